Source: an optimization exercise on an open RTL-to-GDS flow (aim: small area, a short achievable clock period and few clock cycles). Production flows keep margins and buffers that such runs may drop. Only simulation tests tie the RTL to the original design; equivalence was not proved. Runs are listed by start time; runs that overlapped did not see each other's results, and the first one shown may already differ from the original design. The series may have gaps, and a smaller design here may also do less where the tests do not look. Power is estimated from default activity; no workload was simulated.

<file path="flow/design.v">
module bct_encoder (
    input  wire        clk,
    input  wire        rst,
    input  wire        start,
    output wire        ready,
    input  wire [15:0] cfg_len,     
    input  wire [1:0]  cfg_wsel,    
    input  wire        cfg_list,    
    input  wire        cfg_skip,    
    input  wire [5:0]  cfg_bw,      
    input  wire [15:0] cfg_mcl,     
    output reg         done,
    output reg         rd_req,
    output reg  [15:0] rd_idx,
    input  wire        rd_valid,
    input  wire [31:0] rd_data,
    output wire        out_valid,
    output wire [7:0]  out_data,
    input  wire        out_ready
);
    localparam S_IDLE    = 4'd0;
    localparam S_HDR     = 4'd1;
    localparam S_HDR2    = 4'd2;
    localparam S_POP     = 4'd3;
    localparam S_DECIDE  = 4'd4;
    localparam S_LIT_REQ = 4'd5;
    localparam S_LIT_WT  = 4'd6;
    localparam S_LIT_PUT = 4'd7;
    localparam S_ZC      = 4'd8;
    localparam S_ZC_WT   = 4'd9;
    localparam S_ZC_PUT  = 4'd10;
    localparam S_CLOSE   = 4'd11;
    localparam S_DONE    = 4'd12;
    localparam STACK_DEPTH = 32;
    reg [3:0]  state;
    reg [15:0] len_r;
    reg [5:0]  w_r;
    reg [5:0]  ebw_r;
    reg        list_r;
    reg        skip_r;
    reg [15:0] mcl_r;
    reg [15:0] stk_from [0:STACK_DEPTH-1];
    reg [15:0] stk_len  [0:STACK_DEPTH-1];
    reg [5:0]  stk_bp   [0:STACK_DEPTH-1];
    reg [5:0]  sp;
    reg [15:0] c_from;
    reg [15:0] c_len;
    reg [5:0]  c_bp;
    reg [15:0] idx;
    reg [15:0] lo;
    reg [15:0] hi;
    reg [31:0] elem;
    reg [39:0] acc;
    reg [5:0]  cnt;
    reg        closing;
    function [4:0] bits_len16;
        input [15:0] v;
        integer k;
        begin
            bits_len16 = 5'd0;
            for (k = 0; k < 16; k = k + 1)
                if (v[k]) bits_len16 = k[4:0] + 5'd1;
        end
    endfunction
    function [31:0] size_mask;
        input [5:0] n;
        begin
            size_mask = (n >= 6'd32) ? 32'hFFFF_FFFF : ((32'd1 << n) - 32'd1);
        end
    endfunction
    reg        put_en;
    reg [31:0] put_val;
    reg [5:0]  put_n;
    wire room       = (cnt < 6'd8);
    wire [5:0] out_n = (cnt >= 6'd8) ? 6'd8 : cnt;
    assign out_valid = (cnt >= 6'd8) || (closing && cnt != 6'd0);
    assign out_data  = acc[7:0];
    assign ready     = (state == S_IDLE);
    wire [31:0] put_masked = put_val & size_mask(put_n);
    always @(posedge clk) begin
        if (rst) begin
            cnt     <= 6'd0;
            closing <= 1'b0;
        end else if (state == S_IDLE && start) begin
            acc     <= 40'd0;
            cnt     <= 6'd0;
            closing <= 1'b0;
        end else if (put_en) begin
            acc <= acc | ({8'd0, put_masked} << cnt);
            cnt <= cnt + put_n;
        end else if (out_valid && out_ready) begin
            acc <= acc >> 8;
            cnt <= cnt - out_n;
        end else if (state == S_CLOSE) begin
            closing <= 1'b1;
        end
    end
    wire [15:0] mid     = lo + ((hi - lo) >> 1);
    wire [5:0]  bp_m1   = c_bp - 6'd1;
    wire        is_full = skip_r && !list_r && ({17'd0, c_len} == (33'd1 << c_bp));
    wire [15:0] n_zeros = lo;
    wire [15:0] n_ones  = c_len - lo;
    wire [4:0]  sp_cur  = sp[4:0];
    wire [4:0]  sp_top  = sp[4:0] - 5'd1;
    wire [4:0]  sp_nxt  = sp[4:0] + 5'd1;
    always @(*) begin
        put_en  = 1'b0;
        put_val = 32'd0;
        put_n   = 6'd0;
        case (state)
            S_HDR: begin
                put_en  = room;
                put_val = list_r ? {16'd0, len_r} : {16'd0, len_r - 16'd1};
                put_n   = list_r ? 6'd32 : w_r;
            end
            S_HDR2: begin
                put_en  = room;
                put_val = 32'd0;
                put_n   = 6'd25;
            end
            S_LIT_PUT: begin
                put_en  = room;
                put_val = elem;
                put_n   = c_bp;
            end
            S_ZC_PUT: begin
                put_en  = room;
                put_val = {16'd0, n_zeros};
                put_n   = {1'b0, bits_len16(c_len)};
            end
            default: ;
        endcase
    end
    always @(posedge clk) begin
        if (rst) begin
            state  <= S_IDLE;
            done   <= 1'b0;
            rd_req <= 1'b0;
            sp     <= 6'd0;
        end else begin
            done <= 1'b0;
            case (state)
                S_IDLE: begin
                    if (start) begin
                        len_r  <= cfg_len;
                        w_r    <= 6'd8 << cfg_wsel;
                        ebw_r  <= (cfg_bw == 6'd0) ? (6'd8 << cfg_wsel) : cfg_bw;
                        list_r <= cfg_list;
                        skip_r <= cfg_skip;
                        mcl_r  <= cfg_mcl;
                        sp     <= 6'd0;
                        state  <= S_HDR;
                    end
                end
                S_HDR: begin
                    if (room) begin
                        if (list_r) begin
                            state <= S_HDR2;
                        end else begin
                            state <= S_POP;
                            if (len_r != 16'd0) begin
                                stk_from[0] <= 16'd0;
                                stk_len[0]  <= len_r;
                                stk_bp[0]   <= ebw_r;
                                sp          <= 6'd1;
                            end
                        end
                    end
                end
                S_HDR2: begin
                    if (room) begin
                        state <= S_POP;
                        if (len_r != 16'd0) begin
                            stk_from[0] <= 16'd0;
                            stk_len[0]  <= len_r;
                            stk_bp[0]   <= ebw_r;
                            sp          <= 6'd1;
                        end
                    end
                end
                S_POP: begin
                    if (sp == 6'd0) begin
                        state <= S_CLOSE;
                    end else begin
                        c_from <= stk_from[sp_top];
                        c_len  <= stk_len[sp_top];
                        c_bp   <= stk_bp[sp_top];
                        sp     <= sp - 6'd1;
                        state  <= S_DECIDE;
                    end
                end
                S_DECIDE: begin
                    if (is_full) begin
                        state <= S_POP;
                    end else if (c_len <= mcl_r) begin
                        idx   <= 16'd0;
                        state <= S_LIT_REQ;
                    end else begin
                        lo    <= 16'd0;
                        hi    <= c_len;
                        state <= S_ZC;
                    end
                end
                S_LIT_REQ: begin
                    rd_req <= 1'b1;
                    rd_idx <= c_from + idx;
                    state  <= S_LIT_WT;
                end
                S_LIT_WT: begin
                    if (rd_valid) begin
                        rd_req <= 1'b0;
                        elem   <= rd_data;
                        state  <= S_LIT_PUT;
                    end
                end
                S_LIT_PUT: begin
                    if (room) begin
                        if (idx + 16'd1 == c_len) begin
                            state <= S_POP;
                        end else begin
                            idx   <= idx + 16'd1;
                            state <= S_LIT_REQ;
                        end
                    end
                end
                S_ZC: begin
                    if (lo < hi) begin
                        rd_req <= 1'b1;
                        rd_idx <= c_from + mid;
                        state  <= S_ZC_WT;
                    end else begin
                        state <= S_ZC_PUT;
                    end
                end
                S_ZC_WT: begin
                    if (rd_valid) begin
                        rd_req <= 1'b0;
                        elem   <= rd_data;
                        state  <= S_ZC;
                        if (rd_data[bp_m1[4:0]])
                            hi <= rd_idx - c_from;
                        else
                            lo <= rd_idx - c_from + 16'd1;
                    end
                end
                S_ZC_PUT: begin
                    if (room) begin
                        state <= S_POP;
                        if (bp_m1 != 6'd0) begin
                            if (n_zeros != 16'd0 && n_ones != 16'd0) begin
                                stk_from[sp_cur]        <= c_from;
                                stk_len[sp_cur]         <= n_zeros;
                                stk_bp[sp_cur]          <= bp_m1;
                                stk_from[sp_nxt] <= c_from + n_zeros;
                                stk_len[sp_nxt]  <= n_ones;
                                stk_bp[sp_nxt]   <= bp_m1;
                                sp                  <= sp + 6'd2;
                            end else if (n_zeros != 16'd0) begin
                                stk_from[sp_cur] <= c_from;
                                stk_len[sp_cur]  <= n_zeros;
                                stk_bp[sp_cur]   <= bp_m1;
                                sp           <= sp + 6'd1;
                            end else if (n_ones != 16'd0) begin
                                stk_from[sp_cur] <= c_from + n_zeros;
                                stk_len[sp_cur]  <= n_ones;
                                stk_bp[sp_cur]   <= bp_m1;
                                sp           <= sp + 6'd1;
                            end
                        end
                    end
                end
                S_CLOSE: begin
                    if (closing && cnt == 6'd0)
                        state <= S_DONE;
                end
                S_DONE: begin
                    done  <= 1'b1;
                    state <= S_IDLE;
                end
                default: state <= S_IDLE;
            endcase
        end
    end
endmodule
</file>
<file path="flow/run.sh">
#!/bin/bash
# synth_recipe.tcl (not shown) runs the flow's synth.tcl, then flattens the netlist and writes it again
# the make line also repeats each setting of config.mk as NAME=value (left out here)
make -C /OpenROAD-flow-scripts/flow DESIGN_CONFIG=/design/flow/config.mk WORK_HOME=/design/flow/orfs CLKGATE_MAP_FILE= SYNTH_SCRIPT=/design/flow/synth_recipe.tcl finish
</file>
<file path="flow/config.mk">
export PLATFORM = sky130hd
export DESIGN_NAME = bct_encoder
export DESIGN_NICKNAME = bct_encoder
export VERILOG_FILES = /design/flow/design.v
export SDC_FILE = /design/flow/constraint.sdc
export NUM_CORES = 4
export LEC_CHECK = 0
export CAP_MARGIN = 20
export CORE_MARGIN = 2
export CORE_UTILIZATION = 40
export SLEW_MARGIN = 20
</file>
<file path="flow/constraint.sdc">
create_clock -name core_clock -period 8.0 [get_ports {clk}]
set_input_delay 1.6000 -clock core_clock [delete_from_list [all_inputs] [get_ports {clk}]]
set_output_delay 1.6000 -clock core_clock [all_outputs]
set_load 0.01 [all_outputs]
</file>
==> results.cfg, run 1 <==
[run_status]
status = complete, no violations

[sta]
layout_setup_ws_ns = 0.985
worst_clock_skew_ns = 0.0604
final-setup-viol-count = 0
tightest_slew_ns = 1.19
hold_viol_final = 0
post-route-period-util_pct = 87.7
fmax_mhz = 143
rsz0062_at_grt = false
fin_crit_ns = 7.02
totalNegativeSetupSlack_ns = 0
drv_slew = 0
relSlewSlack_pct = 20.4

[detailed_routing]
routed_wl_mm = 255
drt_iter0_drc = 7234
ant_nets = 0
drc = 0
vias = 56500
wl_per_cell_microns = 27.5
first_pass_iters = 7
routed_via_density = 6.08

[clocking]
cts_setup_buffers = 0
insertion_delay_ns = 0.86
htree_levels = 4
cts_made_buffers = 160
clockRootBuffer = clkbuf_16
cts_tree = built
cts_resized = 0
cts_hold_buf = 0
cts.reportedPaths.clkPinSlew_ns = 0.06
clk_path_buf_depth = 3
cts.sinks = 1452

[global_routing]
grt_pass1_wl_mm = 373
grt_max_degree = 138
overflow = 0
grt_use_total_pct = 25.2
antenna_found_initial = 10
first_global_vias = 53900

[synth]
synth_comb_area_leader = multiplexers
syn-cell-area_sq_mm = 0.0789
synth_compound_gate_area_share_pct = 12.5
yosysUniqueCellTypes = 107
synth_cells = 6737
synth_edf_count = 1433
netlist_top_cells_count = edfxtp_1 (1433), nand2_1 (1176), o21ai_0 (1068), clkbuf_1 (477), mux4_2 (398)
synth_area_leaders = edfxtp_1 (55%), mux4_2 (11%), o21ai_0 (6.8%)
synthSimpleGateAreaFrac_pct = 10.3
synth_fa_ha_area_share_pct = 2.63
ys_seq_area_share_pct = 55.0
syn-mean-instance-area_sq_um = 11.7
synth_xor_xnor_area_share_pct = 1.68
synth_mux_area_share_pct = 13.4
ys_warn_count = 1
ys_async_sr_fraction_pct = 0
synthFlopType = edfxtp_1
yosysMostFrequentCell = edfxtp_1
synth_top_area_share_pct = 54.5
synth_fp_nets = 6969
synth-seq-cells = 1452
synth_area_leader_cell = edfxtp_1

[setup_path]
cp_max_fo = 26
startpoint_type = flop
critPathRequiredTime_ns = 8.46
cp-end-kind = flop
crit_arrival_ns = 7.48
worstSetupPathType = flop to flop

[final_layout]
fin_nets = 6752
area_delta_synth_final_pct = 11.7
nFillCells = 17700
drive_gt1_share_pct = 16.5
regArea_sq_mm = 0.0434
multiInputGateArea_sq_mm = 0.0330

[die]
start_util_pct = 40.1
fp-row-count = 163
die_w_microns = 448
io_pins = 107
dieArea_sq_mm = 0.201
die_y_microns = 448
coreArea_sq_mm = 0.197

[power_and_ir_drop]
pwr_density_cell_mw_per_mm2 = 259
p_total_mw = 22.8
p_leak_nw = 28.7
peakVddDrop_v = 0.000242

[min_path]
hold_class = flop to flop

[place]
numPortBuffers = 106
routabilityCongestion = 0.961
dp_slack_ns = 1.25
dp_hpwl_mm = 165

[run]
max_cap_viol_count = 0
==> worst paths after layout <==
| check | endpoint | depth (start not counted) | slack (ns) | from |
|---|---|---|---|---|
| setup / recovery | stk_len[22][13] | 15 | 0.98 | lo[1] |
| hold / removal | closing | 2 | 0.53 | closing |
| setup reg to reg | stk_len[22][13] | 15 | 0.98 | lo[1] |
| hold reg to reg | closing | 2 | 0.53 | closing |
==> cell usage in the layout, fill, tap and decap left out, drive strengths merged, types with 14 or more instances in the layout <==
cell	netlist	final
nor2b	24	24
clkdlybuf4s50	0	106
xor2	76	76
nor3	76	76
nand2b	26	26
nand2	1177	1177
and2	19	19
a211oi	16	16
dfxtp	19	19
nor4	29	29
or3	19	19
clkinv	3	85
mux2i	106	106
and4	22	22
and3	33	33
ha	131	131
clkbuf	494	181
mux2	52	52
fa	22	22
o211ai	14	14
buf	199	208
a31oi	27	27
nand3	114	114
mux4	398	398
a21oi	272	272
nor2	249	249
o32ai	19	19
edfxtp	1433	1433
o21ai	1138	1138
inv	139	144
nand4	48	48
a21o	27	27
xnor2	75	75
o21a	25	25
==> state kept, by name (all words and copies together), names as in the netlist, 3 cells and up <==
register  count
acc          40
sp            6
rd_idx       16
cnt           6
c_len        16
hi           16
stk_bp      192
w_r           3
c_from       16
ebw_r         6
lo           16
state         4
stk_len     512
stk_from    512
len_r        16
elem         32
mcl_r        16
idx          16
c_bp          6
==> per-stage QoR <==
step | hold WS, ns | cell area [sq um] | util [%] | std cells
finish | 0.526 | 88100 | 44.8 | 9289
global route | 0.540 | 88100 | 44.8 | 9288
CTS | 0.513 | 88100 | 44.7 | 9285
detailed placement | 0.502 | 82900 | 42.1 | 8996
global placement | 0.496 | 82800 | 42.1 | 8994
floorplan | 0.481 | 78900 | - | 6737
==> per-layer routing <==
metal  global-route usage (%)  up-vias  routed length [microns]
li1                         -    24700                        -
met5                        0        -                       26
met3                     4.47      533                    24600
met2                     40.0     3118                   119000
met1                     34.3    28100                   100000
met4                     10.4        4                    11100
==> report_power, final <==
part	switching [mW]	internal, mW	leakage (nW)	total, mW
combinational	3.96	2.38	12.8	6.34
clock	3.27	4.14	2.52	7.41
sequential	0.201	8.85	13.4	9.05
==> cells by family (layout without fill, tap and decap cells) <==
kind of cell             count (synthesis)  count (layout)
XOR/XNOR                               151             151
buffers and inverters                  835             745
AO/OA/AOI/OAI                         1720            1720
multiplexers                           556             556
adder cells (fa/ha/maj)                153             153
flip-flops                            1452            1452
AND/OR/NAND/NOR                       1870            1870
other                                    0               2
==> worst max-delay path: stages, from the launching register on <==
cell and delay [ns]:
edfxtp_1 0.63, inv_1 0.27, ha_1 0.33, nor2b_1 0.14
o2111ai_1 0.27, a41o_1 0.27, o211a_1 0.21, o31ai_1 0.13
xnor2_2 0.70, buf_4 0.52, or2_1 0.28, nor3_4 0.09
a21oi_4 0.19, nand3_1 0.83, o21ai_4 1.15, buf_4 0.51
==> layout make-up <==
class                      instances  area share, %
multi-input combinational       4450           37.4
clock inverter                   108           1.27
inverter                         142          0.605
tap                             2640           3.75
clock buffer                     181           4.63
antenna                            2        0.00568
timing repair buffer             314           3.09
sequential                      1452           49.3
Testbench counts, summed over its fixed seeds: cycles 425,130.
==> inputs of run 2 (changes only) <==
==> flow/design.v (replaced) <==
module bct_encoder (
    input  wire        clk,
    input  wire        rst,
    input  wire        start,
    output wire        ready,
    input  wire [15:0] cfg_len,     
    input  wire [1:0]  cfg_wsel,    
    input  wire        cfg_list,    
    input  wire        cfg_skip,    
    input  wire [5:0]  cfg_bw,      
    input  wire [15:0] cfg_mcl,     
    output reg         done,
    output reg         rd_req,
    output reg  [15:0] rd_idx,
    input  wire        rd_valid,
    input  wire [31:0] rd_data,
    output wire        out_valid,
    output wire [7:0]  out_data,
    input  wire        out_ready
);
    localparam K = 6;               
    localparam S_IDLE  = 4'd0;
    localparam S_HDR   = 4'd1;
    localparam S_RDL   = 4'd2;      
    localparam S_RDF   = 4'd3;      
    localparam S_NODE  = 4'd4;
    localparam S_SRCH  = 4'd5;
    localparam S_EMIT  = 4'd6;
    localparam S_LITW  = 4'd7;
    localparam S_LITP  = 4'd8;
    localparam S_LITL  = 4'd9;
    localparam S_POP   = 4'd10;
    localparam S_RECD  = 4'd11;
    localparam S_CLOSE = 4'd12;
    reg [3:0]  state;
    reg [15:0] len_r;
    reg [1:0]  wsel_r;
    reg        list_r;
    reg        skip_r;
    reg [15:0] mcl_r;
    reg [31:0] ebwmask;             
    reg [15:0] f, e, l;
    reg [5:0]  b;
    reg [31:0] lowmask;             
    reg [4:0]  nb;                  
    reg        lit_f;               
    reg        pw2;                 
    reg [3:0]  lg2;                 
    reg [31:0] F, L;
    reg [15:0] lo, hi;
    reg        rec;                 
    reg        issued;              
    reg [31:0] pend;                
    reg [15:0] stk [0:K-1];
    reg [2:0]  scnt;
    reg [47:0] acc;
    reg [5:0]  cnt;
    reg        closing;
    integer j;
    function [4:0] msb16;           
        input [15:0] v;
        integer k;
        begin
            msb16 = 5'd0;
            for (k = 0; k < 16; k = k + 1)
                if (v[k]) msb16 = k[4:0];
        end
    endfunction
    function [31:0] tmask;          
        input [5:0] n;
        integer k;
        begin
            for (k = 0; k < 32; k = k + 1)
                tmask[k] = (n > k);
        end
    endfunction
    reg        put_en;
    reg [31:0] put_val;
    reg [5:0]  put_n;
    wire room = (cnt <= 6'd16);
    assign out_valid = (cnt >= 6'd8) || (closing && cnt != 6'd0);
    assign out_data  = acc[7:0];
    assign ready     = (state == S_IDLE);
    wire        drain  = out_valid && out_ready;
    wire [47:0] merged = acc | ({16'd0, put_val} << cnt[4:0]);
    wire [5:0]  cnt_p  = cnt + (put_en ? put_n : 6'd0);
    always @(posedge clk) begin
        if (rst) begin
            cnt     <= 6'd0;
            closing <= 1'b0;
        end else if (state == S_IDLE) begin
            acc     <= 48'd0;
            cnt     <= 6'd0;
            closing <= 1'b0;
        end else begin
            if (state == S_CLOSE) closing <= 1'b1;
            if (drain) begin
                acc <= put_en ? (merged >> 8) : (acc >> 8);
                cnt <= (cnt_p >= 6'd8) ? cnt_p - 6'd8 : 6'd0;
            end else begin
                if (put_en) acc <= merged;
                cnt <= cnt_p;
            end
        end
    end
    wire [31:0] bsel  = lowmask ^ {1'b0, lowmask[31:1]};    
    wire        bitF  = |(F & bsel);
    wire        bitL  = |(L & bsel);
    wire        full  = skip_r && !list_r && pw2 && (b == {2'b00, lg2});
    wire [16:0] sum1  = {1'b0, lo} + {1'b0, rd_idx};
    wire [15:0] idxp1 = rd_idx + 16'd1;
    wire [16:0] sum0  = {1'b0, idxp1} + {1'b0, hi};
    wire        cont1 = lo < rd_idx;
    wire        cont0 = idxp1 < hi;
    wire        pbit  = |(rd_data & bsel);
    wire        pmatch = ~|((rd_data ^ L) & ebwmask & ~lowmask);
    wire        pred  = rec ? pmatch : pbit;
    wire [16:0] fe    = {1'b0, f} + {1'b0, e};
    reg  [4:0]  lv;
    always @(*) begin
        lv = 5'd0;
        for (j = 31; j >= 1; j = j - 1)
            if (pend[j]) lv = j[4:0];
    end
    reg         l_we;
    reg  [15:0] l_new;
    wire [4:0]  l_msb = msb16(l_new);
    always @(*) begin
        put_en  = 1'b0;
        put_val = 32'd0;
        put_n   = 6'd0;
        l_we    = 1'b0;
        l_new   = e - lo;
        case (state)
            S_IDLE: begin
                l_we  = start;
                l_new = cfg_len;
            end
            S_HDR: begin
                put_en  = 1'b1;
                put_val = list_r ? {16'd0, len_r}
                                 : ({16'd0, len_r - 16'd1} & tmask(6'd8 << wsel_r));
                put_n   = list_r ? 6'd57 : (6'd8 << wsel_r);
            end
            S_NODE: begin
                if (full) begin
                end else if (lit_f) begin
                    put_en  = room;
                    put_val = F & lowmask;
                    put_n   = b;
                end else if (bitF || !bitL) begin
                    put_en  = room;
                    put_val = bitF ? 32'd0 : {16'd0, l};
                    put_n   = {1'b0, nb};
                end
            end
            S_EMIT: begin
                put_en  = room;
                put_val = {16'd0, lo - f};
                put_n   = {1'b0, nb};
                l_we    = room;
                l_new   = e - lo;
            end
            S_LITP: begin
                put_en  = room;
                put_val = F & lowmask;
                put_n   = b;
            end
            S_LITL: begin
                put_en  = room;
                put_val = L & lowmask;
                put_n   = b;
            end
            S_POP: begin
                l_we  = 1'b1;
                l_new = f - stk[0];
            end
            S_RECD: begin
                l_we  = 1'b1;
                l_new = e - lo;
            end
            default: ;
        endcase
    end
    always @(posedge clk) begin
        if (l_we) begin
            l     <= l_new;
            nb    <= (l_new == 16'd0) ? 5'd0 : l_msb + 5'd1;
            lg2   <= l_msb[3:0];
            pw2   <= (l_new != 16'd0) && ((l_new & (l_new - 16'd1)) == 16'd0);
            lit_f <= (l_new <= ((state == S_IDLE) ? cfg_mcl : mcl_r));
        end
    end
    always @(posedge clk) begin
        if (rst) begin
            state  <= S_IDLE;
            done   <= 1'b0;
            rd_req <= 1'b0;
            pend   <= 32'd0;
            scnt   <= 3'd0;
        end else begin
            done <= 1'b0;
            case (state)
                S_IDLE: begin
                    if (start) begin
                        len_r   <= cfg_len;
                        wsel_r  <= cfg_wsel;
                        list_r  <= cfg_list;
                        skip_r  <= cfg_skip;
                        mcl_r   <= cfg_mcl;
                        b       <= (cfg_bw == 6'd0) ? (6'd8 << cfg_wsel) : cfg_bw;
                        ebwmask <= tmask((cfg_bw == 6'd0) ? (6'd8 << cfg_wsel) : cfg_bw);
                        lowmask <= tmask((cfg_bw == 6'd0) ? (6'd8 << cfg_wsel) : cfg_bw);
                        f       <= 16'd0;
                        e       <= cfg_len;
                        rd_idx  <= cfg_len - 16'd1;
                        rd_req  <= (cfg_len != 16'd0);
                        rec     <= 1'b0;
                        pend    <= 32'd0;
                        scnt    <= 3'd0;
                        state   <= S_HDR;
                    end
                end
                S_HDR: begin
                    state <= (len_r == 16'd0) ? S_CLOSE : S_RDL;
                end
                S_RDL: begin
                    if (rd_valid) begin
                        L <= rd_data;
                        if (rec) begin
                            if (e == 16'd1) begin
                                lo     <= 16'd0;
                                rd_req <= 1'b0;
                                state  <= S_RECD;
                            end else begin
                                lo     <= 16'd0;
                                hi     <= e - 16'd1;
                                rd_idx <= (e - 16'd1) >> 1;
                                state  <= S_SRCH;
                            end
                        end else if (full) begin
                            rd_req <= 1'b0;
                            state  <= S_POP;
                        end else if (l == 16'd1) begin
                            F      <= rd_data;
                            rd_req <= 1'b0;
                            state  <= S_NODE;
                        end else begin
                            rd_idx <= f;
                            state  <= S_RDF;
                        end
                    end
                end
                S_RDF: begin
                    if (rd_valid) begin
                        F      <= rd_data;
                        rd_req <= 1'b0;
                        state  <= S_NODE;
                    end
                end
                S_NODE: begin
                    if (full) begin
                        state <= S_POP;
                    end else if (lit_f) begin
                        if (room) begin
                            lo <= f + 16'd1;
                            if (l == 16'd1) begin
                                state <= S_POP;
                            end else if (l == 16'd2) begin
                                state <= S_LITL;
                            end else begin
                                rd_idx <= f + 16'd1;
                                rd_req <= 1'b1;
                                state  <= S_LITW;
                            end
                        end
                    end else if (bitF || !bitL) begin
                        if (room) begin
                            if (b == 6'd1) begin
                                state <= S_POP;
                            end else begin
                                b       <= b - 6'd1;
                                lowmask <= {1'b0, lowmask[31:1]};
                            end
                        end
                    end else begin
                        lo <= f + 16'd1;
                        hi <= e - 16'd1;
                        F  <= L;
                        if (l == 16'd2) begin
                            state <= S_EMIT;
                        end else begin
                            rd_idx <= fe[16:1];
                            rd_req <= 1'b1;
                            state  <= S_SRCH;
                        end
                    end
                end
                S_SRCH: begin
                    if (rd_valid) begin
                        if (pred) begin
                            hi <= rd_idx;
                            F  <= rd_data;
                            if (cont1) begin
                                rd_idx <= sum1[16:1];
                            end else begin
                                rd_req <= 1'b0;
                                state  <= rec ? S_RECD : S_EMIT;
                            end
                        end else begin
                            lo <= idxp1;
                            if (cont0) begin
                                rd_idx <= sum0[16:1];
                            end else begin
                                rd_req <= 1'b0;
                                state  <= rec ? S_RECD : S_EMIT;
                            end
                        end
                    end
                end
                S_EMIT: begin
                    if (room) begin
                        if (b == 6'd1) begin
                            state <= S_POP;
                        end else begin
                            pend[b - 6'd1] <= 1'b1;
                            stk[0] <= f;
                            for (j = 1; j < K; j = j + 1)
                                stk[j] <= stk[j-1];
                            if (scnt != K) scnt <= scnt + 3'd1;
                            f       <= lo;
                            b       <= b - 6'd1;
                            lowmask <= {1'b0, lowmask[31:1]};
                            state   <= S_NODE;
                        end
                    end
                end
                S_LITW: begin
                    if (rd_valid) begin
                        F <= rd_data;
                        if (room && (lo + 16'd2 < e)) begin
                            lo     <= lo + 16'd1;
                            rd_idx <= lo + 16'd1;
                            issued <= 1'b1;
                        end else begin
                            rd_req <= 1'b0;
                            issued <= 1'b0;
                        end
                        state <= S_LITP;
                    end
                end
                S_LITP: begin
                    if (room) begin
                        if (issued) begin
                            state <= S_LITW;
                        end else if (lo + 16'd2 < e) begin
                            lo     <= lo + 16'd1;
                            rd_idx <= lo + 16'd1;
                            rd_req <= 1'b1;
                            state  <= S_LITW;
                        end else begin
                            state <= S_LITL;
                        end
                    end
                end
                S_LITL: begin
                    if (room) state <= S_POP;
                end
                S_POP: begin
                    if (pend == 32'd0) begin
                        state <= S_CLOSE;
                    end else begin
                        pend[lv] <= 1'b0;
                        e        <= f;
                        b        <= {1'b0, lv};
                        lowmask  <= tmask({1'b0, lv});
                        rd_idx   <= f - 16'd1;
                        rd_req   <= 1'b1;
                        if (scnt != 3'd0) begin
                            f <= stk[0];
                            for (j = 0; j < K - 1; j = j + 1)
                                stk[j] <= stk[j+1];
                            scnt <= scnt - 3'd1;
                            rec  <= 1'b0;
                        end else begin
                            rec  <= 1'b1;
                        end
                        state <= S_RDL;
                    end
                end
                S_RECD: begin
                    f      <= lo;
                    rec    <= 1'b0;
                    rd_idx <= lo;
                    rd_req <= 1'b1;
                    state  <= S_RDF;
                end
                S_CLOSE: begin
                    if (cnt == 6'd0 || (closing && drain && cnt <= 6'd8)) begin
                        done  <= 1'b1;
                        state <= S_IDLE;
                    end
                end
                default: state <= S_IDLE;
            endcase
        end
    end
endmodule
==> run 2 against run 1 <==
Still clean on timing, DRC and antenna. Sequential cell count fell by 981. Maximum frequency rose by 17%. Final cell count fell by 43%. Clock skew fell by 0.039 ns. Utilization rose by 0.45 points. Largest cell class is now multi-input combinational cells.
==> results.cfg, run 2 <==
[global_routing]
antenna_found_initial = 5
grt_pass1_wl_mm = 207
grt_max_degree = 81
first_global_vias = 31000
overflow = 0
grt_use_total_pct = 30.2

[detailed_routing]
ant_nets = 0
drc = 0
drt_iter0_drc = 3711
routed_wl_mm = 141
routed_via_density = 6.19
vias = 32800
first_pass_iters = 27
wl_per_cell_microns = 26.6

[run]
max_cap_viol_count = 0

[final_layout]
area_delta_synth_final_pct = 12.1
multiInputGateArea_sq_mm = 0.0204
regArea_sq_mm = 0.0137
nFillCells = 8673
finalInstanceArea_sq_mm = 0.0400
layoutNonFillerInstCount = 5298
largestRegisters = stk x96, acc x48
regMostFlops = stk
layout_common_cells = nand2_1 (607), edfxtp_1 (423), nor2_1 (313)
final_util_pct = 45.2
largest_register_ffs = 96
fin_nets = 4352
drive_gt1_share_pct = 6.51
layout_commonest_cell = nand2_1

[place]
dp_hpwl_mm = 107
numPortBuffers = 106
dpl.cell_count = 5187
dp_slack_ns = 2.07
place_area_sq_mm = 0.0380
routabilityCongestion = 1.00

[clocking]
cts_hold_buf = 0
cts_setup_buffers = 0
cts.reportedPaths.clkPinSlew_ns = 0.06
cts_resized = 0
clk_path_buf_depth = 3
cts_made_buffers = 58
cts.sinks = 471
htree_levels = 2
clockRootBuffer = clkbuf_16
cts_tree = built
insertion_delay_ns = 0.67

[synth]
synth_cells = 4069
netlist_top_cells_count = nand2_1 (609), edfxtp_1 (423), nor2_1 (317), o21ai_0 (261), a21oi_1 (247)
synth_top_area_share_pct = 35.6
ys_seq_area_share_pct = 38.2
synthFlopType = edfxtp_1
ys_async_sr_fraction_pct = 0
ys_warn_count = 2
syn-cell-area_sq_mm = 0.0357
yosysMostFrequentCell = nand2_1
synth_fp_nets = 4338
synth_area_leaders = edfxtp_1 (36%), nand2_1 (6.4%), ha_1 (6.4%)
synth-seq-cells = 471
synth_edf_count = 423
synth_area_leader_cell = edfxtp_1
yosysUniqueCellTypes = 103
syn-mean-instance-area_sq_um = 8.78

[min_path]
hold_class = flop to flop
hold_end = stk[5][11]
min_path_cells = 0
hold_start = stk[4][11]

[sta]
layout_setup_ws_ns = 1.98
totalNegativeSetupSlack_ns = 0
fin_crit_ns = 6.02
worst_clock_skew_ns = 0.0212
relSlewSlack_pct = 18.0
hold_viol_final = 0
rsz0062_at_grt = false
fmax_mhz = 166
whs_ns = 0.445
post-route-period-util_pct = 75.3
final-setup-viol-count = 0
tightest_slew_ns = 1.22
drv_slew = 0

[die]
coreArea_sq_mm = 0.0885
io_pins = 107
die_y_microns = 303
start_util_pct = 40.4
dieArea_sq_mm = 0.0917
fp-row-count = 109
die_w_microns = 303

[setup_path]
cp_max_fo = 27
startpoint_type = flop
r2r-end = cnt[2]
critPathRequiredTime_ns = 8.57
cp-end-kind = flop
r2r_slack_ns = 1.98
crit_arrival_ns = 6.59
ff2ff_path_depth = 21
worstSetupPathType = flop to flop
r2r-start = lowmask[9]

[power_and_ir_drop]
pwr_density_cell_mw_per_mm2 = 362
p_leak_nw = 14.8
p_total_mw = 14.5
peakVddDrop_v = 0.000261

[run_status]
status = complete, no violations
## run 2: cell count changes in the layout (fill, tap and decap cells not counted), moves of 43 or more
cell | previous run | this run
edfxtp_1 | 1433 | 423
o21ai_0 | 1036 | 261
nand2_1 | 1170 | 607
mux4_2 | 398 | 12
buf_4 | 199 | 78
clkbuf_16 | 160 | 59
xnor2_1 | 62 | 161
inv_1 | 138 | 213
nor2_1 | 242 | 313
ha_1 | 129 | 182
a22oi_1 | 9 | 60
nor3_1 | 70 | 114
nand2b_1 | 26 | 69
## run 2: layer usage
layer	vias up	routed length (microns)	GRT usage, %
li1	15000	-	-
met1	15800	56700	38.6
met2	1581	65500	49.3
met3	392	10600	4.90
met4	4	8230	15.5
met5	-	20	0
## run 2: worst max-delay path by stage
stage           startpoint  slack, ns          to
5_1_grt         lowmask[9]       1.62      cnt[2]
6_report        lowmask[9]       1.98      cnt[2]
2_1_floorplan          rst       0.75  ebwmask[0]
3_3_place_gp   rd_data[19]       2.15       F[28]
3_5_place_dp   rd_data[19]       2.07       F[15]
4_1_cts         lowmask[9]       2.09      cnt[2]
## run 2: cell families after synthesis
| group | count (synthesis) | share of synthesized area (%) |
|---|---|---|
| AO/OA/AOI/OAI | 1123 | 21.0 |
| XOR/XNOR | 246 | 6.03 |
| adder cells (fa/ha/maj) | 191 | 6.85 |
| buffers and inverters | 449 | 4.94 |
| flip-flops | 471 | 38.2 |
| multiplexers | 111 | 3.66 |
| AND/OR/NAND/NOR | 1478 | 19.3 |
## run 2: final cells by class
cell class	instances	share of cell area, %
flip-flops and latches	471	34.1
inverters	218	2.05
diodes	1	0.00625
multi-input cells	3149	51.0
repair buffers	185	4.15
clock inverters	38	1.13
well taps	1165	3.64
clock buffers	71	3.85
## run 2: where the power goes
part	internal [mW]	total [mW]	switching [mW]	leakage, nW
Combinational	2.65	7.43	4.77	9.61
Sequential	3.53	4.23	0.704	4.27
Clock	1.66	2.84	1.18	0.961
## run 2: worst max-delay path: stages (launching register included)
cell and delay [ns]:
edfxtp_1 0.62, a221oi_1 0.35, a31oi_1 0.12, or4_4 0.60, nor4_4 0.48, a21boi_1 0.54
a21oi_1 0.27, a211o_1 0.34, a21o_1 0.19, buf_4 0.24, nand2_1 0.15, inv_1 0.05
ha_1 0.26, a21o_1 0.17, a21oi_1 0.22, o21bai_1 0.09, a21oi_1 0.17, xor2_1 0.18
xnor2_1 0.19, nor2b_1 0.09, a211o_1 0.36, nor3_1 0.22
Testbench counts for the RTL of run 2, summed over its fixed seeds: cycles 150,274.
==> inputs of run 3 (changes only) <==
==> flow/design.v (replaced) <==
module bct_encoder (
    input  wire        clk,
    input  wire        rst,
    input  wire        start,
    output wire        ready,
    input  wire [15:0] cfg_len,     
    input  wire [1:0]  cfg_wsel,    
    input  wire        cfg_list,    
    input  wire        cfg_skip,    
    input  wire [5:0]  cfg_bw,      
    input  wire [15:0] cfg_mcl,     
    output reg         done,
    output reg         rd_req,
    output reg  [15:0] rd_idx,
    input  wire        rd_valid,
    input  wire [31:0] rd_data,
    output wire        out_valid,
    output wire [7:0]  out_data,
    input  wire        out_ready
);
    localparam K = 6;               
    localparam S_IDLE  = 4'd0;
    localparam S_RDL   = 4'd1;      
    localparam S_RDF   = 4'd2;      
    localparam S_NODE  = 4'd3;
    localparam S_SRCH  = 4'd4;
    localparam S_EMIT  = 4'd5;
    localparam S_LITW  = 4'd6;
    localparam S_LITP  = 4'd7;
    localparam S_LITL  = 4'd8;
    localparam S_RECD  = 4'd9;
    localparam S_CLOSE = 4'd10;
    localparam S_POPH  = 4'd11;     
    reg [3:0]  state;
    reg        list_r;
    reg        skip_r;
    reg [15:0] mcl_r;
    reg [5:0]  ebw_r;
    reg [15:0] f, e, l;
    reg [5:0]  b;
    reg [31:0] lowmask;             
    reg [4:0]  nb;                  
    reg        lit_f;               
    reg        pw2;                 
    reg [3:0]  lg2;                 
    reg        lupd;                
    reg [31:0] F, L;
    reg [31:0] P, A;                
    reg        cv;                  
    reg [15:0] lo, hi;
    reg        rec;                 
    reg        issued;              
    reg [31:0] pend;                
    reg [15:0] stk [0:K-1];
    reg [2:0]  scnt;
    reg [47:0] acc;
    reg [5:0]  cnt;
    reg        closing;
    reg        pv;                  
    reg [31:0] pval;
    reg [5:0]  pn;
    integer j;
    function [4:0] msb16;           
        input [15:0] v;
        integer k;
        begin
            msb16 = 5'd0;
            for (k = 0; k < 16; k = k + 1)
                if (v[k]) msb16 = k[4:0];
        end
    endfunction
    function [31:0] tmask;          
        input [5:0] n;
        integer k;
        begin
            for (k = 0; k < 32; k = k + 1)
                tmask[k] = (n > k);
        end
    endfunction
    wire [5:0]  cnt_w = cnt + (pv ? pn : 6'd0);
    wire        room  = (cnt_w <= 6'd16);
    wire [31:0] bsel  = lowmask ^ {1'b0, lowmask[31:1]};    
    wire [31:0] bsel2 = {1'b0, bsel[31:1]};                 
    wire        bitF  = |(F & bsel);
    wire        bitL  = |(L & bsel);
    wire        bitF2 = |(F & bsel2);
    wire        bitL2 = |(L & bsel2);
    wire        setsk = skip_r && !list_r;
    wire        full  = setsk && pw2 && (b == {2'b00, lg2});
    wire        full2 = setsk && pw2 && (b == {2'b00, lg2} + 6'd1);
    wire        os1   = bitF || !bitL;                      
    wire        two   = os1 && (bitF2 || !bitL2) && !full2 && (b >= 6'd2) && (nb <= 5'd4);
    wire        b_one = (b == 6'd1);
    wire        b_two = (b == 6'd2);
    wire [3:0]  z1    = bitF  ? 4'd0 : l[3:0];
    wire [3:0]  z2    = bitF2 ? 4'd0 : l[3:0];
    wire [7:0]  zz    = {4'd0, z1} | ({4'd0, z2} << nb[2:0]);
    wire        node_sp2 = (state == S_NODE) && !full && !lit_f && !os1 && (l == 16'd2);
    wire        emit_now = room && (node_sp2 || (state == S_EMIT));
    wire [15:0] fp1      = f + 16'd1;
    wire [15:0] s_emit   = (state == S_NODE) ? fp1 : lo;
    wire [16:0] sum1  = {1'b0, lo} + {1'b0, rd_idx};
    wire [15:0] idxp1 = rd_idx + 16'd1;
    wire [16:0] sum0  = {1'b0, idxp1} + {1'b0, hi};
    wire        cont1 = lo < rd_idx;
    wire        cont0 = idxp1 < hi;
    wire        pbit  = |(rd_data & bsel);
    wire        pmatch = ~|((rd_data ^ L) & tmask(ebw_r) & ~lowmask);
    wire        pred  = rec ? pmatch : pbit;
    wire [16:0] fe    = {1'b0, f} + {1'b0, e};
    wire        lit_more = (lo + 16'd2 < e);
    reg  [4:0]  lv;
    always @(*) begin
        lv = 5'd0;
        for (j = 31; j >= 1; j = j - 1)
            if (pend[j]) lv = j[4:0];
    end
    reg do_pop;
    always @(*) begin
        do_pop = 1'b0;
        case (state)
            S_RDL:  do_pop = rd_valid && !rec && full;
            S_NODE: begin
                if (full)
                    do_pop = 1'b1;
                else if (lit_f)
                    do_pop = room && (l == 16'd1);
                else if (os1)
                    do_pop = room && (b_one || (two && b_two));
                else
                    do_pop = node_sp2 && room && b_one;
            end
            S_EMIT: do_pop = room && b_one;
            S_LITL: do_pop = room;
            default: ;
        endcase
    end
    reg        put_en;
    reg [31:0] put_val;
    reg [5:0]  put_n;
    always @(*) begin
        put_en  = 1'b0;
        put_val = 32'd0;
        put_n   = 6'd0;
        case (state)
            S_NODE: begin
                if (full) begin
                end else if (lit_f) begin
                    put_en  = room;
                    put_val = F & lowmask;
                    put_n   = b;
                end else if (os1) begin
                    put_en  = room;
                    put_val = two ? {24'd0, zz} : {16'd0, bitF ? 16'd0 : l};
                    put_n   = two ? {nb, 1'b0} : {1'b0, nb};
                end else begin
                    put_en  = node_sp2 && room;
                    put_val = 32'd1;
                    put_n   = {1'b0, nb};
                end
            end
            S_EMIT: begin
                put_en  = room;
                put_val = {16'd0, lo - f};
                put_n   = {1'b0, nb};
            end
            S_LITP: begin
                put_en  = room;
                put_val = F & lowmask;
                put_n   = b;
            end
            S_LITL: begin
                put_en  = room;
                put_val = L & lowmask;
                put_n   = b;
            end
            default: ;
        endcase
    end
    assign out_valid = (cnt >= 6'd8) || (closing && !pv && cnt != 6'd0);
    assign out_data  = acc[7:0];
    assign ready     = (state == S_IDLE);
    wire        drain  = out_valid && out_ready;
    wire [47:0] merged = acc | ({16'd0, pval} << cnt[4:0]);
    wire [5:0]  cnt_p  = cnt_w;
    wire [5:0]  cfg_w   = 6'd8 << cfg_wsel;
    wire [31:0] hdr_val = cfg_list ? {16'd0, cfg_len}
                                   : ({16'd0, cfg_len - 16'd1} & tmask(cfg_w));
    wire [5:0]  hdr_n   = cfg_list ? 6'd57 : cfg_w;
    always @(posedge clk) begin
        if (rst) begin
            pv      <= 1'b0;
        end else begin
            pv      <= put_en;
        end
        pval <= put_val;
        pn   <= put_n;
        if (rst) begin
            cnt     <= 6'd0;
            closing <= 1'b0;
        end else if (state == S_IDLE) begin
            acc     <= start ? {16'd0, hdr_val} : 48'd0;
            cnt     <= start ? hdr_n : 6'd0;
            closing <= start && (cfg_len == 16'd0);
        end else begin
            if (do_pop && pend == 32'd0) closing <= 1'b1;
            if (drain) begin
                acc <= pv ? (merged >> 8) : (acc >> 8);
                cnt <= (cnt_p >= 6'd8) ? cnt_p - 6'd8 : 6'd0;
            end else begin
                if (pv) acc <= merged;
                cnt <= cnt_p;
            end
        end
    end
    reg         fl_we;
    reg  [15:0] l_fl;
    wire [4:0]  l_msb = msb16(l_fl);
    always @(*) begin
        fl_we = 1'b0;
        l_fl  = e - s_emit;
        if (state == S_IDLE) begin
            fl_we = start;
            l_fl  = cfg_len;
        end else if (lupd) begin
            fl_we = 1'b1;
            l_fl  = l;
        end else if (emit_now || state == S_RECD) begin
            fl_we = 1'b1;
        end
    end
    always @(posedge clk) begin
        if (fl_we) begin
            nb    <= (l_fl == 16'd0) ? 5'd0 : l_msb + 5'd1;
            lg2   <= l_msb[3:0];
            pw2   <= (l_fl != 16'd0) && ((l_fl & (l_fl - 16'd1)) == 16'd0);
            lit_f <= (l_fl <= ((state == S_IDLE) ? cfg_mcl : mcl_r));
        end
    end
    always @(posedge clk) begin
        if (rst) begin
            state  <= S_IDLE;
            done   <= 1'b0;
            rd_req <= 1'b0;
            pend   <= 32'd0;
            scnt   <= 3'd0;
            lupd   <= 1'b0;
            cv     <= 1'b0;
        end else begin
            done <= 1'b0;
            lupd <= 1'b0;
            if (fl_we) l <= l_fl;
            case (state)
                S_IDLE: begin
                    if (start) begin
                        list_r  <= cfg_list;
                        skip_r  <= cfg_skip;
                        mcl_r   <= cfg_mcl;
                        ebw_r   <= (cfg_bw == 6'd0) ? cfg_w : cfg_bw;
                        b       <= (cfg_bw == 6'd0) ? cfg_w : cfg_bw;
                        lowmask <= tmask((cfg_bw == 6'd0) ? cfg_w : cfg_bw);
                        f       <= 16'd0;
                        e       <= cfg_len;
                        rd_idx  <= cfg_len - 16'd1;
                        rd_req  <= (cfg_len != 16'd0);
                        rec     <= 1'b0;
                        pend    <= 32'd0;
                        scnt    <= 3'd0;
                        state   <= (cfg_len == 16'd0) ? S_CLOSE : S_RDL;
                    end
                end
                S_RDL: begin
                    if (rd_valid) begin
                        L <= rd_data;
                        if (rec) begin
                            lo <= 16'd0;
                            if (e == 16'd1) begin
                                rd_req <= 1'b0;
                                state  <= S_RECD;
                            end else begin
                                hi     <= e - 16'd1;
                                rd_idx <= (e - 16'd1) >> 1;
                                state  <= S_SRCH;
                            end
                        end else if (full) begin
                            rd_req <= 1'b0;
                        end else if (l == 16'd1) begin
                            F      <= rd_data;
                            rd_req <= 1'b0;
                            state  <= S_NODE;
                        end else begin
                            rd_idx <= f;
                            state  <= S_RDF;
                        end
                    end
                end
                S_RDF: begin
                    if (rd_valid) begin
                        F      <= rd_data;
                        rd_req <= 1'b0;
                        state  <= S_NODE;
                    end
                end
                S_NODE: begin
                    if (full) begin
                    end else if (lit_f) begin
                        if (room) begin
                            lo <= fp1;
                            if (l == 16'd2) begin
                                state <= S_LITL;
                            end else if (l != 16'd1) begin
                                rd_idx <= fp1;
                                rd_req <= 1'b1;
                                state  <= S_LITW;
                            end
                        end
                    end else if (os1) begin
                        if (room) begin
                            if (two) begin
                                b       <= b - 6'd2;
                                lowmask <= {2'b00, lowmask[31:2]};
                            end else begin
                                b       <= b - 6'd1;
                                lowmask <= {1'b0, lowmask[31:1]};
                            end
                        end
                    end else if (l != 16'd2) begin
                        lo     <= fp1;
                        hi     <= e - 16'd1;
                        F      <= L;
                        if (!b_one) begin
                            P <= F;
                            A <= F;
                        end
                        rd_idx <= fe[16:1];
                        rd_req <= 1'b1;
                        state  <= S_SRCH;
                    end
                end
                S_SRCH: begin
                    if (rd_valid) begin
                        if (pred) begin
                            hi <= rd_idx;
                            F  <= rd_data;
                            if (cont1) begin
                                rd_idx <= sum1[16:1];
                            end else begin
                                rd_req <= 1'b0;
                                state  <= rec ? S_RECD : S_EMIT;
                            end
                        end else begin
                            lo <= idxp1;
                            if (!b_one) A <= rd_data;
                            if (cont0) begin
                                rd_idx <= sum0[16:1];
                            end else begin
                                rd_req <= 1'b0;
                                state  <= rec ? S_RECD : S_EMIT;
                            end
                        end
                    end
                end
                S_LITW: begin
                    if (rd_valid) begin
                        F <= rd_data;
                        if (room && lit_more) begin
                            lo     <= lo + 16'd1;
                            rd_idx <= lo + 16'd1;
                            issued <= 1'b1;
                        end else begin
                            rd_req <= 1'b0;
                            issued <= 1'b0;
                        end
                        state <= S_LITP;
                    end
                end
                S_LITP: begin
                    if (room) begin
                        if (issued) begin
                            state <= S_LITW;
                        end else if (lit_more) begin
                            lo     <= lo + 16'd1;
                            rd_idx <= lo + 16'd1;
                            rd_req <= 1'b1;
                            state  <= S_LITW;
                        end else begin
                            state <= S_LITL;
                        end
                    end
                end
                S_RECD: begin
                    f      <= lo;
                    rec    <= 1'b0;
                    rd_idx <= lo;
                    rd_req <= 1'b1;
                    state  <= S_RDF;
                end
                S_EMIT, S_LITL: ;
                S_POPH: state <= S_NODE;
                S_CLOSE: begin
                    if (!pv && (cnt == 6'd0 || (drain && cnt <= 6'd8))) begin
                        done  <= 1'b1;
                        state <= S_IDLE;
                    end
                end
                default: state <= S_IDLE;
            endcase
            if (emit_now && !b_one) begin
                pend[b - 6'd1] <= 1'b1;
                stk[0] <= f;
                for (j = 1; j < K; j = j + 1)
                    stk[j] <= stk[j-1];
                if (scnt != K) scnt <= scnt + 3'd1;
                f       <= s_emit;
                b       <= b - 6'd1;
                lowmask <= {1'b0, lowmask[31:1]};
                if (state == S_NODE) begin
                    F <= L;
                    P <= F;
                    A <= F;
                end
                cv      <= 1'b1;
                state   <= S_NODE;
            end
            if (do_pop) begin
                if (pend == 32'd0) begin
                    state <= S_CLOSE;
                end else begin
                    pend[lv] <= 1'b0;
                    e        <= f;
                    b        <= {1'b0, lv};
                    lowmask  <= tmask({1'b0, lv});
                    rd_idx   <= f - 16'd1;
                    rd_req   <= !cv;
                    cv       <= 1'b0;
                    F        <= P;
                    L        <= A;
                    if (scnt != 3'd0) begin
                        f    <= stk[0];
                        l    <= f - stk[0];
                        lupd <= 1'b1;
                        for (j = 0; j < K - 1; j = j + 1)
                            stk[j] <= stk[j+1];
                        scnt <= scnt - 3'd1;
                        rec  <= 1'b0;
                    end else begin
                        rec  <= 1'b1;
                    end
                    state <= cv ? S_POPH : S_RDL;
                end
            end
        end
    end
endmodule
--- a/flow/config.mk
+++ b/flow/config.mk
@@ -5,7 +5,9 @@
 export SDC_FILE = /design/flow/constraint.sdc
 export NUM_CORES = 4
 export LEC_CHECK = 0
+export ABC_CLOCK_PERIOD_IN_PS = 3500
 export CAP_MARGIN = 20
 export CORE_MARGIN = 2
 export CORE_UTILIZATION = 40
+export SETUP_SLACK_MARGIN = 4.5
 export SLEW_MARGIN = 20
==> run 3 against run 2 <==
Cell area grew 61%. Non-clock buffer count grew 686. Clock-buffer cell count grew 25. Still clean on timing, DRC and antenna. Register-to-register slack gained 1.5 ns. Clock power grew 19%. Clock skew grew 0.013 ns. Setup slack gained 1.5 ns. Combinational power grew 120%. First-iteration DRC count grew 110%. Sequential cell count grew 61.
==> results.cfg, run 3 <==
[synth]
syn-cell-area_sq_mm = 0.0465
yosysUniqueCellTypes = 97
synth_fa_ha_area_share_pct = 5.43
ys_seq_area_share_pct = 32.5
synthFlopType = edfxtp_1
synth_area_leader_cell = edfxtp_1
synth_edf_count = 443
netlist_top_cells_count = nand2_1 (558), nor2_1 (488), edfxtp_1 (443), clkbuf_1 (414), o21ai_0 (370)
synth_xor_xnor_area_share_pct = 4.69
synth_top_area_share_pct = 28.6
synthSimpleGateAreaFrac_pct = 16.3
synth_compound_gate_area_share_pct = 27.6
synth_cells = 5536
ys_async_sr_fraction_pct = 0
synth_mux_area_share_pct = 7.38
yosysMostFrequentCell = nand2_1
synth_comb_area_leader = compound AO/OA/AOI/OAI gates
syn-mean-instance-area_sq_um = 8.39
ys_warn_count = 2
synth-seq-cells = 532
synth_area_leaders = edfxtp_1 (29%), ha_1 (5.1%), mux2i_1 (4.6%)
synth_fp_nets = 5810

[sta]
relSlewSlack_pct = 26.0
whs_ns = 0.501
hold_viol_final = 0
drv_slew = 0
worst_clock_skew_ns = 0.0342
fin_crit_ns = 4.51
fmax_mhz = 222
post-route-period-util_pct = 56.3
tightest_slew_ns = 1.11
final-setup-viol-count = 0
rsz0062_at_grt = true
layout_setup_ws_ns = 3.49
totalNegativeSetupSlack_ns = 0

[final_layout]
finalInstanceArea_sq_mm = 0.0644
nFillCells = 10100
largest_register_ffs = 96
layout_common_cells = nand2_1 (490), buf_4 (462), edfxtp_1 (443)
area_delta_synth_final_pct = 38.5
drive_gt1_share_pct = 29.8
layout_commonest_cell = nand2_1
layoutNonFillerInstCount = 7560
largestRegisters = stk x96, acc x48
fin_nets = 6247
regMostFlops = stk

[setup_path]
startpoint_type = flop
cp-end-kind = flop
worstSetupPathType = flop to flop
critPathRequiredTime_ns = 8.56
cp_max_fo = 9
crit_arrival_ns = 5.06

[clocking]
cts.reportedPaths.clkPinSlew_ns = 0.07
htree_levels = 3
cts_made_buffers = 71
clk_path_buf_depth = 3
insertion_delay_ns = 0.69
cts_hold_buf = 0
cts_tree = built
clockRootBuffer = clkbuf_16
cts.sinks = 532

[global_routing]
grt_use_total_pct = 39.7
first_global_vias = 47900
grt_pass1_wl_mm = 346
grt_max_degree = 150
overflow = 0
antenna_found_initial = 9

[run_status]
status = complete, no violations

[detailed_routing]
routed_wl_mm = 249
ant_nets = 0
drc = 0
vias = 52300
routed_via_density = 6.92
first_pass_iters = 9
drt_iter0_drc = 7794
wl_per_cell_microns = 32.9

[run]
max_cap_viol_count = 0

[power_and_ir_drop]
peakVddDrop_v = 0.000233
pwr_density_cell_mw_per_mm2 = 389
p_leak_nw = 25.1

[min_path]
hold_class = flop to flop

[die]
coreArea_sq_mm = 0.116
fp-row-count = 125
io_pins = 107
die_w_microns = 345
dieArea_sq_mm = 0.119
start_util_pct = 40.1
die_y_microns = 345

[place]
numPortBuffers = 106
dp_hpwl_mm = 151
routabilityCongestion = 1.01
dpl.cell_count = 6778
dp_slack_ns = 1.77
place_area_sq_mm = 0.0492
## run 3: changes by cell type in the layout (fill, tap and decap cells not counted), sizes merged, moves of 90 or more
cell   before  now
buf        80  776
nor2      317  490
mux2i      76  212
o21ai     267  403
a31oi      54  160
a21oi     248  338
## run 3: layer usage
layer	vias to the layer above	global-route usage, %	routed length (microns)	part of all wire [%]
li1	21800	-	-	-
met1	25500	52.5	95900	39
met2	4004	57.2	102000	41
met3	1021	13.0	34100	14
met4	6	21.3	17200	6.9
met5	-	0	39	0.016
## run 3: kinds of logic (layout without fill, tap and decap cells)
| logic type | count (synthesis) | count (layout) |
|---|---|---|
| xor+xnor | 249 | 249 |
| flops | 532 | 532 |
| compound gates | 1900 | 1921 |
| mux | 311 | 311 |
| simple gates | 1640 | 1643 |
| fa+ha+maj | 198 | 198 |
| other cells | 0 | 5 |
| buf+inv | 706 | 1177 |
## run 3: report_power, final
group	total, mW	leakage, nW	switching (mW)	internal (mW)
Combinational	16.4	18.9	9.80	6.56
Sequential	5.31	5.03	1.18	4.13
Clock	3.37	1.15	1.44	1.93
Total	25.0	25.1	12.4	12.6
## run 3: final cells by class
type | instances | area, sq um | share of cell area, %
multi-input cells | 4322 | 34200 | 53.2
flip-flops and latches | 532 | 15100 | 23.5
repair buffers | 871 | 10000 | 15.5
clock buffers | 96 | 2000 | 3.11
well taps | 1524 | 1910 | 2.96
inverters | 174 | 718 | 1.12
clock inverters | 35 | 358 | 0.556
diodes | 5 | 12.5 | 0.0194
repair inverters | 1 | 5.00 | 0.00778
## run 3: final timing paths
path / cells past startpoint / from / slack (ns) / end
setup reg to reg: 16 / f[13] / 3.49 / nb[2]
hold reg to reg: 0 / stk[4][5] / 0.50 / stk[5][5]
hold / removal: 0 / stk[4][5] / 0.50 / stk[5][5]
setup / recovery: 16 / f[13] / 3.49 / nb[2]
## run 3: critical path: stages (launching register included)
cell and delay, ns:
edfxtp_1 0.68, inv_1 0.40, xnor2_2 0.46, mux2i_1 0.18
ha_1 0.31, nand2b_1 0.19, or3_4 0.34, or2_4 0.25
a211oi_4 0.20, o21ai_2 0.08, nand2_2 0.18, buf_6 0.13
nor2b_1 0.05, or3_4 0.41, ha_4 0.19, a21oi_1 0.19
a31o_2 0.13
## run 3: through the flow
step	util (%)	power (mW)
2_1_floorplan	-	13.1
3_3_place_gp	42.5	17.4
3_5_place_dp	42.5	17.4
4_1_cts	52.8	23.1
5_1_grt	55.6	25.8
6_report	55.6	25.0
## run 3: timing repair
item	in CTS	in global routing
gates resized for setup	1068	504
setup endpoints to repair	509	512
pin swaps	258	235
setup buffers	443	107
cloned	85	10
Testbench counts for the RTL of run 3, summed over its fixed seeds: cycles 121,501.
==> inputs of run 4 (changes only) <==
--- a/flow/config.mk
+++ b/flow/config.mk
@@ -5,9 +5,8 @@
 export SDC_FILE = /design/flow/constraint.sdc
 export NUM_CORES = 4
 export LEC_CHECK = 0
-export ABC_CLOCK_PERIOD_IN_PS = 3500
 export CAP_MARGIN = 20
 export CORE_MARGIN = 2
 export CORE_UTILIZATION = 40
-export SETUP_SLACK_MARGIN = 4.5
+export PLACE_DENSITY = 0.5
 export SLEW_MARGIN = 20
==> run 4 against run 3 <==
Sequential share of layout area up 6.0 points. Largest cell class unchanged. Non-clock buffer count shrank 613. Still clean on timing, DRC and antenna. Cell area down 20%. Critical path depth is 1 higher. Hold slack got worse by 0.014 ns. Register-to-register slack worse by 1.9 ns. Final cell count decreased by 8.4%. Largest power group unchanged.
==> results.cfg, run 4 <==
[run_status]
status = complete, no violations

[min_path]
hold_start = stk[4][9]
hold_end = stk[5][9]
hold_class = flop to flop
min_path_cells = 0

[final_layout]
largestRegisters = stk x96, acc x48
regArea_sq_mm = 0.0151
finalInstanceArea_sq_mm = 0.0512
largest_register_ffs = 96
layout_common_cells = nand2_1 (556), nor2_1 (482), edfxtp_1 (443)
multiInputGateArea_sq_mm = 0.0288
layoutNonFillerInstCount = 6927
area_delta_synth_final_pct = 10.3
final_util_pct = 44.3
layout_commonest_cell = nand2_1
nFillCells = 11500
regMostFlops = stk
drive_gt1_share_pct = 8.30
fin_nets = 5610

[detailed_routing]
ant_nets = 0
wl_per_cell_microns = 31.2
routed_via_density = 6.64
vias = 46000
first_pass_iters = 7
drc = 0
routed_wl_mm = 216
drt_iter0_drc = 6749

[global_routing]
grt_use_total_pct = 35.3
grt_pass1_wl_mm = 309
antenna_found_initial = 11
first_global_vias = 42300
grt_max_degree = 145
overflow = 0

[clocking]
cts.sinks = 532
cts_tree = built
cts_setup_buffers = 0
clk_path_buf_depth = 3
htree_levels = 3
cts.reportedPaths.clkPinSlew_ns = 0.07
cts_hold_buf = 0
insertion_delay_ns = 0.69
clockRootBuffer = clkbuf_16
cts_resized = 0
cts_made_buffers = 72

[die]
coreArea_sq_mm = 0.116
die_y_microns = 345
start_util_pct = 40.1
fp-row-count = 125
dieArea_sq_mm = 0.119
die_w_microns = 345
io_pins = 107

[synth]
syn-mean-instance-area_sq_um = 8.39
ys_seq_area_share_pct = 32.5
synth_fp_nets = 5810
ys_warn_count = 2
netlist_top_cells_count = nand2_1 (558), nor2_1 (488), edfxtp_1 (443), clkbuf_1 (414), o21ai_0 (370)
synth_cells = 5536
syn-cell-area_sq_mm = 0.0465
synth-seq-cells = 532
synth_area_leader_cell = edfxtp_1
synth_area_leaders = edfxtp_1 (29%), ha_1 (5.1%), mux2i_1 (4.6%)
synthFlopType = edfxtp_1
ys_async_sr_fraction_pct = 0
yosysMostFrequentCell = nand2_1
synth_edf_count = 443
synth_top_area_share_pct = 28.6
yosysUniqueCellTypes = 97

[setup_path]
crit_arrival_ns = 6.80
worstSetupPathType = flop to flop
r2r_slack_ns = 1.58
cp-end-kind = flop
r2r-end = rd_idx[10]
cp_max_fo = 13
startpoint_type = flop
r2r-start = rd_idx[2]
ff2ff_path_depth = 17
critPathRequiredTime_ns = 8.38

[place]
numPortBuffers = 106
dp_slack_ns = 1.57
place_area_sq_mm = 0.0487
routabilityCongestion = 1.06
dpl.cell_count = 6786
dp_hpwl_mm = 158

[sta]
relSlewSlack_pct = 21.8
tightest_slew_ns = 1.16
fin_crit_ns = 6.42
final-setup-viol-count = 0
hold_viol_final = 0
fmax_mhz = 156
post-route-period-util_pct = 80.3
whs_ns = 0.487
rsz0062_at_grt = false
worst_clock_skew_ns = 0.0322
drv_slew = 0
totalNegativeSetupSlack_ns = 0
layout_setup_ws_ns = 1.58

[power_and_ir_drop]
p_total_mw = 21.0
peakVddDrop_v = 0.000180
p_leak_nw = 19.2
pwr_density_cell_mw_per_mm2 = 410

[run]
max_cap_viol_count = 0
-- run 4: final cells by class --
type	count	share of cell area, %
Sequential cell	532	29.5
Antenna cell	8	0.0391
Tap cell	1524	3.72
Multi-Input combinational cell	4298	56.3
Inverter	174	1.28
Clock buffer	99	4.04
Clock inverter	34	0.755
Timing Repair Buffer	258	4.43
-- run 4: worst max-delay path: stages (launching register included) --
cell,delay (ns)
edfxtp_1,0.70
inv_1,0.29
nor4_1,0.72
nand2_1,0.21
or2_2,0.39
nor3b_1,0.24
xnor2_1,0.18
ha_1,0.44
nand4_1,0.15
nor4_1,0.33
a221oi_1,0.12
o21ai_0,0.37
a221oi_1,0.11
buf_4,0.24
a31oi_1,0.81
nor2_1,0.30
o221ai_1,0.34
a32oi_1,0.15
-- run 4: cells by family (layout without fill, tap and decap cells) --
family                     Yosys count  after routing  share of synthesized area [%]
muxes                              311            311                           7.38
other                                0              8                              0
adders and majority gates          198            198                           5.43
buffers and inverters              706            565                           6.06
DFF                                532            532                           32.5
and+or+nand+nor                   1640           1640                           16.3
AOI/OAI and AO/OA                 1900           1900                           27.6
xor gates and xnor gates           249            249                           4.69
-- run 4: worst max path at each step --
stage                    start  slack (ns)    endpoint  depth (start not counted)
finish               rd_idx[2]        1.58  rd_idx[10]                         17
global route         rd_idx[2]        1.11   rd_idx[5]                         17
CTS                  rd_idx[2]        1.80   rd_idx[6]                         17
detailed placement  rd_data[1]        1.57   rd_idx[6]                         12
global placement    rd_data[1]        1.70   rd_idx[5]                         12
floorplan                  rst        0.88        A[0]                          2
-- run 4: per-layer routing --
metal  global-route usage, %  vias up  routed length, microns
met1                    50.3    22400                   93500
met3                    8.34      529                   22200
met2                    50.3     2613                   88100
li1                        -    20400                       -
met5                       0        -                      72
met4                    16.1       12                   11900
-- run 4: where the power goes --
group | internal [mW] | total (mW) | switching, mW
clock | 1.97 | 3.41 | 1.44
combinational | 4.36 | 12.0 | 7.62
sequential | 4.13 | 5.63 | 1.50
==> inputs of run 5 (changes only) <==
--- a/flow/design.v
+++ b/flow/design.v
@@ -30,7 +30,6 @@
     localparam S_LITL  = 4'd8;
     localparam S_RECD  = 4'd9;
     localparam S_CLOSE = 4'd10;
-    localparam S_POPH  = 4'd11;     
     reg [3:0]  state;
     reg        list_r;
     reg        skip_r;
@@ -45,8 +44,6 @@
     reg [3:0]  lg2;                 
     reg        lupd;                
     reg [31:0] F, L;
-    reg [31:0] P, A;                
-    reg        cv;                  
     reg [15:0] lo, hi;
     reg        rec;                 
     reg        issued;              
@@ -245,7 +242,6 @@
             pend   <= 32'd0;
             scnt   <= 3'd0;
             lupd   <= 1'b0;
-            cv     <= 1'b0;
         end else begin
             done <= 1'b0;
             lupd <= 1'b0;
@@ -328,10 +324,6 @@
                         lo     <= fp1;
                         hi     <= e - 16'd1;
                         F      <= L;
-                        if (!b_one) begin
-                            P <= F;
-                            A <= F;
-                        end
                         rd_idx <= fe[16:1];
                         rd_req <= 1'b1;
                         state  <= S_SRCH;
@@ -350,7 +342,6 @@
                             end
                         end else begin
                             lo <= idxp1;
-                            if (!b_one) A <= rd_data;
                             if (cont0) begin
                                 rd_idx <= sum0[16:1];
                             end else begin
@@ -396,7 +387,6 @@
                     state  <= S_RDF;
                 end
                 S_EMIT, S_LITL: ;
-                S_POPH: state <= S_NODE;
                 S_CLOSE: begin
                     if (!pv && (cnt == 6'd0 || (drain && cnt <= 6'd8))) begin
                         done  <= 1'b1;
@@ -414,12 +404,7 @@
                 f       <= s_emit;
                 b       <= b - 6'd1;
                 lowmask <= {1'b0, lowmask[31:1]};
-                if (state == S_NODE) begin
-                    F <= L;
-                    P <= F;
-                    A <= F;
-                end
-                cv      <= 1'b1;
+                if (state == S_NODE) F <= L;
                 state   <= S_NODE;
             end
             if (do_pop) begin
@@ -431,10 +416,7 @@
                     b        <= {1'b0, lv};
                     lowmask  <= tmask({1'b0, lv});
                     rd_idx   <= f - 16'd1;
-                    rd_req   <= !cv;
-                    cv       <= 1'b0;
-                    F        <= P;
-                    L        <= A;
+                    rd_req   <= 1'b1;
                     if (scnt != 3'd0) begin
                         f    <= stk[0];
                         l    <= f - stk[0];
@@ -446,7 +428,7 @@
                     end else begin
                         rec  <= 1'b1;
                     end
-                    state <= cv ? S_POPH : S_RDL;
+                    state <= S_RDL;
                 end
             end
         end
==> run 5 against run 4 <==
Final cell count decreased by 9.1%. Setup slack gained 0.43 ns. Routed wire length fell by 14%. Clock-buffer cell count shrank 15. Register-to-register slack gained 0.43 ns. Largest power group unchanged. Highest routed layer unchanged. Cell area decreased by 12%. Clock skew down 0.0016 ns. Sequential share of layout area shrank 0.18 points.
==> results.cfg, run 5 <==
[run_status]
status = complete, no violations

[detailed_routing]
drc = 0
vias = 41400
wl_per_cell_microns = 29.5
first_pass_iters = 9
drt_iter0_drc = 5306
ant_nets = 0
routed_via_density = 6.58
routed_wl_mm = 185

[setup_path]
cp-end-kind = flop
cp_slowest_cell = dfxtp_1
crit_chain = nand3_2, nor2_1, a21oi_1, ha_1, o2111a_1, o21a_1, o31ai_1, a311oi_1, xor2_1, a221o_1, nor4_1, nand3_1, nor4b_1, nor2_1, a211oi_1
timing.critical_path.buf_inv = 0
r2r-start = state[1]
crit_top_cell = nor2_1
crit_arrival_ns = 6.51
worstSetupPathType = flop to flop
startpoint_type = flop
crit_family = simple AND/OR/NAND/NOR gates
max_stage_delay_ns = 0.79
cp_max_fo = 26
crit_start = state[1]
critPathRequiredTime_ns = 8.51

[sta]
rsz0062_at_grt = false
final-setup-viol-count = 0
layout_setup_ws_ns = 2.00
hold_viol_final = 0
relSlewSlack_pct = 18.4
worst_clock_skew_ns = 0.0306
tightest_slew_ns = 1.19
fmax_mhz = 167
drv_slew = 0
post-route-period-util_pct = 75.0
fin_crit_ns = 6.00
totalNegativeSetupSlack_ns = 0

[synth]
synth_area_leader_cell = edfxtp_1
synth_cells = 5002
syn-mean-instance-area_sq_um = 8.12
yosysUniqueCellTypes = 97
ys_seq_area_share_pct = 32.4
ys_async_sr_fraction_pct = 0
syn-cell-area_sq_mm = 0.0406
synth_top_area_share_pct = 28.0
netlist_top_cells_count = nand2_1 (568), nor2_1 (530), a21oi_1 (385), edfxtp_1 (379), clkbuf_1 (307)
synth-seq-cells = 467
yosysMostFrequentCell = nand2_1
synth_edf_count = 379
ys_warn_count = 2
synthFlopType = edfxtp_1
synth_fp_nets = 5277
synth_area_leaders = edfxtp_1 (28%), ha_1 (5.8%), nand2_1 (5.3%)

[clocking]
insertion_delay_ns = 0.69
cts_tree = built
cts_hold_buf = 0
htree_levels = 2
cts.sinks = 467
cts_setup_buffers = 0
clockRootBuffer = clkbuf_16
cts_made_buffers = 60
cts.reportedPaths.clkPinSlew_ns = 0.06
cts_resized = 0
clk_path_buf_depth = 3

[die]
dieArea_sq_mm = 0.104
die_w_microns = 323
start_util_pct = 40.5
coreArea_sq_mm = 0.100
fp-row-count = 116
die_y_microns = 323
io_pins = 107

[final_layout]
largest_register_ffs = 96
fin_nets = 5157
regMostFlops = stk
area_delta_synth_final_pct = 10.6
largestRegisters = stk x96, acc x48
layout_common_cells = nand2_1 (567), nor2_1 (518), a21oi_1 (385)
drive_gt1_share_pct = 6.67
layout_commonest_cell = nand2_1

[power_and_ir_drop]
peakVddDrop_v = 0.000173
combPwrFrac_pct = 54.6
p_clk_share_pct = 17.2
p_leak_nw = 16.7
swShare_pct = 49.4
pwr_density_cell_mw_per_mm2 = 373
seqPwrFrac_pct = 28.1
switching_power_mw = 8.28
intPower_mw = 8.49

[global_routing]
overflow = 0
grt_use_total_pct = 34.7
antenna_found_initial = 4
grt_pass1_wl_mm = 269
first_global_vias = 38500
grt_max_degree = 146

[run]
max_cap_viol_count = 0

[min_path]
hold_class = flop to flop
hold_start = stk[4][15]

[place]
dp_slack_ns = 1.92
routabilityCongestion = 1.01
dp_hpwl_mm = 136
numPortBuffers = 106
## run 5: changes by cell type in the layout (fill, tap and decap cells not counted), moves of 27 or more
cell,delta
mux2i_1,-134
o21ai_0,-93
edfxtp_1,-64
mux2_2,-63
a22o_1,-62
a21o_1,-59
a21oi_1,+50
buf_4,-39
nor2_1,+36
a31oi_1,+30
a32oi_1,+28
o221ai_1,-28
inv_1,+27
## run 5: power groups by stage
stage | registers, mW | logic [mW] | clock network, mW
after CTS | 4.67 | 8.95 | 2.93
after global routing | 4.76 | 9.84 | 3.02
after floorplan | 3.96 | 6.25 | 0
after global placement | 4.71 | 8.93 | 0
final | 4.72 | 9.16 | 2.89
after detailed placement | 4.71 | 8.92 | 0
## run 5: final timing paths
| kind | slack [ns] | depth (start not counted) | to |
|---|---|---|---|
| max | 2.00 | 15 | pw2 |
| min | 0.47 | 0 | stk[5][15] |
| max reg2reg | 2.00 | 15 | pw2 |
| min reg2reg | 0.47 | 0 | stk[5][15] |
## run 5: cell families (layout without fill, tap and decap cells)
logic type | count (synthesis) | in the layout | share of synthesized area (%)
and+or+nand+nor | 1699 | 1699 | 19.1
DFF | 467 | 467 | 32.4
AOI/OAI and AO/OA | 1678 | 1678 | 27.8
buffers and inverters | 603 | 535 | 5.90
xor gates and xnor gates | 243 | 243 | 5.24
adders and majority gates | 199 | 199 | 6.24
muxes | 113 | 113 | 3.31
other | 0 | 5 | 0
## run 5: worst reg2reg max path: stages, from the launching register on
cell and delay (ns):
dfxtp_1 0.79, nand3_2 0.72, nor2_1 0.44, a21oi_1 0.16, ha_1 0.46, o2111a_1 0.27
o21a_1 0.13, o31ai_1 0.09, a311oi_1 0.60, xor2_1 0.16, a221o_1 0.48, nor4_1 0.66
nand3_1 0.26, nor4b_1 0.32, nor2_1 0.09, a211oi_1 0.19
## run 5: layer usage
layer	global-route usage [%]	up-vias	wire [microns]
met2	54.3	2237	82500
met4	20.0	4	12400
met5	0	-	27
li1	-	18500	-
met1	45.5	20200	75800
met3	5.34	513	14700
## run 5: metrics by stage
step / total power [mW] / hold slack [ns] / utilization [%] / instance area, sq um / cells
floorplan: 10.2 / 0.451 / - / 40600 / 5002
global placement: 13.6 / 0.460 / 42.7 / 42800 / 6176
detailed placement: 13.6 / 0.465 / 42.7 / 42800 / 6177
CTS: 16.6 / 0.477 / 44.7 / 44900 / 6291
global route: 17.6 / 0.492 / 44.8 / 44900 / 6291
finish: 16.8 / 0.475 / 44.8 / 44900 / 6296
## run 5: area by class of cell
type	count	area, sq um
Timing Repair Buffer	220	1980
Sequential cell	467	13100
Multi-Input combinational cell	3932	25200
Fill cell	10000	55400
Antenna cell	5	12.5
Clock inverter	30	238
Tap cell	1357	1700
Clock buffer	84	1840
Inverter	201	762
Testbench counts for the RTL of run 5, summed over its fixed seeds: cycles 132,254.
==> inputs of run 6 (changes only) <==
--- a/flow/design.v
+++ b/flow/design.v
@@ -18,7 +18,7 @@
     output wire [7:0]  out_data,
     input  wire        out_ready
 );
-    localparam K = 6;               
+    localparam K = 5;               
     localparam S_IDLE  = 4'd0;
     localparam S_RDL   = 4'd1;      
     localparam S_RDF   = 4'd2;      
@@ -30,6 +30,7 @@
     localparam S_LITL  = 4'd8;
     localparam S_RECD  = 4'd9;
     localparam S_CLOSE = 4'd10;
+    localparam S_RECP  = 4'd11;     
     reg [3:0]  state;
     reg        list_r;
     reg        skip_r;
@@ -38,15 +39,11 @@
     reg [15:0] f, e, l;
     reg [5:0]  b;
     reg [31:0] lowmask;             
-    reg [4:0]  nb;                  
-    reg        lit_f;               
-    reg        pw2;                 
-    reg [3:0]  lg2;                 
-    reg        lupd;                
     reg [31:0] F, L;
     reg [15:0] lo, hi;
     reg        rec;                 
     reg        issued;              
+    reg        fk;                  
     reg [31:0] pend;                
     reg [15:0] stk [0:K-1];
     reg [2:0]  scnt;
@@ -83,10 +80,12 @@
     wire        bitF2 = |(F & bsel2);
     wire        bitL2 = |(L & bsel2);
     wire        setsk = skip_r && !list_r;
-    wire        full  = setsk && pw2 && (b == {2'b00, lg2});
-    wire        full2 = setsk && pw2 && (b == {2'b00, lg2} + 6'd1);
+    wire [4:0]  nb    = (l == 16'd0) ? 5'd0 : msb16(l) + 5'd1;    
+    wire        lit_f = (l <= mcl_r);
+    wire        full  = setsk && (bsel[31:15] == 17'd0) && (l == {bsel[14:0], 1'b0});
+    wire        full2 = setsk && (bsel[31:16] == 16'd0) && (l == bsel[15:0]);
     wire        os1   = bitF || !bitL;                      
-    wire        two   = os1 && (bitF2 || !bitL2) && !full2 && (b >= 6'd2) && (nb <= 5'd4);
+    wire        two   = os1 && (bitF2 || !bitL2) && !full2 && (b >= 6'd2) && (l[15:4] == 12'd0);
     wire        b_one = (b == 6'd1);
     wire        b_two = (b == 6'd2);
     wire [3:0]  z1    = bitF  ? 4'd0 : l[3:0];
@@ -98,14 +97,15 @@
     wire [15:0] s_emit   = (state == S_NODE) ? fp1 : lo;
     wire [16:0] sum1  = {1'b0, lo} + {1'b0, rd_idx};
     wire [15:0] idxp1 = rd_idx + 16'd1;
-    wire [16:0] sum0  = {1'b0, idxp1} + {1'b0, hi};
-    wire        cont1 = lo < rd_idx;
-    wire        cont0 = idxp1 < hi;
+    wire [17:0] sum0w = {1'b0, rd_idx, 1'b1} + {1'b0, hi, 1'b1};    
+    wire [16:0] sum0  = sum0w[17:1];
+    wire        cont1 = (lo != rd_idx);
+    wire        cont0 = (idxp1 != hi);
     wire        pbit  = |(rd_data & bsel);
-    wire        pmatch = ~|((rd_data ^ L) & tmask(ebw_r) & ~lowmask);
-    wire        pred  = rec ? pmatch : pbit;
+    wire        pmatch = ~|((F ^ L) & tmask(ebw_r) & ~lowmask);
+    wire        pred  = pbit;
     wire [16:0] fe    = {1'b0, f} + {1'b0, e};
-    wire        lit_more = (lo + 16'd2 < e);
+    wire        lit_more = (lo != hi);      
     reg  [4:0]  lv;
     always @(*) begin
         lv = 5'd0;
@@ -210,28 +210,19 @@
             end
         end
     end
-    reg         fl_we;
-    reg  [15:0] l_fl;
-    wire [4:0]  l_msb = msb16(l_fl);
+    reg         l_we;
+    reg  [15:0] l_new;
     always @(*) begin
-        fl_we = 1'b0;
-        l_fl  = e - s_emit;
+        l_we  = 1'b0;
+        l_new = e - lo;
         if (state == S_IDLE) begin
-            fl_we = start;
-            l_fl  = cfg_len;
-        end else if (lupd) begin
-            fl_we = 1'b1;
-            l_fl  = l;
+            l_we  = start;
+            l_new = cfg_len;
+        end else if (node_sp2) begin
+            l_we  = emit_now;
+            l_new = 16'd1;
         end else if (emit_now || state == S_RECD) begin
-            fl_we = 1'b1;
-        end
-    end
-    always @(posedge clk) begin
-        if (fl_we) begin
-            nb    <= (l_fl == 16'd0) ? 5'd0 : l_msb + 5'd1;
-            lg2   <= l_msb[3:0];
-            pw2   <= (l_fl != 16'd0) && ((l_fl & (l_fl - 16'd1)) == 16'd0);
-            lit_f <= (l_fl <= ((state == S_IDLE) ? cfg_mcl : mcl_r));
+            l_we  = 1'b1;
         end
     end
     always @(posedge clk) begin
@@ -241,11 +232,9 @@
             rd_req <= 1'b0;
             pend   <= 32'd0;
             scnt   <= 3'd0;
-            lupd   <= 1'b0;
         end else begin
             done <= 1'b0;
-            lupd <= 1'b0;
-            if (fl_we) l <= l_fl;
+            if (l_we) l <= l_new;
             case (state)
                 S_IDLE: begin
                     if (start) begin
@@ -257,12 +246,13 @@
                         lowmask <= tmask((cfg_bw == 6'd0) ? cfg_w : cfg_bw);
                         f       <= 16'd0;
                         e       <= cfg_len;
-                        rd_idx  <= cfg_len - 16'd1;
+                        rd_idx  <= 16'd0;
+                        fk      <= 1'b1;
                         rd_req  <= (cfg_len != 16'd0);
                         rec     <= 1'b0;
                         pend    <= 32'd0;
                         scnt    <= 3'd0;
-                        state   <= (cfg_len == 16'd0) ? S_CLOSE : S_RDL;
+                        state   <= (cfg_len == 16'd0) ? S_CLOSE : S_RDF;
                     end
                 end
                 S_RDL: begin
@@ -280,6 +270,10 @@
                             end
                         end else if (full) begin
                             rd_req <= 1'b0;
+                        end else if (fk) begin
+                            fk     <= 1'b0;
+                            rd_req <= 1'b0;
+                            state  <= S_NODE;
                         end else if (l == 16'd1) begin
                             F      <= rd_data;
                             rd_req <= 1'b0;
@@ -292,9 +286,16 @@
                 end
                 S_RDF: begin
                     if (rd_valid) begin
-                        F      <= rd_data;
-                        rd_req <= 1'b0;
-                        state  <= S_NODE;
+                        F <= rd_data;
+                        if (fk && l != 16'd1) begin
+                            rd_idx <= e - 16'd1;
+                            state  <= S_RDL;
+                        end else begin
+                            if (fk) L <= rd_data;
+                            fk     <= 1'b0;
+                            rd_req <= 1'b0;
+                            state  <= S_NODE;
+                        end
                     end
                 end
                 S_NODE: begin
@@ -302,6 +303,7 @@
                     end else if (lit_f) begin
                         if (room) begin
                             lo <= fp1;
+                            hi <= e - 16'd2;
                             if (l == 16'd2) begin
                                 state <= S_LITL;
                             end else if (l != 16'd1) begin
@@ -330,7 +332,11 @@
                     end
                 end
                 S_SRCH: begin
-                    if (rd_valid) begin
+                    if (rd_valid && rec) begin
+                        F      <= rd_data;
+                        rd_req <= 1'b0;
+                        state  <= S_RECP;
+                    end else if (rd_valid) begin
                         if (pred) begin
                             hi <= rd_idx;
                             F  <= rd_data;
@@ -355,8 +361,8 @@
                     if (rd_valid) begin
                         F <= rd_data;
                         if (room && lit_more) begin
-                            lo     <= lo + 16'd1;
-                            rd_idx <= lo + 16'd1;
+                            lo     <= idxp1;
+                            rd_idx <= idxp1;
                             issued <= 1'b1;
                         end else begin
                             rd_req <= 1'b0;
@@ -370,8 +376,8 @@
                         if (issued) begin
                             state <= S_LITW;
                         end else if (lit_more) begin
-                            lo     <= lo + 16'd1;
-                            rd_idx <= lo + 16'd1;
+                            lo     <= idxp1;
+                            rd_idx <= idxp1;
                             rd_req <= 1'b1;
                             state  <= S_LITW;
                         end else begin
@@ -379,6 +385,27 @@
                         end
                     end
                 end
+                S_RECP: begin
+                    if (pmatch) begin
+                        hi <= rd_idx;
+                        if (cont1) begin
+                            rd_idx <= sum1[16:1];
+                            rd_req <= 1'b1;
+                            state  <= S_SRCH;
+                        end else begin
+                            state  <= S_RECD;
+                        end
+                    end else begin
+                        lo <= idxp1;
+                        if (cont0) begin
+                            rd_idx <= sum0[16:1];
+                            rd_req <= 1'b1;
+                            state  <= S_SRCH;
+                        end else begin
+                            state  <= S_RECD;
+                        end
+                    end
+                end
                 S_RECD: begin
                     f      <= lo;
                     rec    <= 1'b0;
@@ -420,7 +447,6 @@
                     if (scnt != 3'd0) begin
                         f    <= stk[0];
                         l    <= f - stk[0];
-                        lupd <= 1'b1;
                         for (j = 0; j < K - 1; j = j + 1)
                             stk[j] <= stk[j+1];
                         scnt <= scnt - 3'd1;
==> run 6 against run 5 <==
Area after synthesis decreased by 2.6%. Critical path type unchanged. Cell area is 3.1% lower. Combinational power fell by 0.9%. Sequential power shrank 6.8%. Highest routed layer unchanged.
==> results.cfg, run 6 <==
[run_status]
status = complete, no violations

[die]
die_w_microns = 318
dieArea_sq_mm = 0.101
fp-row-count = 115
start_util_pct = 40.3
die_y_microns = 318
coreArea_sq_mm = 0.0981
io_pins = 107

[synth]
synthFlopType = edfxtp_1
synth-seq-cells = 440
synth_area_leader_cell = edfxtp_1
syn-mean-instance-area_sq_um = 8.22
ys_warn_count = 2
synth_top_area_share_pct = 26.8
ys_async_sr_fraction_pct = 0
ys_seq_area_share_pct = 31.2
synth_area_leaders = edfxtp_1 (27%), ha_1 (4.6%), dfxtp_1 (4.4%)
synth_fp_nets = 5042
synth_cells = 4811
yosysUniqueCellTypes = 96
netlist_top_cells_count = nand2_1 (414), nor2_1 (387), edfxtp_1 (353), o21ai_0 (322), a21oi_1 (307)
syn-cell-area_sq_mm = 0.0395
synth_edf_count = 353
yosysMostFrequentCell = nand2_1

[global_routing]
first_global_vias = 38500
grt_pass1_wl_mm = 274
antenna_found_initial = 5
grt_use_total_pct = 36.0
grt_max_degree = 86
overflow = 0

[setup_path]
crit_top_cell = buf_4
r2r-end = scnt[2]
crit_family = compound AO/OA/AOI/OAI gates
r2r-start = lowmask[30]
crit_arrival_ns = 6.40
cp_slowest_cell = buf_4
critPathRequiredTime_ns = 8.61
ff2ff_path_depth = 13
cp_max_fo = 62
crit_chain = inv_1, ha_1, a222oi_1, nor4b_1, and4_1, nand2b_1, buf_4, and2_1, a31o_4, a21oi_4, buf_4, o221ai_1, a211oi_1
worstSetupPathType = flop to flop
crit_start = lowmask[30]
timing.critical_path.buf_inv = 3
startpoint_type = flop
endpoint = scnt[2]
cp-end-kind = flop
max_stage_delay_ns = 0.66
r2r_slack_ns = 2.21
crit_cells = 13

[detailed_routing]
ant_nets = 0
routed_via_density = 6.85
first_pass_iters = 6
routed_wl_mm = 190
wl_per_cell_microns = 31.4
vias = 41400
drt_iter0_drc = 5802
drc = 0

[clocking]
cts.reportedPaths.clkPinSlew_ns = 0.06
cts_made_buffers = 56
cts_hold_buf = 0
cts_resized = 0
cts.sinks = 440
insertion_delay_ns = 0.70
cts_tree = built
clk_path_buf_depth = 3
clockRootBuffer = clkbuf_16
htree_levels = 2
cts_setup_buffers = 0

[min_path]
hold_class = flop to flop
min_path_cells = 0

[final_layout]
drive_gt1_share_pct = 7.27
regMostFlops = stk
nFillCells = 9996
layout_common_cells = nand2_1 (412), nor2_1 (379), edfxtp_1 (353)
largestRegisters = stk x80, acc x48
multiInputGateArea_sq_mm = 0.0249
largest_register_ffs = 80
layout_commonest_cell = nand2_1
area_delta_synth_final_pct = 10.0
layoutNonFillerInstCount = 6036
fin_nets = 4932
regArea_sq_mm = 0.0123

[sta]
hold_viol_final = 0
drv_slew = 0
final-setup-viol-count = 0
worst_clock_skew_ns = 0.0324
fmax_mhz = 173
tightest_slew_ns = 1.17
totalNegativeSetupSlack_ns = 0
relSlewSlack_pct = 21.9
fin_crit_ns = 5.79
rsz0062_at_grt = false
post-route-period-util_pct = 72.4

[power_and_ir_drop]
p_total_mw = 16.1
combPwrFrac_pct = 56.5
p_clk_share_pct = 16.1
switching_power_mw = 8.14
swShare_pct = 50.7
peakVddDrop_v = 0.000192
pwr_density_cell_mw_per_mm2 = 369
p_leak_nw = 15.9
seqPwrFrac_pct = 27.4
intPower_mw = 7.92

[place]
routabilityCongestion = 1.01
dp_hpwl_mm = 138
numPortBuffers = 106
dpl.cell_count = 5929

[run]
max_cap_viol_count = 0
==> run 6: power by group through the flow <==
stage               Combinational [mW]  Sequential (mW)  Clock (mW)
detailed placement                8.75             4.39           0
global placement                  8.77             4.40           0
CTS                               8.79             4.36        2.60
finish                            9.08             4.40        2.58
global route                      9.68             4.44        2.68
floorplan                         6.15             3.67           0
==> run 6: kinds of logic (layout without fill, tap and decap cells) <==
kind of cell | Yosys count | in the layout | share of synthesized area [%]
AOI/OAI and AO/OA | 1625 | 1625 | 28.0
xor gates and xnor gates | 285 | 285 | 6.52
adders and majority gates | 153 | 153 | 4.97
buffers and inverters | 592 | 529 | 6.13
DFF | 440 | 440 | 31.2
muxes | 135 | 135 | 4.00
other | 0 | 1 | 0
and+or+nand+nor | 1581 | 1581 | 19.2
==> run 6: per-stage QoR <==
step	utilization, %	area [sq um]	hold slack, ns	setup slack, ns
after floorplan	-	39500	0.449	0.115
after global placement	42.4	41700	0.480	2.19
after detailed placement	42.5	41700	0.472	2.09
after CTS	44.3	43500	0.483	2.17
after global routing	44.3	43500	0.491	2.01
final	44.3	43500	0.479	2.21
==> run 6: how the worst min path moves through the flow <==
stage	startpoint	endpoint	slack (ns)
floorplan	stk[3][0]	stk[4][0]	0.45
global placement	stk[3][12]	stk[4][12]	0.48
detailed placement	stk[3][14]	stk[4][14]	0.47
CTS	stk[3][9]	stk[4][9]	0.48
global route	stk[3][11]	stk[4][11]	0.49
finish	stk[3][9]	stk[4][9]	0.48
==> run 6: layout make-up <==
| type | instances | area share (%) |
|---|---|---|
| clock buffer | 70 | 3.48 |
| antenna | 1 | 0.00575 |
| multi-input combinational | 3779 | 57.3 |
| clock inverter | 35 | 0.642 |
| tap | 1287 | 3.70 |
| sequential | 440 | 28.4 |
| inverter | 174 | 1.52 |
| timing repair buffer | 250 | 4.97 |
==> run 6: per-layer routing <==
metal / track usage (%) / share of wire, %
met5: 0 / 0.0063
met4: 19.4 / 6.3
met3: 5.71 / 9.1
met2: 55.4 / 44
met1: 48.5 / 41
Testbench counts for the RTL of run 6, summed over its fixed seeds: cycles 135,485.
==> inputs of run 7 (changes only) <==
--- a/flow/design.v
+++ b/flow/design.v
@@ -31,6 +31,7 @@
     localparam S_RECD  = 4'd9;
     localparam S_CLOSE = 4'd10;
     localparam S_RECP  = 4'd11;     
+    localparam S_SKIP  = 4'd12;     
     reg [3:0]  state;
     reg        list_r;
     reg        skip_r;
@@ -47,11 +48,12 @@
     reg [31:0] pend;                
     reg [15:0] stk [0:K-1];
     reg [2:0]  scnt;
-    reg [47:0] acc;
+    reg [31:0] acc;
     reg [5:0]  cnt;
     reg        closing;
     reg        pv;                  
-    reg [31:0] pval;
+    reg [15:0] pval;
+    reg        half;                
     reg [5:0]  pn;
     integer j;
     function [4:0] msb16;           
@@ -71,8 +73,8 @@
                 tmask[k] = (n > k);
         end
     endfunction
-    wire [5:0]  cnt_w = cnt + (pv ? pn : 6'd0);
-    wire        room  = (cnt_w <= 6'd16);
+    reg  [5:0]  cw;                 
+    wire        room  = (cw <= 6'd16);
     wire [31:0] bsel  = lowmask ^ {1'b0, lowmask[31:1]};    
     wire [31:0] bsel2 = {1'b0, bsel[31:1]};                 
     wire        bitF  = |(F & bsel);
@@ -91,6 +93,8 @@
     wire [3:0]  z1    = bitF  ? 4'd0 : l[3:0];
     wire [3:0]  z2    = bitF2 ? 4'd0 : l[3:0];
     wire [7:0]  zz    = {4'd0, z1} | ({4'd0, z2} << nb[2:0]);
+    wire        wide   = (b > 6'd16);
+    wire        lit_go = room && (!wide || half);
     wire        node_sp2 = (state == S_NODE) && !full && !lit_f && !os1 && (l == 16'd2);
     wire        emit_now = room && (node_sp2 || (state == S_EMIT));
     wire [15:0] fp1      = f + 16'd1;
@@ -116,60 +120,58 @@
     always @(*) begin
         do_pop = 1'b0;
         case (state)
-            S_RDL:  do_pop = rd_valid && !rec && full;
+            S_SKIP: do_pop = 1'b1;
             S_NODE: begin
                 if (full)
                     do_pop = 1'b1;
                 else if (lit_f)
-                    do_pop = room && (l == 16'd1);
+                    do_pop = lit_go && (l == 16'd1);
                 else if (os1)
                     do_pop = room && (b_one || (two && b_two));
                 else
                     do_pop = node_sp2 && room && b_one;
             end
             S_EMIT: do_pop = room && b_one;
-            S_LITL: do_pop = room;
+            S_LITL: do_pop = lit_go;
             default: ;
         endcase
     end
     reg        put_en;
-    reg [31:0] put_val;
+    reg [15:0] put_val;
     reg [5:0]  put_n;
+    wire [31:0] lit_v  = ((state == S_LITL) ? L : F) & lowmask;
+    wire [15:0] lit_fv = half ? lit_v[31:16] : lit_v[15:0];
+    wire [5:0]  lit_fn = wide ? (half ? b - 6'd16 : 6'd16) : b;
     always @(*) begin
         put_en  = 1'b0;
-        put_val = 32'd0;
+        put_val = 16'd0;
         put_n   = 6'd0;
         case (state)
             S_NODE: begin
                 if (full) begin
                 end else if (lit_f) begin
                     put_en  = room;
-                    put_val = F & lowmask;
-                    put_n   = b;
+                    put_val = lit_fv;
+                    put_n   = lit_fn;
                 end else if (os1) begin
                     put_en  = room;
-                    put_val = two ? {24'd0, zz} : {16'd0, bitF ? 16'd0 : l};
+                    put_val = two ? {8'd0, zz} : (bitF ? 16'd0 : l);
                     put_n   = two ? {nb, 1'b0} : {1'b0, nb};
                 end else begin
                     put_en  = node_sp2 && room;
-                    put_val = 32'd1;
+                    put_val = 16'd1;
                     put_n   = {1'b0, nb};
                 end
             end
             S_EMIT: begin
                 put_en  = room;
-                put_val = {16'd0, lo - f};
+                put_val = lo - f;
                 put_n   = {1'b0, nb};
             end
-            S_LITP: begin
+            S_LITP, S_LITL: begin
                 put_en  = room;
-                put_val = F & lowmask;
-                put_n   = b;
-            end
-            S_LITL: begin
-                put_en  = room;
-                put_val = L & lowmask;
-                put_n   = b;
+                put_val = lit_fv;
+                put_n   = lit_fn;
             end
             default: ;
         endcase
@@ -178,8 +180,9 @@
     assign out_data  = acc[7:0];
     assign ready     = (state == S_IDLE);
     wire        drain  = out_valid && out_ready;
-    wire [47:0] merged = acc | ({16'd0, pval} << cnt[4:0]);
-    wire [5:0]  cnt_p  = cnt_w;
+    wire [31:0] merged = acc | ({16'd0, pval} << cnt[4:0]);
+    wire [5:0]  cnt_p  = cw;
+    wire [5:0]  cnt_d  = drain ? ((cw >= 6'd8) ? cw - 6'd8 : 6'd0) : cw;
     wire [5:0]  cfg_w   = 6'd8 << cfg_wsel;
     wire [31:0] hdr_val = cfg_list ? {16'd0, cfg_len}
                                    : ({16'd0, cfg_len - 16'd1} & tmask(cfg_w));
@@ -194,13 +197,16 @@
         pn   <= put_n;
         if (rst) begin
             cnt     <= 6'd0;
+            cw      <= 6'd0;
             closing <= 1'b0;
         end else if (state == S_IDLE) begin
-            acc     <= start ? {16'd0, hdr_val} : 48'd0;
+            acc     <= start ? hdr_val : 32'd0;
             cnt     <= start ? hdr_n : 6'd0;
+            cw      <= start ? hdr_n : 6'd0;
             closing <= start && (cfg_len == 16'd0);
         end else begin
             if (do_pop && pend == 32'd0) closing <= 1'b1;
+            cw <= cnt_d + (put_en ? put_n : 6'd0);
             if (drain) begin
                 acc <= pv ? (merged >> 8) : (acc >> 8);
                 cnt <= (cnt_p >= 6'd8) ? cnt_p - 6'd8 : 6'd0;
@@ -234,11 +240,15 @@
             scnt   <= 3'd0;
         end else begin
             done <= 1'b0;
+            if (((state == S_NODE && !full && lit_f) || state == S_LITP || state == S_LITL)
+                && room && wide)
+                half <= !half;
             if (l_we) l <= l_new;
             case (state)
                 S_IDLE: begin
                     if (start) begin
                         list_r  <= cfg_list;
+                        half    <= 1'b0;
                         skip_r  <= cfg_skip;
                         mcl_r   <= cfg_mcl;
                         ebw_r   <= (cfg_bw == 6'd0) ? cfg_w : cfg_bw;
@@ -270,6 +280,7 @@
                             end
                         end else if (full) begin
                             rd_req <= 1'b0;
+                            state  <= S_SKIP;
                         end else if (fk) begin
                             fk     <= 1'b0;
                             rd_req <= 1'b0;
@@ -301,7 +312,7 @@
                 S_NODE: begin
                     if (full) begin
                     end else if (lit_f) begin
-                        if (room) begin
+                        if (lit_go) begin
                             lo <= fp1;
                             hi <= e - 16'd2;
                             if (l == 16'd2) begin
@@ -360,7 +371,7 @@
                 S_LITW: begin
                     if (rd_valid) begin
                         F <= rd_data;
-                        if (room && lit_more) begin
+                        if (room && lit_more && !wide) begin
                             lo     <= idxp1;
                             rd_idx <= idxp1;
                             issued <= 1'b1;
@@ -372,7 +383,7 @@
                     end
                 end
                 S_LITP: begin
-                    if (room) begin
+                    if (lit_go) begin
                         if (issued) begin
                             state <= S_LITW;
                         end else if (lit_more) begin
@@ -413,7 +424,7 @@
                     rd_req <= 1'b1;
                     state  <= S_RDF;
                 end
-                S_EMIT, S_LITL: ;
+                S_EMIT, S_LITL, S_SKIP: ;
                 S_CLOSE: begin
                     if (!pv && (cnt == 6'd0 || (drain && cnt <= 6'd8))) begin
                         done  <= 1'b1;
--- a/flow/config.mk
+++ b/flow/config.mk
@@ -9,4 +9,5 @@
 export CORE_MARGIN = 2
 export CORE_UTILIZATION = 40
 export PLACE_DENSITY = 0.5
+export SETUP_SLACK_MARGIN = 3.5
 export SLEW_MARGIN = 20
==> run 7 against run 6 <==
Non-clock buffer count rose by 122. Global-route usage rose by 2.0 points. Hold slack got worse by 0.0047 ns. Power fell by 6.5%. Via count fell by 3.4%. Setup slack improved by 1.2 ns. Combinational power fell by 2.9%. Clock-buffer cell count fell by 1. Maximum frequency rose by 26%. Critical path type unchanged. Largest cell class unchanged.
==> results.cfg, run 7 <==
[min_path]
hold_start = stk[3][6]
hold_end = stk[4][6]
min_path_cells = 0
hold_class = flop to flop

[setup_path]
startpoint_type = flop
ff2ff_path_depth = 18
critPathRequiredTime_ns = 8.53
cp-end-kind = flop
r2r-start = lowmask[28]
crit_arrival_ns = 5.11
r2r_slack_ns = 3.42
worstSetupPathType = flop to flop
cp_max_fo = 5
r2r-end = cw[5]

[power_and_ir_drop]
pwr_density_cell_mw_per_mm2 = 348
p_leak_nw = 15.9
p_total_mw = 15.0
peakVddDrop_v = 0.000205

[detailed_routing]
routed_via_density = 6.72
ant_nets = 0
routed_wl_mm = 189
first_pass_iters = 6
drc = 0
drt_iter0_drc = 5097
vias = 40000
wl_per_cell_microns = 31.8

[clocking]
cts.sinks = 409
htree_levels = 2
cts.reportedPaths.clkPinSlew_ns = 0.06
clk_path_buf_depth = 3
insertion_delay_ns = 0.68
clockRootBuffer = clkbuf_16
cts_made_buffers = 52
cts_hold_buf = 0
cts_tree = built

[final_layout]
fin_nets = 4891
drive_gt1_share_pct = 11.8
layout_common_cells = nand2_1 (513), nor2_1 (434), edfxtp_1 (338)
regMostFlops = stk
area_delta_synth_final_pct = 16.0
layout_commonest_cell = nand2_1
largest_register_ffs = 80
nFillCells = 9143

[place]
dp_hpwl_mm = 131
numPortBuffers = 106
dp_slack_ns = 1.89
routabilityCongestion = 0.995

[synth]
synth_cells = 4608
yosysUniqueCellTypes = 103
ys_async_sr_fraction_pct = 0
synth_top_area_share_pct = 27.3
netlist_top_cells_count = nand2_1 (521), nor2_1 (449), edfxtp_1 (338), a21oi_1 (333), clkbuf_1 (285)
yosysMostFrequentCell = nand2_1
syn-mean-instance-area_sq_um = 8.06
syn-cell-area_sq_mm = 0.0371
synth_area_leader_cell = edfxtp_1
synth_edf_count = 338
ys_warn_count = 2
ys_seq_area_share_pct = 31.1
synthFlopType = edfxtp_1
synth_area_leaders = edfxtp_1 (27%), nand2_1 (5.3%), ha_1 (5.0%)
synth-seq-cells = 409
synth_fp_nets = 4841

[sta]
drv_slew = 0
worst_clock_skew_ns = 0.0267
totalNegativeSetupSlack_ns = 0
layout_setup_ws_ns = 3.42
relSlewSlack_pct = 21.0
final-setup-viol-count = 0
tightest_slew_ns = 1.17
rsz0062_at_grt = true
fmax_mhz = 218
fin_crit_ns = 4.58
hold_viol_final = 0
post-route-period-util_pct = 57.2

[die]
die_y_microns = 309
dieArea_sq_mm = 0.0953
fp-row-count = 111
start_util_pct = 40.5
io_pins = 107
coreArea_sq_mm = 0.0918
die_w_microns = 309

[global_routing]
first_global_vias = 36600
overflow = 0
antenna_found_initial = 6
grt_pass1_wl_mm = 266
grt_max_degree = 73
grt_use_total_pct = 38.0

[run]
max_cap_viol_count = 0

[run_status]
status = complete, no violations
## run 7: cell types whose count changed after synthesis, sizes merged, moves of 20 or more
cell	delta
o21ai	-43
nor2	+62
xor2	+20
buf	-21
a21oi	+27
nor3	-63
nand2	+108
a22oi	-33
o211ai	-49
nand3	-75
xnor2	-27
nand2b	-42
## run 7: cell type report
class	instances	area (sq um)	area share, %
Sequential cell	409	11600	26.9
Tap cell	1243	1560	3.61
Clock buffer	69	1440	3.33
Inverter	176	676	1.57
Clock inverter	25	249	0.578
Antenna cell	2	5.00	0.0116
Timing Repair Buffer	372	3410	7.90
Multi-Input combinational cell	3647	24200	56.1
## run 7: metrics by stage
step	utilization, %	hold WS, ns	cells	instance area, sq um
6_report	46.9	0.474	5943	43100
5_1_grt	46.9	0.475	5941	43100
4_1_cts	46.0	0.470	5895	42300
3_5_place_dp	42.7	0.465	5685	39200
3_3_place_gp	42.7	0.462	5685	39200
2_1_floorplan	-	0.451	4608	37200
## run 7: where the power goes
| part | switching [mW] | internal (mW) | total [mW] |
|---|---|---|---|
| logic | 5.62 | 3.19 | 8.82 |
| registers | 0.808 | 2.96 | 3.77 |
| clock network | 1.06 | 1.36 | 2.43 |
| total | 7.49 | 7.52 | 15.0 |
## run 7: worst max path at each step
stage / start / end / slack [ns] / cells past startpoint
final: lowmask[28] / cw[5] / 3.42 / 18
after global routing: lowmask[30] / cw[5] / 3.35 / 21
after CTS: lowmask[18] / cw[5] / 3.34 / 18
after detailed placement: rd_data[20] / rd_idx[14] / 1.89 / 12
after global placement: rd_data[20] / rd_idx[14] / 1.89 / 12
after floorplan: lowmask[31] / cw[5] / 3.57 / 21
## run 7: kinds of logic (layout without fill, tap and decap cells)
logic type	Yosys count	after routing	share of synthesized area (%)
and+or+nand+nor	1556	1556	19.5
AOI/OAI and AO/OA	1538	1543	27.8
buffers and inverters	557	642	6.00
DFF	409	409	31.1
xor gates and xnor gates	283	283	7.08
adders and majority gates	154	154	5.33
muxes	111	111	3.15
other	0	2	0
## run 7: timing repair
| item | 4_1_cts | 5_1_grt |
|---|---|---|
| gates cloned | 5 | 6 |
| endpoints found under the hold margin | 0 | 0 |
| gates resized for setup | 86 | 93 |
| endpoints found under the setup margin | 296 | 209 |
| pin swaps | 16 | 37 |
| setup buffers | 111 | 40 |
## run 7: routing by layer
metal | vias up | part of all wire (%) | GRT usage, % | wire length [microns]
li1 | 17400 | - | - | -
met1 | 19300 | 41 | 52.0 | 77500
met2 | 2612 | 42 | 56.5 | 79900
met3 | 563 | 11 | 7.91 | 19900
met4 | 6 | 6.1 | 19.4 | 11600
met5 | - | 0.023 | 0 | 43
## run 7: critical path: stages (launching register included)
cell      delay (ns)
edfxtp_1        0.48
xor2_1          0.30
a22o_1          0.31
a221oi_1        0.42
and3_1          0.27
nand4_1         0.26
o2111a_2        0.40
nand2_4         0.12
mux2_2          0.34
o21ai_1         0.13
a21oi_1         0.10
nor2_1          0.21
ha_1            0.30
a21oi_2         0.19
o21bai_1        0.09
a21oi_2         0.13
xor2_1          0.18
xnor2_1         0.13
o22ai_1         0.09
Testbench counts for the RTL of run 7, summed over its fixed seeds: cycles 135,851.
==> inputs of run 8 (changes only) <==
--- a/flow/config.mk
+++ b/flow/config.mk
@@ -7,7 +7,7 @@
 export LEC_CHECK = 0
 export CAP_MARGIN = 20
 export CORE_MARGIN = 2
-export CORE_UTILIZATION = 40
-export PLACE_DENSITY = 0.5
-export SETUP_SLACK_MARGIN = 3.5
+export CORE_UTILIZATION = 55
+export PLACE_DENSITY = 0.65
+export SETUP_SLACK_MARGIN = 3.7
 export SLEW_MARGIN = 20
==> run 8 against run 7 <==
Sequential power up 2%. Critical path depth is 1 higher. First-iteration DRC count rose by 56%. Critical path type unchanged.
==> results.cfg, run 8 <==
[synth]
synth_cells = 4608
synthFlopType = edfxtp_1
ys_seq_area_share_pct = 31.1
netlist_top_cells_count = nand2_1 (521), nor2_1 (449), edfxtp_1 (338), a21oi_1 (333), clkbuf_1 (285)
synth_top_area_share_pct = 27.3
synth_edf_count = 338
ys_warn_count = 2
yosysMostFrequentCell = nand2_1
synth_area_leaders = edfxtp_1 (27%), nand2_1 (5.3%), ha_1 (5.0%)
synth_area_leader_cell = edfxtp_1
syn-mean-instance-area_sq_um = 8.06
ys_async_sr_fraction_pct = 0
yosysUniqueCellTypes = 103
syn-cell-area_sq_mm = 0.0371
synth_fp_nets = 4841
synth-seq-cells = 409

[place]
routabilityCongestion = 1.09
dp_hpwl_mm = 114
place_area_sq_mm = 0.0385
numPortBuffers = 106

[detailed_routing]
drt_iter0_drc = 7939
routed_via_density = 7.41
ant_nets = 0
drc = 0
vias = 41400
routed_wl_mm = 171
wl_per_cell_microns = 30.6
first_pass_iters = 11

[global_routing]
grt_max_degree = 74
overflow = 0
grt_use_total_pct = 46.4
grt_pass1_wl_mm = 246
antenna_found_initial = 8
first_global_vias = 37100

[power_and_ir_drop]
intPower_mw = 7.56
p_leak_nw = 16.0
pwr_density_cell_mw_per_mm2 = 344
seqPwrFrac_pct = 25.9
switching_power_mw = 7.28
swShare_pct = 49.1
p_total_mw = 14.8
combPwrFrac_pct = 57.6
peakVddDrop_v = 0.000225
p_clk_share_pct = 16.5

[clocking]
cts.sinks = 409
cts_made_buffers = 50
clockRootBuffer = clkbuf_16
insertion_delay_ns = 0.64
cts.reportedPaths.clkPinSlew_ns = 0.06
htree_levels = 2
clk_path_buf_depth = 3
cts_tree = built

[sta]
fmax_mhz = 219
whs_ns = 0.474
tightest_slew_ns = 1.02
fin_crit_ns = 4.57
final-setup-viol-count = 0
relSlewSlack_pct = 32.3
totalNegativeSetupSlack_ns = 0
hold_viol_final = 0
rsz0062_at_grt = true
drv_slew = 0
worst_clock_skew_ns = 0.0238
post-route-period-util_pct = 57.2

[final_layout]
drive_gt1_share_pct = 13.0
nFillCells = 5863
layout_commonest_cell = nand2_1
finalInstanceArea_sq_mm = 0.0432
fin_nets = 4904
layout_common_cells = nand2_1 (508), nor2_1 (427), edfxtp_1 (338)
final_util_pct = 64.4
largest_register_ffs = 80
regMostFlops = stk
regArea_sq_mm = 0.0116
area_delta_synth_final_pct = 16.3
multiInputGateArea_sq_mm = 0.0245

[die]
die_w_microns = 264
io_pins = 107
dieArea_sq_mm = 0.0696
coreArea_sq_mm = 0.0670
fp-row-count = 95
start_util_pct = 55.4
die_y_microns = 264

[min_path]
hold_class = flop to flop
hold_start = stk[3][3]

[setup_path]
worstSetupPathType = flop to flop
r2r-start = l[3]
startpoint_type = flop
critPathRequiredTime_ns = 8.50
cp_max_fo = 8
crit_start = l[3]
cp-end-kind = flop
crit_arrival_ns = 5.07

[run_status]
status = complete, no violations

[run]
max_cap_viol_count = 0
-- run 8: cell counts after synthesis --
No cell type changed its count.
-- run 8: final cells by class --
class | instances | share of cell area [%]
antenna | 2 | 0.0116
clock buffer | 69 | 3.27
tap | 873 | 2.53
clock inverter | 25 | 0.666
sequential | 409 | 26.8
multi-input combinational | 3651 | 56.7
inverter | 176 | 1.57
timing repair buffer | 383 | 8.50
-- run 8: what timing repair did --
item,4_1_cts,5_1_grt
gates resized for setup,145,125
gates cloned,12,8
setup buffers,117,65
pin swaps,36,63
hold buffers,0,0
setup endpoints to repair,299,288
hold endpoints to repair,0,0
-- run 8: final timing paths --
path	slack (ns)	depth (start not counted)	to
max reg2reg	3.43	19	cw[5]
min	0.47	0	stk[4][3]
min reg2reg	0.47	0	stk[4][3]
max	3.43	19	cw[5]
-- run 8: cell families (layout without fill, tap and decap cells) --
logic type,count (synthesis),in the layout,synth area share [%]
flops,409,409,31.1
compound gates,1538,1544,27.8
fa+ha+maj,154,154,5.33
buf+inv,557,653,6.00
mux,111,111,3.15
xor+xnor,283,283,7.08
other cells,0,2,0
simple gates,1556,1559,19.5
-- run 8: power by group through the flow --
stage          clock network (mW)  logic, mW  registers [mW]
4_1_cts                      2.43       7.80            3.80
3_3_place_gp                    0       6.95            4.08
5_1_grt                      2.51       8.91            3.85
3_5_place_dp                    0       6.97            4.08
2_1_floorplan                   0       5.24            3.29
6_report                     2.45       8.54            3.85
-- run 8: per-layer routing --
metal / vias to the layer above / wire (microns) / global-route usage (%)
li1: 17500 / - / -
met1: 19200 / 63200 / 62.7
met2: 3789 / 68900 / 66.5
met3: 878 / 28000 / 15.7
met4: 8 / 11000 / 22.0
met5: - / 43 / 0
-- run 8: critical path, stage by stage (launching register included) --
cell and delay (ns):
edfxtp_1 0.68, ha_1 0.37, nand4_1 0.11, nor2_1 0.06, a21oi_2 0.39, o31ai_4 0.16, buf_12 0.18, buf_4 0.19
or4_4 0.57, nand2_1 0.10, a31o_4 0.20, a21oi_1 0.06, ha_1 0.29, a21o_1 0.19, a21oi_2 0.16, o21bai_1 0.11
a21oi_1 0.19, xor2_1 0.20, xnor2_1 0.14, o22ai_1 0.08
-- run 8: through the flow --
stage	setup WS (ns)	instances
global route	3.32	5587
global placement	2.25	5288
floorplan	3.70	4608
CTS	3.59	5512
detailed placement	2.08	5289
finish	3.43	5588
==> inputs of run 9 (changes only) <==
--- a/flow/config.mk
+++ b/flow/config.mk
@@ -7,7 +7,7 @@
 export LEC_CHECK = 0
 export CAP_MARGIN = 20
 export CORE_MARGIN = 2
-export CORE_UTILIZATION = 55
-export PLACE_DENSITY = 0.65
-export SETUP_SLACK_MARGIN = 3.7
+export CORE_UTILIZATION = 45
+export PLACE_DENSITY = 0.55
+export SETUP_SLACK_MARGIN = 3.6
 export SLEW_MARGIN = 20
==> run 9 against run 8 <==
Non-clock buffer count is 47 lower. Hold slack better by 0.0021 ns. Maximum frequency is 2.2% higher. Global-route usage is 7.0 points lower. Critical path type unchanged. Critical endpoint unchanged. Largest cell class unchanged.
==> results.cfg, run 9 <==
[run_status]
status = complete, no violations

[detailed_routing]
ant_nets = 0
wl_per_cell_microns = 30.6
drc = 0
vias = 39800
drt_iter0_drc = 5993
first_pass_iters = 7
routed_via_density = 6.95
routed_wl_mm = 176

[final_layout]
largest_register_ffs = 80
layout_common_cells = nand2_1 (516), nor2_1 (429), edfxtp_1 (338)
area_delta_synth_final_pct = 14.6
layoutNonFillerInstCount = 5731
regMostFlops = stk
drive_gt1_share_pct = 11.2
nFillCells = 7913
fin_nets = 4852
layout_commonest_cell = nand2_1

[synth]
synth_edf_count = 338
synth_top_area_share_pct = 27.3
synth_cells = 4608
synth_fp_nets = 4841
syn-mean-instance-area_sq_um = 8.06
netlist_top_cells_count = nand2_1 (521), nor2_1 (449), edfxtp_1 (338), a21oi_1 (333), clkbuf_1 (285)
yosysUniqueCellTypes = 103
synth_area_leader_cell = edfxtp_1
synth_area_leaders = edfxtp_1 (27%), nand2_1 (5.3%), ha_1 (5.0%)
ys_seq_area_share_pct = 31.1
synthFlopType = edfxtp_1
ys_async_sr_fraction_pct = 0
synth-seq-cells = 409
ys_warn_count = 2
yosysMostFrequentCell = nand2_1
syn-cell-area_sq_mm = 0.0371

[sta]
relSlewSlack_pct = 18.6
drv_slew = 0
final-setup-viol-count = 0
fmax_mhz = 224
totalNegativeSetupSlack_ns = 0
worst_clock_skew_ns = 0.0318
hold_viol_final = 0
rsz0062_at_grt = true
post-route-period-util_pct = 55.9
fin_crit_ns = 4.47
tightest_slew_ns = 1.21

[setup_path]
r2r_slack_ns = 3.53
r2r-end = cw[5]
startpoint_type = flop
worstSetupPathType = flop to flop
critPathRequiredTime_ns = 8.49
crit_arrival_ns = 4.96
cp_max_fo = 8
cp-end-kind = flop
r2r-start = lowmask[26]
ff2ff_path_depth = 18

[min_path]
hold_end = stk[4][4]
hold_start = stk[3][4]
hold_class = flop to flop
min_path_cells = 0

[die]
dieArea_sq_mm = 0.0849
fp-row-count = 105
die_w_microns = 291
start_util_pct = 45.4
coreArea_sq_mm = 0.0818
io_pins = 107
die_y_microns = 291

[global_routing]
grt_max_degree = 122
grt_pass1_wl_mm = 252
grt_use_total_pct = 39.4
antenna_found_initial = 4
first_global_vias = 36100
overflow = 0

[clocking]
clockRootBuffer = clkbuf_16
htree_levels = 2
cts_tree = built
clk_path_buf_depth = 3
cts_made_buffers = 51
cts_hold_buf = 0
cts.reportedPaths.clkPinSlew_ns = 0.06
cts.sinks = 409
insertion_delay_ns = 0.64

[power_and_ir_drop]
p_leak_nw = 15.7
peakVddDrop_v = 0.000222
pwr_density_cell_mw_per_mm2 = 345

[place]
dp_hpwl_mm = 121
dpl.cell_count = 5500
routabilityCongestion = 1.06
numPortBuffers = 106

[run]
max_cap_viol_count = 0
run 9: cell counts after synthesis:
No cell type changed its count.
run 9: cells by family after synthesis:
group | share of synthesized area, %
multiplexers | 3.15
XOR/XNOR | 7.08
flip-flops | 31.1
buffers and inverters | 6.00
adder cells (fa/ha/maj) | 5.33
AND/OR/NAND/NOR | 19.5
AO/OA/AOI/OAI | 27.8
run 9: repair_timing:
item	4_1_cts	5_1_grt
pin swaps	12	29
endpoints found under the hold margin	0	0
setup endpoints to repair	294	272
gates cloned	3	3
setup buffers	87	43
gates resized for setup	62	113
run 9: power breakdown:
part           leakage, nW  total (mW)  internal [mW]  switching, mW
sequential            3.82        3.79           2.96          0.829
clock                0.840        2.41           1.37           1.04
combinational         11.0        8.46           3.11           5.35
run 9: layout make-up:
type	count	area [sq um]	area share, %
Multi-Input combinational cell	3645	24200	56.8
Sequential cell	409	11600	27.2
Timing Repair Buffer	336	3120	7.33
Clock buffer	69	1460	3.42
Tap cell	1070	1340	3.15
Inverter	176	672	1.58
Clock inverter	24	225	0.529
Antenna cell	2	5.00	0.0118
run 9: how the worst max path moves through the flow:
stage,to,depth (start not counted),startpoint
after floorplan,lo[0],5,rst
after global placement,lo[9],8,rd_data[20]
after detailed placement,lo[9],8,rd_data[20]
after CTS,cw[5],17,lowmask[23]
after global routing,cw[5],18,lowmask[26]
final,cw[5],18,lowmask[26]
run 9: metrics by stage:
step | hold WS, ns | total power, mW | setup slack (ns) | instance area (sq um) | util [%]
detailed placement | 0.462 | 11.3 | 2.18 | 38900 | 47.5
CTS | 0.476 | 14.1 | 3.41 | 41700 | 50.9
global placement | 0.457 | 11.3 | 2.27 | 38900 | 47.5
global route | 0.482 | 15.2 | 3.41 | 42600 | 52.0
finish | 0.476 | 14.7 | 3.53 | 42600 | 52.0
floorplan | 0.451 | 8.53 | 3.60 | 37200 | -
run 9: critical path, stage by stage, from the launching register on:
cell and delay [ns]:
edfxtp_1 0.37, buf_6 0.15, or4_4 0.54, a2111oi_4 0.30, nand4_1 0.28, or4_4 0.62
a21boi_4 0.19, nand2_4 0.10, mux2_4 0.31, o21ai_2 0.14, a21oi_2 0.07, nor2_2 0.16
ha_1 0.27, a21oi_2 0.17, o21bai_1 0.09, a21oi_2 0.13, xor2_1 0.18, xnor2_1 0.15
o22ai_1 0.10
run 9: routing by layer:
metal  vias up  share of wire, %  GRT usage (%)
li1      17400                 -              -
met2      2751                41           57.4
met3       659                12           9.80
met4         6               6.8           21.4
met5         -             0.026              0
met1     19000                40           53.4

==> what the ideal ports hide <==
Ports are ideal in the flow. The routed layouts listed here were re-timed in OpenROAD. Step 1: set_driving_cell puts a clkbuf_16 on clk and a buf_2 on each other input, an assumption about the parent block. Step 2 also shifts input and output timing later by t, the mid clock arrival at the registers, as if the neighbouring blocks saw the same clock. a / b / c = ideal ports / drivers / drivers and shift; a / b = the first two.
| run | t (ns) | setup slack, ns | hold WS [ns] |
|---|---|---|---|
| run 1 | 0.921 | 0.985 / 0.985 / 0.985 | 0.526 / 0.526 / 0.526 |
| run 2 | 0.725 | 1.979 / 1.979 / 1.935 | 0.445 / 0.445 / 0.445 |
| run 3 | 0.739 | 3.495 / 3.495 / 3.172 | 0.501 / 0.501 / 0.501 |
| run 4 | 0.748 | 1.575 / 1.575 / 1.281 | 0.487 / 0.487 / 0.487 |
| run 5 | 0.748 | 2.002 / 2.002 / 1.829 | 0.475 / 0.475 / 0.475 |
| run 6 | 0.753 | 2.210 / 2.210 / 1.965 | 0.479 / 0.479 / 0.479 |
| run 7 | 0.740 | 3.422 / 3.422 / 2.776 | 0.474 / 0.474 / 0.474 |
| run 8 | 0.695 | 3.425 / 3.425 / 3.014 | 0.474 / 0.474 / 0.474 |
| run 9 | 0.695 | 3.526 / 3.526 / 2.957 | 0.476 / 0.476 / 0.476 |
After both steps setup and hold are still met in every run listed. The setup slack of run 7, which loses most, moves by 0.000 ns with the drivers and by -0.646 ns with both steps.
